Source: an optimization exercise on an open RTL-to-GDS flow (aim: small area, a short achievable clock period and few clock cycles per item). Production flows keep margins and buffers that such runs may drop. At most, simulation tests tie the RTL to the original design; equivalence was not proved. Runs are listed by start time; runs that overlapped did not see each other's results, and the first one shown may already differ from the original design. Not every run is shown, and edits may drop behaviour that the tests do not exercise. The RTL of runs 1 and 2 was laid out without a check of its function. No activity file was given, so power comes from the tool's default toggle rates.

## flow/config.mk

```make
export PLATFORM = sky130hd
export DESIGN_NAME = m17_viterbi
export DESIGN_NICKNAME = m17_viterbi
export VERILOG_FILES = /design/flow/design.v
export SDC_FILE = /design/flow/constraint.sdc
export NUM_CORES = 4
export LEC_CHECK = 0
export CAP_MARGIN = 20
export CORE_MARGIN = 2
export CORE_UTILIZATION = 40
export SLEW_MARGIN = 20
```

## flow/run.sh

```bash
#!/bin/bash
# synth_recipe.tcl (not shown) runs the flow's synth.tcl, then flattens the netlist and writes it again
# the make line also repeats each setting of config.mk as NAME=value (left out here)
make -C /OpenROAD-flow-scripts/flow DESIGN_CONFIG=/design/flow/config.mk WORK_HOME=/design/flow/orfs CLKGATE_MAP_FILE= SYNTH_SCRIPT=/design/flow/synth_recipe.tcl finish
```

## flow/design.v

```verilog
module m17_viterbi (
    input  wire         clk,
    input  wire         rst,         
    input  wire         in_valid,
    output wire         in_ready,
    input  wire         in_scheme,   
    input  wire [4:0]   in_len,      
    input  wire [407:0] in_data,     
    output reg          out_valid,
    output reg  [239:0] out_data     
);
    localparam MW      = 10;         
    localparam [MW-1:0] BIAS = 10'd512;   
    localparam CBITS   = 408;        
    localparam NSTEPS  = 244;        
    localparam [1:0] S_IDLE = 2'd0, S_ACS = 2'd1, S_TB = 2'd2;
    reg [1:0]        state;
    reg              scheme;
    reg [7:0]        tlast;          
    reg [7:0]        t;              
    reg [4:0]        col;            
    reg [CBITS-1:0]  cbuf;           
    reg [16*MW-1:0]  pm;             
    reg [3:0]        s;              
    reg [15:0]       dec_mem [0:NSTEPS-1];
    assign in_ready = (state == S_IDLE);
    wire accept = in_valid && in_ready;
    reg p1;
    always @* begin
        if (scheme == 1'b0) begin
            p1 = ~col[0];                        
        end else begin
            case (col)
                5'd2, 5'd5, 5'd8, 5'd11, 5'd14, 5'd17, 5'd19: p1 = 1'b0;
                default: p1 = 1'b1;
            endcase
        end
    end
    wire sym0 = cbuf[CBITS-1];
    wire sym1 = cbuf[CBITS-2];
    wire [4:0] col_max = scheme ? 5'd19 : 5'd29;
    function exp0(input [4:0] r);
        exp0 = ^(r & 5'h19);
    endfunction
    function exp1(input [4:0] r);
        exp1 = ^(r & 5'h17);
    endfunction
    reg [16*MW-1:0] npm;
    reg [15:0]      dec;
    integer sp;
    reg [4:0]       rg;
    reg [3:0]       pred;
    reg [MW-1:0]    m0, m1;
    always @* begin
        npm = {16*MW{1'b0}};
        dec = 16'd0;
        for (sp = 0; sp < 16; sp = sp + 1) begin
            rg   = {1'b0, sp[3:0]};
            pred = {1'b0, sp[3:1]};
            m0   = pm[pred*MW +: MW]
                 + {{(MW-1){1'b0}}, sym0 ^ exp0(rg)}
                 + {{(MW-1){1'b0}}, p1 & (sym1 ^ exp1(rg))};
            rg   = {1'b1, sp[3:0]};
            pred = {1'b1, sp[3:1]};
            m1   = pm[pred*MW +: MW]
                 + {{(MW-1){1'b0}}, sym0 ^ exp0(rg)}
                 + {{(MW-1){1'b0}}, p1 & (sym1 ^ exp1(rg))};
            if (m1 < m0) begin
                npm[sp*MW +: MW] = m1;
                dec[sp] = 1'b1;
            end else begin
                npm[sp*MW +: MW] = m0;
                dec[sp] = 1'b0;
            end
        end
    end
    wire [15:0] dec_row = dec_mem[t];
    wire [7:0]  data_steps = {in_len, 3'b000};
    integer i;
    always @(posedge clk) begin
        if (rst) begin
            state     <= S_IDLE;
            out_valid <= 1'b0;
        end else begin
            out_valid <= 1'b0;
            case (state)
                S_IDLE: begin
                    if (accept) begin
                        scheme <= in_scheme;
                        tlast  <= data_steps + 8'd3;
                        t      <= 8'd0;
                        col    <= 5'd0;
                        for (i = 0; i < CBITS; i = i + 1)
                            cbuf[CBITS-1-i] <= in_data[8*(i/8) + 7 - (i%8)];
                        pm     <= {{15{BIAS}}, {MW{1'b0}}};
                        out_data <= 240'd0;
                        state  <= S_ACS;
                    end
                end
                S_ACS: begin
                    pm <= npm;
                    dec_mem[t] <= dec;
                    cbuf <= p1 ? (cbuf << 2) : (cbuf << 1);
                    col <= (col == col_max) ? 5'd0 : col + 5'd1;
                    if (t == tlast) begin
                        s     <= 4'd0;
                        state <= S_TB;
                    end else begin
                        t <= t + 8'd1;
                    end
                end
                S_TB: begin
                    if (t < tlast - 8'd3)
                        out_data[t ^ 8'd7] <= s[0];
                    s <= {dec_row[s], s[3:1]};
                    if (t == 8'd0) begin
                        out_valid <= 1'b1;
                        state     <= S_IDLE;
                    end else begin
                        t <= t - 8'd1;
                    end
                end
                default: state <= S_IDLE;
            endcase
        end
    end
endmodule
```

## flow/constraint.sdc

```tcl
create_clock -name core_clock -period 8.0 [get_ports {clk}]
set_input_delay 1.6000 -clock core_clock [delete_from_list [all_inputs] [get_ports {clk}]]
set_output_delay 1.6000 -clock core_clock [all_outputs]
set_load 0.01 [all_outputs]
```

==> results.toml, run 1 <==
[yosys]
synth_ff_type = "edfxtp_1"
yosysMostFrequentCell = "edfxtp_1"
synthTopCellsByArea = "edfxtp_1 (71%), mux4_2 (11%), nand2_1 (2.7%)"
syn_inst = 12000
synth_edf_count = 4735
ys_seq_elements = 4746
synth_area_leader_cell = "edfxtp_1"
ys_warn_count = 1
ys_types = 75
yosys-top-cells-count = "edfxtp_1 (4735), nand2_1 (1427), mux4_2 (973)"
synth-async-reset-ratio_pct = 0
syn_area_sq_um = 201000
synth.avg_cell_area_sq_um = 16.7
synth_top_area_share_pct = 70.9
ys_seq_area_share_pct = 71.0

[cts]
cts_setup_buffers = 0
tritoncts = "built"
clk_latency_ns = 1.07
htree_levels = 6
cts_sinks = 4746
cts_resized = 0
root_buffer = "clkbuf_16"
clk_pin_slew_ns = 0.06
cts_buffers = 520
clk_path_buf_depth = 4
postCtsHoldBufs = 0

[sta]
setup_viol_count_final = 0
fin_ws_ns = 1.48
period_share_pct = 81.5
tightest_slew_ns = 1.22
finalMaxSlewViolations = 0
relSlewSlack_pct = 18.2
fmax_ghz = 0.153
tns_ns = 0
hold_viol = 0
rsz0062_at_grt = "false"
period_minus_slack_ns = 6.52
fin_skew_ns = 0.0691

[placement]
hpwl_um = 394000
gp_congestion = 0.888
portBuffers = 658
preCtsSetupSlack_ns = 1.51
place_area_sq_um = 217000

[layout]
n_fill_cell = 42800
multiInputGateArea_sq_um = 55200
area_delta_synth_final_pct = 16.5
regArea_sq_um = 142000
fin_area_sq_um = 234000
fin_nets = 13600
layout-drive-gt1-share_pct = 18.6

[setup_path]
cp.required_ns = 8.77
critPathLaunch = "col[0]"
end_kind = "register"
cp_common_cell = "a21o_1"
slowest_delay_ns = 0.51
worstSetupStartpointType = "register"
worstSetupPathType = "reg2reg"
worstPathCellList = "ha_1, or2_2, a21oi_1, o22ai_1, a31oi_4, nand2_1, buf_4, xnor2_1, ha_1, a31o_2, ha_1, ha_1, a21o_1, a21o_1, a21o_1, a21o_1, a21o_1, a211oi_1, o31ai_2, inv_8, buf_12"
critPathMaxFanout = 113
crit_path_top_delay_cell = "nand2_1"
critical_path_arrival_ns = 7.29
r2r-start = "col[0]"

[pwr]
peakVddDrop_mv = 0.241
power_frac_seq_pct = 47.7
clkPwrFrac_pct = 37.6
powerDensity_nw_per_um2 = 263
p_total_uw = 61500
p_int_uw = 45100
total_leakage_power_uw = 0.0756
switching_share_pct = 26.6
switchingPower_uw = 16400
p_comb_share_pct = 14.7

[hold_path]
hold_class = "reg2reg"
hp-start = "state[0]"

[floorplan]
num_rows = 260
fp.dieW_um = 712
io_pins = 659
die-area_sq_um = 507000
start_util_pct = 40.1
core-area_sq_um = 500000
die_y_um = 712

[detailed_routing]
drt-initial-drc-count = 15700
num_vias = 119000
routed_wl_um = 633000
wl_per_cell_um = 31.6
ant_nets = 0
drc = 0
viasPerCell = 5.96
dr.pass1.iters = 6

[grt]
gr-total-overflow = 0
grt_pass1_wl_um = 888000
grtUsageTotal_pct = 24.3
grt_max_degree = 184
grt_pass1_vias = 114000
antenna_found_initial = 40

[status]
outcome = "complete, no violations"

[run]
max_cap_viol_count = 0
[cells in the final DEF (no fill, tap or decap), types with 17 or more instances in the layout]
cell             netlist  layout
buf_12                 2      51
clkdlybuf4s50_1        0     658
xor2_1               158     158
and3_1                25      25
a21o_1                98      98
diode_2                0      31
ha_1                 248     246
o221ai_1              22      22
a21boi_0             151     151
mux2i_1              249     247
mux4_2               973     973
o211a_1              114     114
nand2_1             1427    1425
bufinv_16              0      30
nor2_2                 0     137
nand2b_1              39      38
nor2_4                 0      41
nor2_1               880     702
clkinv_1               3     116
mux2_2                18      18
a211oi_1              66      66
a22oi_1              127     127
nor2b_1              141     133
xnor2_1              147     147
edfxtp_1            4735    4735
nand4_1               53      53
and2_1                85      84
nand3_1              207     192
clkinv_2               0      75
clkbuf_1             469      93
buf_4                 60     459
a21oi_1              114     114
o21ai_0              285     285
o22ai_1               60      60
a221oi_1              17      17
inv_1                 68      51
clkbuf_16              0     535
a31oi_1              429     427
nor3_1                56      55
inv_6                  0      19
[metal layers]
layer  global-route usage (%)  up-vias  share of wire [%]
li1                         -    49200                  -
met4                     8.81       26                4.1
met3                     5.22     1099                 10
met1                     34.2    62400                 40
met2                     37.4     6452                 46
met5                        0        -              0.028
[per-stage QoR]
| step | util, % | std cells | hold WS (ns) |
|---|---|---|---|
| 2_1_floorplan | - | 12000 | 0.467 |
| 3_3_place_gp | 43.5 | 19100 | 0.525 |
| 3_5_place_dp | 43.5 | 19100 | 0.531 |
| 4_1_cts | 46.7 | 20000 | 0.540 |
| 5_1_grt | 46.7 | 20000 | 0.571 |
| 6_report | 46.7 | 20000 | 0.536 |
[final timing paths]
path | endpoint | slack [ns] | depth (start not counted)
setup / recovery | dec_mem[216][15] | 1.48 | 21
hold / removal | state[0] | 0.54 | 2
setup reg to reg | dec_mem[216][15] | 1.48 | 21
hold reg to reg | state[0] | 0.54 | 2
[sequential cells by signal (all words and copies together), names as in the netlist, named ones only]
| signal | flops |
|---|---|
| cbuf | 408 |
| col | 5 |
| state | 2 |
| t | 8 |
| out_data | 240 |
| s | 4 |
| scheme | 1 |
| out_valid | 1 |
| tlast | 5 |
| dec_mem | 3904 |
| pm | 160 |
[power by group through the flow]
stage | clock network [uW] | logic, uW | registers (uW)
6_report | 23100 | 9020 | 29300
5_1_grt | 24300 | 9580 | 29400
4_1_cts | 23400 | 8990 | 29300
3_5_place_dp | 0 | 8960 | 29800
3_3_place_gp | 0 | 8910 | 29800
2_1_floorplan | 0 | 5270 | 30000
[critical path, delay by kind of cell, from the launching register on]
family	cells	cell delay, ns
simple gates	2	0.82
compound gates	11	2.14
xor+xnor	1	0.14
flops	1	0.47
buf+inv	3	1.18
fa+ha+maj	4	1.05
[area by class of cell]
class | count | area share, %
clock buffers | 628 | 5.88
diodes | 31 | 0.0332
flip-flops and latches | 4746 | 61.0
repair buffers | 1169 | 4.74
multi-input cells | 6418 | 23.6
clock inverters | 269 | 0.991
inverters | 72 | 0.169
well taps | 6681 | 3.58
[kinds of logic (layout without fill, tap and decap cells)]
kind of cell	after synthesis	in the layout	share of synthesized area, %
AO/OA/AOI/OAI	1647	1647	5.61
multiplexers	1240	1240	12.3
AND/OR/NAND/NOR	2977	2977	6.27
adder cells (fa/ha/maj)	249	249	1.56
buffers and inverters	824	2138	1.95
XOR/XNOR	305	305	1.33
flip-flops	4746	4746	71.0
other	0	31	0
==> run 2: changes to the inputs <==
==> flow/design.v (replaced) <==
module m17_viterbi (
    input  wire         clk,
    input  wire         rst,         
    input  wire         in_valid,
    output wire         in_ready,
    input  wire         in_scheme,   
    input  wire [4:0]   in_len,      
    input  wire [407:0] in_data,     
    output reg          out_valid,
    output wire [239:0] out_data     
);
    localparam NS  = 64;             
    localparam NB  = NS / 8;         
    localparam R   = 403;            
    localparam MW  = 5;              
    localparam [2:0] S_IDLE = 3'd0, S_RUN = 3'd1, S_MOVE = 3'd2,
                     S_FLR  = 3'd3, S_REW = 3'd4;
    reg [2:0]   st;
    reg         rdy;                 
    reg         sch;
    reg [4:0]   len;
    reg [7:0]   t;                   
    reg [7:0]   tlast;               
    reg [4:0]   col;                 
    reg [8:0]   qpos;                
    reg [R-1:0] cb;                  
    reg         fb;                  
    reg         fail;                
    reg [7:0]   plo;                 
    reg [3:0]   mst;                 
    reg [1:0]   mcnt;
    assign in_ready = rdy;
    reg p1;
    always @* begin
        if (sch == 1'b0) begin
            p1 = ~col[0];
        end else begin
            case (col)
                5'd2, 5'd5, 5'd8, 5'd11, 5'd14, 5'd17, 5'd19: p1 = 1'b0;
                default: p1 = 1'b1;
            endcase
        end
    end
    wire sym0 = cb[R-1];
    wire sym1 = cb[R-2];
    wire [1:0] bm00 = {1'b0, sym0}        + {1'b0, p1 & sym1};
    wire [1:0] bm01 = {1'b0, sym0}        + {1'b0, p1 & ~sym1};
    wire [1:0] bm10 = {1'b0, ~sym0}       + {1'b0, p1 & sym1};
    wire [1:0] bm11 = {1'b0, ~sym0}       + {1'b0, p1 & ~sym1};
    function [1:0] bmsel(input e0, input e1, input [1:0] a, input [1:0] b,
                         input [1:0] c, input [1:0] d);
        case ({e0, e1})
            2'b00: bmsel = a;
            2'b01: bmsel = b;
            2'b10: bmsel = c;
            default: bmsel = d;
        endcase
    endfunction
    reg [MW-1:0] pm [0:15];
    reg [MW-1:0] npm [0:15];
    reg [15:0]   dec;
    reg          warm;               
    integer sp;
    reg [4:0]    rg;
    reg          e0, e1;
    reg [MW-1:0] m0, m1, dm;
    always @* begin
        for (sp = 0; sp < 16; sp = sp + 1) begin
            rg = {1'b0, sp[3:0]};
            e0 = rg[4] ^ rg[3] ^ rg[0];
            e1 = rg[4] ^ rg[2] ^ rg[1] ^ rg[0];
            m0 = pm[sp >> 1]
               + {3'b000, bmsel(e0, e1, bm00, bm01, bm10, bm11)};
            m1 = pm[(sp >> 1) | 8]
               + {3'b000, bmsel(~e0, ~e1, bm00, bm01, bm10, bm11)};
            dm = m1 - m0;
            dec[sp] = warm & dm[MW-1];
            npm[sp] = dec[sp] ? m1 : m0;
        end
    end
    reg [15:0]   dec_r;
    reg [NS-1:0] pth [0:15];
    integer s2;
    always @(posedge clk) begin
        for (s2 = 0; s2 < 16; s2 = s2 + 1)
            pth[s2] <= dec_r[s2] ? {pth[(s2 >> 1) | 8][NS-2:0], 1'b1}
                                 : {pth[s2 >> 1][NS-2:0], 1'b0};
    end
    reg        xv, cv;
    reg [7:0]  xt;
    reg signed [9:0] ck;
    reg signed [9:0] lim;            
    wire [15:0] oldest;
    genvar gs;
    generate
        for (gs = 0; gs < 16; gs = gs + 1) begin : g_old
            assign oldest[gs] = pth[gs][NS-3];
        end
    endgenerate
    wire agree = (oldest == 16'h0000) | (oldest == 16'hffff);
    wire c_in  = cv & ~ck[9] & (ck < lim);
    wire c_wr  = c_in & agree;
    wire c_bad = c_in & ~agree & ~fb;
    reg          fl_req;             
    reg          fl_req_fin;
    reg [4:0]    fl_req_top;
    reg [NS-1:0] fl;
    reg          fl_busy, fl_fin;
    reg [3:0]    fl_cnt;
    reg signed [5:0] fl_byte;
    reg  [239:0] ob;
    assign out_data = ob;
    reg          clr;
    reg  [29:0]  w_byte;
    reg  [7:0]   w_lane;
    reg  [7:0]   w_data;
    integer jb;
    always @* begin
        w_byte = 30'd0;
        w_lane = 8'd0;
        w_data = 8'd0;
        if (clr) begin
            w_byte = {30{1'b1}};
            w_lane = 8'hff;
        end else if (fl_busy) begin
            for (jb = 0; jb < 30; jb = jb + 1)
                if (fl_byte == jb) w_byte[jb] = 1'b1;
            w_lane = 8'hff;
            w_data = fl[7:0];
        end else if (c_wr) begin
            for (jb = 0; jb < 30; jb = jb + 1)
                if (ck[7:3] == jb) w_byte[jb] = 1'b1;
            w_lane[~ck[2:0]] = 1'b1;
            w_data = {8{oldest[0]}};
        end
    end
    integer jo;
    always @(posedge clk) begin
        for (jo = 0; jo < 240; jo = jo + 1)
            if (w_byte[jo / 8] & w_lane[jo % 8])
                ob[jo] <= w_data[jo % 8];
    end
    wire last   = (t == tlast);
    wire last1  = (t == tlast - 8'd1);
    wire chk    = (t + 8'd3 <= tlast);       
    wire fail_n = fail | c_bad;
    wire [4:0] col_max = sch ? 5'd19 : 5'd29;
    wire [1:0] qinc  = (st == S_RUN) ? (p1 ? 2'd2 : 2'd1)
                     : ((qpos == R - 1) ? 2'd1 : 2'd2);
    wire [9:0] qsum  = {1'b0, qpos} + {8'd0, qinc};
    wire [8:0] qnext = (qsum >= R) ? qsum - R : qsum[8:0];
    wire       rot1  = (qinc == 2'd1);
    wire signed [9:0] jnext = $signed({2'b00, tlast}) - (NS - 8);
    wire       fb_fin = $signed({2'b00, tlast}) - (NS - 1) <= $signed({2'b00, plo});
    reg        fl_req1;
    integer i;
    always @(posedge clk) begin
        if (rdy) begin
            for (i = 0; i < R; i = i + 1)
                cb[R-1-i] <= in_data[8*(i/8) + 7 - (i%8)];
            qpos <= 9'd0;
        end else begin
            cb   <= rot1 ? {cb[R-2:0], cb[R-1]} : {cb[R-3:0], cb[R-1:R-2]};
            qpos <= qnext;
        end
        for (i = 0; i < 16; i = i + 1)
            pm[i] <= npm[i];
        dec_r <= dec;
        xv    <= 1'b0;
        xt    <= t;
        cv    <= xv;
        ck    <= $signed({2'b00, xt}) - (NS + 1);
        if (c_bad && !fail) plo <= ck[7:0];
        fail  <= fail_n;
        fl_req1 <= 1'b0;
        fl_req  <= fl_req1 | (st == S_FLR);
        if (fl_req) begin
            fl      <= pth[0];
            fl_busy <= 1'b1;
            fl_fin  <= fl_req_fin;
            fl_cnt  <= NB - 1;
            fl_byte <= {1'b0, fl_req_top};
            mst     <= {pth[0][NS-5], pth[0][NS-6], pth[0][NS-7], pth[0][NS-8]};
        end else begin
            fl      <= fl >> 8;
            fl_byte <= fl_byte - 6'sd1;
            fl_cnt  <= fl_cnt - 4'd1;
            if (fl_cnt == 4'd0) fl_busy <= 1'b0;
        end
        out_valid <= fl_busy & fl_fin & (fl_cnt == 4'd0);
        clr       <= fl_busy & fl_fin & (fl_cnt == 4'd0);
        case (st)
            S_IDLE: begin
                t    <= 8'd0;
                col  <= 5'd0;
                warm <= 1'b0;
                if (in_valid) begin
                    sch   <= in_scheme;
                    len   <= in_len;
                    tlast <= {in_len, 3'b000} + 8'd3;
                    lim   <= $signed({2'b00, in_len, 3'b000}) - NS;
                    fail  <= 1'b0;
                    fb    <= 1'b0;
                    rdy   <= 1'b0;
                    st    <= S_RUN;
                end
            end
            S_RUN: begin
                xv   <= chk;
                t    <= t + 8'd1;
                col  <= (col == col_max) ? 5'd0 : col + 5'd1;
                if (t == 8'd3) warm <= 1'b1;
                rdy  <= last1 & ~fb & ~fail_n;
                if (last) begin
                    t    <= 8'd0;
                    col  <= 5'd0;
                    warm <= 1'b0;
                    if (!fb) begin
                        fl_req1    <= 1'b1;
                        fl_req_top <= len - 5'd1;
                        fl_req_fin <= rdy;
                        if (rdy) begin
                            if (in_valid) begin
                                sch   <= in_scheme;
                                len   <= in_len;
                                tlast <= {in_len, 3'b000} + 8'd3;
                                lim   <= $signed({2'b00, in_len, 3'b000}) - NS;
                                fail  <= 1'b0;
                                rdy   <= 1'b0;
                            end else begin
                                rdy   <= 1'b1;
                                st    <= S_IDLE;
                            end
                        end else begin
                            fb    <= 1'b1;
                            tlast <= {len, 3'b000} - (NS - 7);
                            st    <= S_REW;
                        end
                    end else begin
                        mcnt <= 2'd0;
                        st   <= S_MOVE;
                    end
                end
            end
            S_MOVE: begin
                dec_r <= {16{mst[3]}};
                mst   <= {mst[2:0], 1'b0};
                mcnt  <= mcnt + 2'd1;
                if (mcnt == 2'd3) st <= S_FLR;
            end
            S_FLR: begin
                fl_req_top <= tlast[7:3];
                fl_req_fin <= fb_fin;
                if (fb_fin) begin
                    rdy <= 1'b1;
                    st  <= S_IDLE;
                end else begin
                    tlast <= jnext[7:0];
                    st    <= S_REW;
                end
            end
            S_REW: begin
                if (qnext == 9'd0) st <= S_RUN;
            end
            default: st <= S_IDLE;
        endcase
        if (rst) begin
            st        <= S_IDLE;
            rdy       <= 1'b1;
            fl_busy   <= 1'b0;
            fl_req    <= 1'b0;
            fl_req1   <= 1'b0;
            out_valid <= 1'b0;
            clr       <= 1'b1;
            xv        <= 1'b0;
            cv        <= 1'b0;
        end
    end
endmodule
==> results.toml, run 2 <==
[cts]
cts_sinks = 1899
cts_resized = 0
clk_path_buf_depth = 3
htree_levels = 4
clk_latency_ns = 0.85
root_buffer = "clkbuf_16"
cts_setup_buffers = 0
cts_buffers = 196
postCtsHoldBufs = 0
tritoncts = "built"
clk_pin_slew_ns = 0.06

[pwr]
total_leakage_power_uw = 0.0348
peakVddDrop_mv = 0.243
powerDensity_nw_per_um2 = 429

[sta]
tns_ns = 0
hold_viol = 0
finalMaxSlewViolations = 0
rsz0062_at_grt = "false"
fmax_ghz = 0.186
period_minus_slack_ns = 5.37
tightest_slew_ns = 1.17
finalHoldWorstSlack_ns = 0.411
period_share_pct = 67.1
fin_ws_ns = 2.63
relSlewSlack_pct = 22.2
setup_viol_count_final = 0
fin_skew_ns = 0.0470

[yosys]
ys_seq_elements = 1899
synth_top_area_share_pct = 44.4
synth.avg_cell_area_sq_um = 12.2
synth-async-reset-ratio_pct = 0
ys_types = 77
ys_seq_area_share_pct = 56.5
yosys-top-cells-count = "dfxtp_1 (1607), mux2_2 (1070), nand2_1 (476)"
syn_area_sq_um = 72500
yosysMostFrequentCell = "dfxtp_1"
ys_warn_count = 4
synth_ff_type = "dfxtp_1"
syn_inst = 5959
synth_area_leader_cell = "dfxtp_1"
synthTopCellsByArea = "dfxtp_1 (44%), mux2_2 (17%), edfxtp_1 (12%)"
synth_edf_count = 292

[floorplan]
core-area_sq_um = 180000
num_rows = 156
io_pins = 659
die-area_sq_um = 185000
die_y_um = 430
start_util_pct = 40.2
fp.dieW_um = 430

[layout]
area_delta_synth_final_pct = 20.9
largest-register = "pth"
n_fill_cell = 16100
fin_nets = 7144
fin_cells = 9079
largest_reg_flops = 995
layout-drive-gt1-share_pct = 22.5
fin_area_sq_um = 87600
top_regs = "pth x995, cb x403, ob x240"
final_common_cell = "dfxtp_1"
final_cell_mix = "dfxtp_1 (1588), mux2_2 (1070), clkdlybuf4s50_1 (653)"

[detailed_routing]
wl_per_cell_um = 19.7
drt-initial-drc-count = 2223
ant_nets = 0
dr.pass1.iters = 5
drc = 0
routed_wl_um = 179000
num_vias = 44900
viasPerCell = 4.94

[setup_path]
critical_path_arrival_ns = 6.08
end_kind = "register"
critPathMaxFanout = 9
worstPathCellList = "inv_1, ha_1, nor2_1, o211a_1, o311ai_2, o21ai_0, nor2b_1, ha_1, inv_1, ha_1, fa_1, inv_1, ha_1, a21o_1, a21o_1, a21oi_1, xnor2_1, nand2_1, mux2_2"
cp_top_family = "adder cells"
reg2reg_depth = 19
slowest_delay_ns = 0.58
crit_path_top_delay_cell = "ha_1"
worst-path-buf-inv = 3
worstSetupStartpointType = "register"
worstSetupPathType = "reg2reg"
cp_common_cell = "ha_1"
cp.required_ns = 8.71
crit_cells = 19

[status]
outcome = "complete, no violations"

[grt]
grt_max_degree = 231
grt_pass1_vias = 46100
gr-total-overflow = 0
grtUsageTotal_pct = 19.0
antenna_found_initial = 34
grt_pass1_wl_um = 274000

[placement]
hpwl_um = 123000
place_area_sq_um = 80900
portBuffers = 653
dp.cells = 8700
gp_congestion = 0.820
preCtsSetupSlack_ns = 2.56

[run]
max_cap_viol_count = 0

[hold_path]
hold_class = "reg2reg"
whs_path_depth = 1
[run 2: cell families (layout without fill, tap and decap cells)]
family,Yosys count,after routing,share of synthesized area [%]
flops,1899,1899,56.5
mux,1514,1514,22.8
simple gates,1005,1005,5.89
compound gates,707,707,5.71
buf+inv,438,1172,2.97
fa+ha+maj,198,198,3.76
xor+xnor,198,198,2.39
other cells,0,16,0
[run 2: final cells by class]
type / instances / area (sq um) / area share (%)
repair buffers: 709 / 6980 / 7.96
flip-flops and latches: 1899 / 41000 / 46.8
well taps: 2370 / 2970 / 3.38
inverters: 101 / 405 / 0.463
diodes: 16 / 40.0 / 0.0457
clock buffers: 290 / 5670 / 6.47
clock inverters: 72 / 1030 / 1.17
multi-input cells: 3622 / 29500 / 33.7
[run 2: worst reg2reg max path, delay by kind of cell (launching register included)]
kind	cells	cell delay, ns
multiplexers	1	0.36
AND/OR/NAND/NOR	3	0.52
AO/OA/AOI/OAI	6	1.29
XOR/XNOR	1	0.16
flip-flops	1	0.51
adder cells (fa/ha/maj)	5	1.86
buffers and inverters	3	0.57
[run 2: stage by stage]
step | util [%] | power, uW
after floorplan | - | 25200
after global placement | 44.8 | 28300
after detailed placement | 44.8 | 28500
after CTS | 48.5 | 38000
after global routing | 48.6 | 40200
final | 48.6 | 37600
[run 2: per-layer routing]
metal	share of wire, %	GRT usage [%]
met2	49	32.5
met4	2.8	6.20
met1	43	23.8
met3	4.7	4.00
met5	0.11	0
[run 2: worst paths after layout]
path	start	end	slack, ns
worst min register to register	fl_cnt[0]	fl_cnt[0]	0.41
worst min-delay path	fl_cnt[0]	fl_cnt[0]	0.41
worst max-delay path	col[0]	pm[15][0]	2.63
worst max register to register	col[0]	pm[15][0]	2.63
[run 2: where the power goes]
part / internal (uW) / leakage (uW) / switching, uW
clock: 5400 / 0.00326 / 3890
sequential: 13000 / 0.0162 / 2240
combinational: 6730 / 0.0154 / 6320
==> run 3: changes to the inputs <==
--- a/flow/design.v
+++ b/flow/design.v
@@ -89,6 +89,6 @@
     reg        xv, cv;
     reg [7:0]  xt;
-    reg signed [9:0] ck;
-    reg signed [9:0] lim;            
+    reg [9:0]  ck;               
+    reg [9:0]  lim;                        
     wire [15:0] oldest;
     genvar gs;
@@ -99,5 +99,5 @@
     endgenerate
     wire agree = (oldest == 16'h0000) | (oldest == 16'hffff);
-    wire c_in  = cv & ~ck[9] & (ck < lim);
+    wire c_in  = cv & ~ck[9] & ~lim[9] & (ck[8:0] < lim[8:0]);
     wire c_wr  = c_in & agree;
     wire c_bad = c_in & ~agree & ~fb;
@@ -108,5 +108,5 @@
     reg          fl_busy, fl_fin;
     reg [3:0]    fl_cnt;
-    reg signed [5:0] fl_byte;
+    reg [5:0]  fl_byte;        
     reg  [239:0] ob;
     assign out_data = ob;
@@ -151,6 +151,7 @@
     wire [8:0] qnext = (qsum >= R) ? qsum - R : qsum[8:0];
     wire       rot1  = (qinc == 2'd1);
-    wire signed [9:0] jnext = $signed({2'b00, tlast}) - (NS - 8);
-    wire       fb_fin = $signed({2'b00, tlast}) - (NS - 1) <= $signed({2'b00, plo});
+    wire [9:0] jnext = {2'b00, tlast} - (NS - 8);
+    wire [9:0] jlow  = {2'b00, tlast} - (NS - 1);
+    wire       fb_fin = jlow[9] | (jlow[8:0] <= {1'b0, plo});
     reg        fl_req1;
     integer i;
@@ -170,5 +171,5 @@
         xt    <= t;
         cv    <= xv;
-        ck    <= $signed({2'b00, xt}) - (NS + 1);
+        ck    <= {2'b00, xt} - (NS + 1);
         if (c_bad && !fail) plo <= ck[7:0];
         fail  <= fail_n;
@@ -184,5 +185,5 @@
         end else begin
             fl      <= fl >> 8;
-            fl_byte <= fl_byte - 6'sd1;
+            fl_byte <= fl_byte - 6'd1;
             fl_cnt  <= fl_cnt - 4'd1;
             if (fl_cnt == 4'd0) fl_busy <= 1'b0;
@@ -199,5 +200,5 @@
                     len   <= in_len;
                     tlast <= {in_len, 3'b000} + 8'd3;
-                    lim   <= $signed({2'b00, in_len, 3'b000}) - NS;
+                    lim   <= {2'b00, in_len, 3'b000} - NS;
                     fail  <= 1'b0;
                     fb    <= 1'b0;
@@ -225,5 +226,5 @@
                                 len   <= in_len;
                                 tlast <= {in_len, 3'b000} + 8'd3;
-                                lim   <= $signed({2'b00, in_len, 3'b000}) - NS;
+                                lim   <= {2'b00, in_len, 3'b000} - NS;
                                 fail  <= 1'b0;
                                 rdy   <= 1'b0;
==> results.toml, run 3 <==
[floorplan]
fp.dieW_um = 428
num_rows = 155
die_y_um = 428
io_pins = 659
die-area_sq_um = 183000
core-area_sq_um = 179000
start_util_pct = 40.3

[sta]
fmax_ghz = 0.189
period_minus_slack_ns = 5.29
setup_viol_count_final = 0
period_share_pct = 66.2
tns_ns = 0
finalMaxSlewViolations = 0
hold_viol = 0
relSlewSlack_pct = 20.6
fin_skew_ns = 0.0933
tightest_slew_ns = 1.19
rsz0062_at_grt = "false"

[layout]
fin_area_sq_um = 87300
top_regs = "pth x995, cb x403, ob x240"
area_delta_synth_final_pct = 21.4
final_common_cell = "dfxtp_1"
fin_nets = 7160
layout-drive-gt1-share_pct = 22.1
largest_reg_flops = 995
largest-register = "pth"
final_cell_mix = "dfxtp_1 (1589), mux2_2 (1070), clkdlybuf4s50_1 (653)"

[yosys]
synth.avg_cell_area_sq_um = 12.0
yosys-top-cells-count = "dfxtp_1 (1607), mux2_2 (1070), nand2_1 (486)"
syn_area_sq_um = 71900
synth_edf_count = 292
ys_seq_area_share_pct = 56.9
ys_types = 63
synth-async-reset-ratio_pct = 0
ys_warn_count = 4
yosysMostFrequentCell = "dfxtp_1"
synth_top_area_share_pct = 44.7
synth_area_leader_cell = "dfxtp_1"
ys_seq_elements = 1899
synthTopCellsByArea = "dfxtp_1 (45%), mux2_2 (17%), edfxtp_1 (12%)"
synth_ff_type = "dfxtp_1"
syn_inst = 5973

[setup_path]
r2r-start = "col[0]"
end_kind = "register"
critPathLaunch = "col[0]"
cp.required_ns = 8.62
critPathMaxFanout = 9
rrSetupSlack_ns = 2.71
critical_path_arrival_ns = 5.92
reg2reg_depth = 18
worstSetupStartpointType = "register"
setup.worst_path.end = "pm[5][1]"
worstSetupPathType = "reg2reg"
regToRegEndpoint = "pm[5][1]"

[detailed_routing]
drc = 0
wl_per_cell_um = 19.5
drt-initial-drc-count = 2294
ant_nets = 0
num_vias = 44600
dr.pass1.iters = 5
routed_wl_um = 177000
viasPerCell = 4.92

[grt]
grtUsageTotal_pct = 18.9
gr-total-overflow = 0
grt_pass1_vias = 45700
grt_pass1_wl_um = 270000
antenna_found_initial = 43
grt_max_degree = 282

[placement]
hpwl_um = 119000
portBuffers = 653
place_area_sq_um = 80600
gp_congestion = 0.838

[status]
outcome = "complete, no violations"

[cts]
cts_sinks = 1899
cts_resized = 0
root_buffer = "clkbuf_16"
htree_levels = 4
clk_path_buf_depth = 3
clk_pin_slew_ns = 0.06
clk_latency_ns = 0.83
postCtsHoldBufs = 0
cts_buffers = 193
tritoncts = "built"
cts_setup_buffers = 0

[pwr]
peakVddDrop_mv = 0.233
total_leakage_power_uw = 0.0346
powerDensity_nw_per_um2 = 432

[hold_path]
whs_path_depth = 1
hold_class = "reg2reg"
hp-start = "fl_cnt[0]"

[run]
max_cap_viol_count = 0
## run 3: cell types whose count changed after synthesis, sizes merged, moves of 8 or more
cell    previous run  this run
nor2             312       363
a21oi             81       123
inv              100        81
a21boi            18         0
mux2i            443       426
xor2              95        78
o21ba             16         0
clkbuf           281       268
xnor2            103       114
buf               56        66
nand2            476       486
a21o              53        62
a31o               8         0
## run 3: kinds of logic (layout without fill, tap and decap cells)
kind of cell | after synthesis | in the layout | share of synthesized area [%]
compound gates | 708 | 708 | 5.50
mux | 1496 | 1496 | 22.7
other cells | 0 | 23 | 0
fa+ha+maj | 197 | 197 | 3.77
simple gates | 1066 | 1066 | 6.35
flops | 1899 | 1899 | 56.9
buf+inv | 415 | 1145 | 2.41
xor+xnor | 192 | 192 | 2.34
## run 3: layout make-up
class,count,area [sq um]
inverters,81,304
clock inverters,63,837
multi-input cells,3659,29300
diodes,23,57.6
well taps,2355,2950
repair buffers,712,7140
flip-flops and latches,1899,41000
clock buffers,289,5670
fillers,15900,91300
## run 3: through the flow
| stage | total power, uW | instances | utilization, % | worst slack (ns) | hold slack (ns) |
|---|---|---|---|---|---|
| 6_report | 37700 | 9081 | 48.9 | 2.71 | 0.407 |
| 3_3_place_gp | 28500 | 8701 | 45.1 | 2.49 | 0.390 |
| 4_1_cts | 38000 | 9053 | 48.8 | 2.29 | 0.410 |
| 3_5_place_dp | 28700 | 8701 | 45.1 | 2.40 | 0.395 |
| 5_1_grt | 40300 | 9078 | 48.9 | 2.14 | 0.423 |
| 2_1_floorplan | 25200 | 5973 | - | 3.72 | 0.329 |
## run 3: where the power goes
group          internal, uW  leakage, uW  switching (uW)
registers             13100       0.0162            2480
clock network          5310      0.00319            3790
logic                  6740       0.0153            6250
## run 3: worst min path at each step
stage,end
floorplan,pth[0][0]
global placement,fl_cnt[0]
detailed placement,fl_cnt[0]
CTS,fl_cnt[0]
global route,fl_fin
finish,fl_cnt[0]
## run 3: critical path: stages (launching register included)
cell      delay (ns)
edfxtp_1        0.49
ha_1            0.30
nor2_1          0.10
o21ai_0         0.09
a21oi_1         0.15
o211ai_1        0.09
o21ai_1         0.42
nor2b_1         0.27
ha_2            0.41
inv_1           0.41
ha_1            0.29
fa_1            0.45
ha_1            0.31
a21o_1          0.17
a21o_1          0.17
a21oi_1         0.18
xnor2_1         0.13
nand2_1         0.26
mux2_2          0.42
## run 3: metal layers
layer / global-route usage, % / routed length, um
met1: 23.3 / 77500
met2: 32.5 / 86700
met3: 3.90 / 7600
met4: 6.84 / 5260
met5: 0 / 257
Testbench counts for the RTL of run 3, summed over its fixed seeds: cycles 35,568, items 192.
==> run 4: changes to the inputs <==
==> flow/design.v (replaced) <==
module m17_viterbi (
    input  wire         clk,
    input  wire         rst,         
    input  wire         in_valid,
    output wire         in_ready,
    input  wire         in_scheme,   
    input  wire [4:0]   in_len,      
    input  wire [407:0] in_data,     
    output reg          out_valid,
    output wire [239:0] out_data     
);
    localparam NS  = 64;             
    localparam NB  = NS / 8;         
    localparam R   = 403;            
    localparam MW  = 4;              
    localparam K0  = NS - 2;         
    localparam [2:0] S_IDLE = 3'd0, S_RUN = 3'd1, S_MOVE = 3'd2,
                     S_FLR  = 3'd3, S_REW = 3'd4;
    reg [2:0]   st;
    reg         rdy;                 
    reg         sch;
    reg [4:0]   len;
    reg [7:0]   t;                   
    reg [7:0]   tlast;               
    reg [4:0]   col;                 
    reg [8:0]   qpos;                
    reg [R-1:0] cb;                  
    reg         fb;                  
    reg         fail;                
    reg [7:0]   plo;                 
    reg [3:0]   mst;                 
    reg         warm;                
    assign in_ready = rdy;
    function punct1(input s, input [4:0] c);
        if (s == 1'b0)
            punct1 = ~c[0];
        else
            case (c)
                5'd2, 5'd5, 5'd8, 5'd11, 5'd14, 5'd17, 5'd19: punct1 = 1'b0;
                default: punct1 = 1'b1;
            endcase
    endfunction
    reg  p1a, p1b;                   
    reg  p1a_d, p1b_d;               
    wire [3:0] cbt_d;                
    wire s0a = cbt_d[3];
    wire s1a = cbt_d[2];
    wire s0b = p1a_d ? cbt_d[1] : cbt_d[2];
    wire s1b = p1a_d ? cbt_d[0] : cbt_d[1];
    reg [MW-1:0] pm [0:15];
    reg [MW-1:0] pmb [0:15];
    reg [15:0]   deca, decb;
    function ex0(input [3:0] s); ex0 = s[3] ^ s[0]; endfunction
    function ex1(input [3:0] s); ex1 = s[2] ^ s[1] ^ s[0]; endfunction
    function [1:0] bmv(input [1:0] e, input y0, input y1, input p);
        bmv = {1'b0, y0 ^ e[1]} + {1'b0, p & (y1 ^ e[0])};
    endfunction
    function [1:0] ecl(input x, input [3:0] s);
        ecl = {ex0(s) ^ x, ex1(s) ^ x};
    endfunction
    function [4:0] lt5(input [3:0] x);
        case (x)
            4'd0: lt5 = 5'b11000;
            4'd1: lt5 = 5'b10000;
            4'd2: lt5 = 5'b00000;
            4'd3: lt5 = 5'b00000;
            4'd4: lt5 = 5'b00000;
            4'd5: lt5 = 5'b00000;
            4'd6: lt5 = 5'b00000;
            4'd7: lt5 = 5'b00000;
            4'd8: lt5 = 5'b11111;
            4'd9: lt5 = 5'b11111;
            4'd10: lt5 = 5'b11111;
            4'd11: lt5 = 5'b11111;
            4'd12: lt5 = 5'b11111;
            4'd13: lt5 = 5'b11111;
            4'd14: lt5 = 5'b11110;
            4'd15: lt5 = 5'b11100;
        endcase
    endfunction
    function [8:0] lt9(input [3:0] x);
        case (x)
            4'd0: lt9 = 9'b111100000;
            4'd1: lt9 = 9'b111000000;
            4'd2: lt9 = 9'b110000000;
            4'd3: lt9 = 9'b100000000;
            4'd4: lt9 = 9'b000000000;
            4'd5: lt9 = 9'b000000000;
            4'd6: lt9 = 9'b000000000;
            4'd7: lt9 = 9'b000000000;
            4'd8: lt9 = 9'b111111111;
            4'd9: lt9 = 9'b111111111;
            4'd10: lt9 = 9'b111111111;
            4'd11: lt9 = 9'b111111111;
            4'd12: lt9 = 9'b111111110;
            4'd13: lt9 = 9'b111111100;
            4'd14: lt9 = 9'b111111000;
            4'd15: lt9 = 9'b111110000;
        endcase
    endfunction
    function [8:0] oh9(input [3:0] v);
        case (v)
            4'd12: oh9 = 9'b000000001;    
            4'd13: oh9 = 9'b000000010;
            4'd14: oh9 = 9'b000000100;
            4'd15: oh9 = 9'b000001000;
            4'd0:  oh9 = 9'b000010000;
            4'd1:  oh9 = 9'b000100000;
            4'd2:  oh9 = 9'b001000000;
            4'd3:  oh9 = 9'b010000000;
            4'd4:  oh9 = 9'b100000000;    
            default: oh9 = 9'b000000000;
        endcase
    endfunction
    reg [3:0] dv;
    reg [1:0] ba [0:3];
    reg [1:0] bb [0:3];
    reg [2:0] kk [0:15];             
    reg [2:0] kk_r [0:15];           
    reg [4:0] sela_d [0:3];
    reg [4:0] sela [0:3];            
    integer ci;
    always @* begin
        for (ci = 0; ci < 4; ci = ci + 1) begin
            ba[ci] = bmv(ci[1:0], s0a, s1a, p1a_d);
            bb[ci] = bmv(ci[1:0], s0b, s1b, p1b_d);
        end
        for (ci = 0; ci < 16; ci = ci + 1)
            kk[ci] = {1'b0, ba[ci[3:2]]} + {1'b0, bb[ci[1:0]]};
        for (ci = 0; ci < 4; ci = ci + 1) begin
            dv = {2'b00, ba[ci]} - {2'b00, ba[3 - ci]};
            sela_d[ci] = oh9(dv) >> 2;
        end
    end
    always @(posedge clk) begin
        for (ci = 0; ci < 16; ci = ci + 1)
            kk_r[ci] <= kk[ci];
        for (ci = 0; ci < 4; ci = ci + 1)
            sela[ci] <= sela_d[ci];
    end
    reg [MW-1:0] d1 [0:7];
    reg [4:0]    ta [0:7];
    integer k, sp, a, b;
    always @* begin
        for (k = 0; k < 8; k = k + 1) begin
            d1[k] = pm[k | 8] - pm[k];
            ta[k] = lt5(d1[k]);
        end
        for (sp = 0; sp < 16; sp = sp + 1)
            deca[sp] = warm & |(ta[sp >> 1] & sela[ecl(1'b0, sp[3:0])]);
    end
    reg [MW-1:0] qd [0:15];          
    reg [8:0]    tq [0:15];
    reg [3:0]    gg;
    reg [3:0]    sa, sb, s1;
    reg [2:0]    kc0, kc1, kca, kcb;
    reg [3:0]    cv4;
    reg [MW-1:0] cand0, cand1;
    reg          d1a, d1b;
    integer bs;
    always @* begin
        for (bs = 0; bs < 4; bs = bs + 1)
            for (a = 0; a < 2; a = a + 1)
                for (b = 0; b < 2; b = b + 1) begin
                    qd[{bs[1:0], a[0], b[0]}] = pm[{a[0], 1'b1, bs[1:0]}]
                                              - pm[{b[0], 1'b0, bs[1:0]}];
                    tq[{bs[1:0], a[0], b[0]}] = lt9(qd[{bs[1:0], a[0], b[0]}]);
                end
        for (sp = 0; sp < 16; sp = sp + 1) begin
            sa = {1'b0, sp[3:1]};
            sb = {1'b1, sp[3:1]};
            for (a = 0; a < 2; a = a + 1)
                for (b = 0; b < 2; b = b + 1) begin
                    kca = kk_r[{ecl(a[0], sb), ecl(1'b1, sp[3:0])}];
                    kcb = kk_r[{ecl(b[0], sa), ecl(1'b0, sp[3:0])}];
                    cv4 = {1'b0, kcb} - {1'b0, kca};
                    gg[{a[0], b[0]}] = |(tq[{sp[3:2], a[0], b[0]}] & oh9(cv4));
                end
            d1a = deca[sa];
            d1b = deca[sb];
            decb[sp] = warm & gg[{d1b, d1a}];
            cand0 = pm[{d1a, 1'b0, sp[3:2]}] + {1'b0, kk_r[{ecl(d1a, sa), ecl(1'b0, sp[3:0])}]};
            cand1 = pm[{d1b, 1'b1, sp[3:2]}] + {1'b0, kk_r[{ecl(d1b, sb), ecl(1'b1, sp[3:0])}]};
            pmb[sp] = decb[sp] ? cand1 : cand0;
        end
    end
    reg [15:0]   da_r, db_r;
    reg [NS-1:0] pth [0:15];
    reg [NS-1:0] pmid [0:15];
    integer s2;
    always @* begin
        for (s2 = 0; s2 < 16; s2 = s2 + 1)
            pmid[s2] = da_r[s2] ? {pth[(s2 >> 1) | 8][NS-2:0], 1'b1}
                                : {pth[s2 >> 1][NS-2:0], 1'b0};
    end
    always @(posedge clk) begin
        for (s2 = 0; s2 < 16; s2 = s2 + 1)
            pth[s2] <= db_r[s2] ? {pmid[(s2 >> 1) | 8][NS-2:0], 1'b1}
                                : {pmid[s2 >> 1][NS-2:0], 1'b0};
    end
    reg        xv, cv;
    reg [7:0]  xt;
    reg [9:0]  ck;               
    reg [9:0]  lim;                        
    wire [15:0] oa, ob1;
    genvar gs;
    generate
        for (gs = 0; gs < 16; gs = gs + 1) begin : g_old
            assign oa[gs]  = pth[gs][K0-3];
            assign ob1[gs] = pth[gs][K0-4];
        end
    endgenerate
    wire agree_a = (oa  == 16'h0000) | (oa  == 16'hffff);
    wire agree_b = (ob1 == 16'h0000) | (ob1 == 16'hffff);
    reg  c_in;                       
    wire c_bad_a = c_in & ~agree_a & ~fb;
    wire c_bad_b = c_in & ~agree_b & ~fb;
    wire c_bad   = c_bad_a | c_bad_b;
    reg          fl_req;             
    reg          fl_req1;
    reg          fl_req_fin;
    reg [4:0]    fl_req_top;
    reg [NS-1:0] fl;
    reg          fl_busy, fl_fin;
    reg [3:0]    fl_cnt;
    reg [5:0]  fl_byte;                
    reg  [239:0] obuf;
    assign out_data = obuf;
    reg          clr;
    reg  [7:0]   stg;                
    wire         c_wr = c_in & ~fb;
    reg  [29:0]  w_byte;
    reg  [7:0]   w_even, w_odd;
    integer jb;
    always @* begin
        w_byte = 30'd0;
        w_even = 8'd0;
        w_odd  = 8'd0;
        if (clr) begin
            w_byte = {30{1'b1}};
        end else if (fl_busy) begin
            for (jb = 0; jb < 30; jb = jb + 1)
                if (fl_byte == jb || fl_byte - 6'd1 == jb) w_byte[jb] = 1'b1;
            if (fl_byte[0]) begin
                w_odd  = fl[7:0];
                w_even = fl[15:8];
            end else begin
                w_even = fl[7:0];
                w_odd  = fl[15:8];
            end
        end else if (c_wr && ck[2:1] == 2'b11) begin
            for (jb = 0; jb < 30; jb = jb + 1)
                if (ck[7:3] == jb) w_byte[jb] = 1'b1;
            w_even = {stg[7:2], oa[0], ob1[0]};
            w_odd  = {stg[7:2], oa[0], ob1[0]};
        end
    end
    integer jo;
    always @(posedge clk) begin
        for (jo = 0; jo < 240; jo = jo + 1)
            if (w_byte[jo / 8])
                obuf[jo] <= ((jo / 8) % 2) ? w_odd[jo % 8] : w_even[jo % 8];
        case (ck[2:1])
            2'd0: stg[7:6] <= {oa[0], ob1[0]};
            2'd1: stg[5:4] <= {oa[0], ob1[0]};
            2'd2: stg[3:2] <= {oa[0], ob1[0]};
            default: ;
        endcase
    end
    wire last   = (t + 8'd1 == tlast);
    wire last1  = (t + 8'd3 == tlast);
    wire chk    = (t + 8'd7 <= tlast);       
    wire fail_n = fail | c_bad;
    wire [4:0] col_max = sch ? 5'd18 : 5'd28;
    wire [4:0] col2    = (col == col_max) ? 5'd0 : col + 5'd2;
    wire [9:0] qrem  = R - {1'b0, qpos};
    wire       sh3 = (st == S_RUN) ? ~(p1a & p1b)
                   : (qrem == 10'd1 || qrem == 10'd2 || qrem == 10'd3 ||
                      qrem == 10'd6 || qrem == 10'd9);
    wire [2:0] qinc = sh3 ? 3'd3 : 3'd4;
    wire [9:0] qsum  = {1'b0, qpos} + {7'd0, qinc};
    wire [8:0] qnext = (qsum >= R) ? qsum - R : qsum[8:0];
    wire [9:0] jnext = {2'b00, tlast} - (NS - 8);
    wire [9:0] jlow  = {2'b00, tlast} - (NS - 1);
    wire       fb_fin = jlow[9] | (jlow[8:0] <= {1'b0, plo});
    wire [9:0] ck_n = {2'b00, xt} - K0;
    always @* begin
        p1a_d = p1a;
        p1b_d = p1b;
        if (st == S_IDLE) begin
            p1a_d = 1'b1;
            p1b_d = in_scheme;
        end else if (st == S_RUN) begin
            if (last) begin
                p1a_d = 1'b1;
                p1b_d = (rdy & in_valid) ? in_scheme : sch;
            end else begin
                p1a_d = punct1(sch, col2);
                p1b_d = punct1(sch, col2 + 5'd1);
            end
        end
    end
    assign cbt_d = rdy ? {in_data[7], in_data[6], in_data[5], in_data[4]}
                 : sh3 ? cb[R-4:R-7] : cb[R-5:R-8];
    integer i;
    always @(posedge clk) begin
        p1a <= p1a_d;
        p1b <= p1b_d;
        if (rdy) begin
            for (i = 0; i < R; i = i + 1)
                cb[R-1-i] <= in_data[8*(i/8) + 7 - (i%8)];
            qpos <= 9'd0;
        end else begin
            cb   <= sh3 ? {cb[R-4:0], cb[R-1:R-3]} : {cb[R-5:0], cb[R-1:R-4]};
            qpos <= qnext;
        end
        for (i = 0; i < 16; i = i + 1)
            pm[i] <= pmb[i];
        da_r  <= deca;
        db_r  <= decb;
        xv    <= 1'b0;
        xt    <= t;
        cv    <= xv;
        ck    <= ck_n;
        c_in  <= xv & ~ck_n[9] & ~lim[9] & (ck_n[8:0] < lim[8:0]);   
        if (c_bad && !fail) plo <= c_bad_a ? ck[7:0] : ck[7:0] + 8'd1;
        fail  <= fail_n;
        fl_req1 <= 1'b0;
        fl_req  <= fl_req1 | (st == S_FLR);
        if (fl_req) begin
            fl      <= pth[0];
            fl_busy <= 1'b1;
            fl_fin  <= fl_req_fin;
            fl_cnt  <= NB / 2 - 1;
            fl_byte <= {1'b0, fl_req_top};
            mst     <= {pth[0][NS-5], pth[0][NS-6], pth[0][NS-7], pth[0][NS-8]};
        end else begin
            fl      <= fl >> 16;
            fl_byte <= fl_byte - 6'd2;
            fl_cnt  <= fl_cnt - 4'd1;
            if (fl_cnt == 4'd0) fl_busy <= 1'b0;
        end
        out_valid <= fl_busy & fl_fin & (fl_cnt == 4'd0);
        clr       <= fl_busy & fl_fin & (fl_cnt == 4'd0);
        case (st)
            S_IDLE: begin
                t    <= 8'd0;
                col  <= 5'd0;
                warm <= 1'b0;
                if (in_valid) begin
                    sch   <= in_scheme;
                    len   <= in_len;
                    tlast <= {in_len, 3'b000} + 8'd3;
                    lim   <= {2'b00, in_len, 3'b000} - NS;
                    fail  <= 1'b0;
                    fb    <= 1'b0;
                    rdy   <= 1'b0;
                    st    <= S_RUN;
                end
            end
            S_RUN: begin
                xv   <= chk;
                t    <= t + 8'd2;
                col  <= col2;
                if (t == 8'd2) warm <= 1'b1;
                rdy  <= last1 & ~fb & ~fail_n;
                if (last) begin
                    t    <= 8'd0;
                    col  <= 5'd0;
                    warm <= 1'b0;
                    if (!fb) begin
                        fl_req1    <= 1'b1;
                        fl_req_top <= len - 5'd1;
                        fl_req_fin <= rdy;
                        if (rdy) begin
                            if (in_valid) begin
                                sch   <= in_scheme;
                                len   <= in_len;
                                tlast <= {in_len, 3'b000} + 8'd3;
                                lim   <= {2'b00, in_len, 3'b000} - NS;
                                fail  <= 1'b0;
                                rdy   <= 1'b0;
                            end else begin
                                rdy   <= 1'b1;
                                st    <= S_IDLE;
                            end
                        end else begin
                            fb    <= 1'b1;
                            tlast <= {len, 3'b000} - (NS - 7);
                            st    <= S_REW;
                        end
                    end else begin
                        st   <= S_MOVE;
                        warm <= 1'b1;
                    end
                end
            end
            S_MOVE: begin
                da_r <= {16{mst[3]}};
                db_r <= {16{mst[2]}};
                mst  <= {mst[1:0], 2'b00};
                warm <= 1'b0;
                if (!warm) st <= S_FLR;
            end
            S_FLR: begin
                fl_req_top <= tlast[7:3];
                fl_req_fin <= fb_fin;
                if (fb_fin) begin
                    rdy <= 1'b1;
                    st  <= S_IDLE;
                end else begin
                    tlast <= jnext[7:0];
                    st    <= S_REW;
                end
            end
            S_REW: begin
                if (qnext == 9'd0) st <= S_RUN;
            end
            default: st <= S_IDLE;
        endcase
        if (rst) begin
            st        <= S_IDLE;
            rdy       <= 1'b1;
            fl_busy   <= 1'b0;
            fl_req    <= 1'b0;
            fl_req1   <= 1'b0;
            out_valid <= 1'b0;
            clr       <= 1'b1;
            xv        <= 1'b0;
            cv        <= 1'b0;
            c_in      <= 1'b0;
        end
    end
endmodule
--- a/flow/config.mk
+++ b/flow/config.mk
@@ -8,4 +8,5 @@
 export CAP_MARGIN = 20
 export CORE_MARGIN = 2
-export CORE_UTILIZATION = 40
+export CORE_UTILIZATION = 55
+export SETUP_SLACK_MARGIN = 4
 export SLEW_MARGIN = 20
==> results.toml, run 4 <==
[layout]
largest-register = "pth"
top_regs = "pth x970, cb x403, obuf x240"
n_fill_cell = 14200
regArea_sq_um = 42100
final_cell_mix = "dfxtp_1 (1568), a21oi_1 (1212), nor2_1 (1197)"
multiInputGateArea_sq_um = 52200
final_core_utilization_pct = 65.5
final_common_cell = "dfxtp_1"
area_delta_synth_final_pct = 18.1
layout-drive-gt1-share_pct = 13.3
fin_nets = 11700
largest_reg_flops = 970

[setup_path]
critPathLaunch = "qpos[0]"
worstSetupStartpointType = "register"
worstPathCellList = "buf_6, a211oi_2, nand2_1, a2111oi_4, a21oi_4, buf_12, clkinv_8, ha_4, fa_2, ha_4, buf_6, inv_4, a41oi_2, o32a_1, o21a_4, nor4b_4, a41oi_2, a32o_2, nor3_4, o22ai_2"
crit_path_top_delay_cell = "fa_2"
cp.required_ns = 8.71
worstSetupPathType = "reg2reg"
end_kind = "register"
critical_path_arrival_ns = 4.86
r2r-start = "qpos[0]"
slowest_delay_ns = 0.46
critPathMaxFanout = 5

[yosys]
ys_types = 107
synth.avg_cell_area_sq_um = 9.32
syn_area_sq_um = 96700
synth_top_area_share_pct = 34.2
ys_seq_area_share_pct = 43.3
synth-async-reset-ratio_pct = 0
ys_seq_elements = 1944
yosysMostFrequentCell = "dfxtp_1"
synth_edf_count = 295
ys_warn_count = 15
synth_ff_type = "dfxtp_1"
synth_area_leader_cell = "dfxtp_1"
synthTopCellsByArea = "dfxtp_1 (34%), mux2i_1 (10%), edfxtp_1 (9.2%)"
yosys-top-cells-count = "dfxtp_1 (1649), a21oi_1 (1220), nor2_1 (1203)"
syn_inst = 10400

[status]
outcome = "complete, no violations"

[sta]
period_share_pct = 51.9
fmax_ghz = 0.241
finalMaxSlewViolations = 0
rsz0062_at_grt = "true"
tightest_slew_ns = 1.19
period_minus_slack_ns = 4.15
hold_viol = 0
relSlewSlack_pct = 20.2
setup_viol_count_final = 0
tns_ns = 0
fin_skew_ns = 0.0576

[detailed_routing]
viasPerCell = 6.05
dr.pass1.iters = 6
drt-initial-drc-count = 7409
num_vias = 80600
ant_nets = 0
routed_wl_um = 331000
drc = 0
wl_per_cell_um = 24.9

[placement]
portBuffers = 653
gp_congestion = 1.07
hpwl_um = 232000

[floorplan]
num_rows = 153
io_pins = 659
fp.dieW_um = 423
core-area_sq_um = 174000
start_util_pct = 55.5
die_y_um = 423
die-area_sq_um = 179000

[grt]
gr-total-overflow = 0
grt_max_degree = 339
grtUsageTotal_pct = 35.3
antenna_found_initial = 44
grt_pass1_wl_um = 481000
grt_pass1_vias = 77100

[cts]
clk_path_buf_depth = 3
cts_sinks = 1944
clk_pin_slew_ns = 0.06
clk_latency_ns = 0.87
root_buffer = "clkbuf_16"
cts_buffers = 197
tritoncts = "built"
htree_levels = 4

[hold_path]
hp-start = "fl_cnt[0]"
hold_class = "reg2reg"

[run]
max_cap_viol_count = 0
==> run 4: worst max-delay path: cells and delay by family, from the launching register on <==
kind / cells / cell delay [ns]
AO/OA/AOI/OAI: 9 / 1.81
adder cells (fa/ha/maj): 3 / 0.79
AND/OR/NAND/NOR: 3 / 0.54
buffers and inverters: 5 / 0.48
flip-flops: 1 / 0.35
==> run 4: path summary, 6_finish.rpt <==
path                                   to  slack (ns)  cells past startpoint
worst max-delay path                st[2]        3.85                     20
worst min-delay path            fl_cnt[0]        0.43                      1
worst max register to register      st[2]        3.85                     20
worst min register to register  fl_cnt[0]        0.43                      1
==> run 4: final cells by class <==
cell class | instances | area share (%)
inverter | 359 | 1.27
multi-input combinational | 7426 | 45.8
tap | 2325 | 2.55
clock buffer | 285 | 5.06
clock inverter | 76 | 0.868
antenna | 20 | 0.0439
timing repair buffer | 887 | 7.55
sequential | 1944 | 36.9
==> run 4: per-layer routing <==
layer  share of wire, %  wire [um]  track usage [%]  vias up
li1                   -          -                -    37500
met1                 40     132000             44.4    38700
met2                 46     151000             56.4     3476
met3                8.3      27600             7.02      854
met4                6.1      20100             19.9       36
met5              0.072        240                0        -
==> run 4: cell families (layout without fill, tap and decap cells) <==
| group | Yosys count | count (layout) | share of synthesized area [%] |
|---|---|---|---|
| buffers and inverters | 1009 | 1607 | 4.02 |
| and+or+nand+nor | 2579 | 2585 | 11.6 |
| xor gates and xnor gates | 207 | 207 | 1.88 |
| adders and majority gates | 447 | 447 | 6.58 |
| muxes | 1540 | 1540 | 16.7 |
| DFF | 1944 | 1944 | 43.3 |
| other | 0 | 20 | 0 |
| AOI/OAI and AO/OA | 2647 | 2647 | 15.9 |
==> run 4: timing repair <==
item	in CTS	in global routing
pin swaps	25	33
cloned	4	7
resized for setup	189	160
setup buffers	52	80
endpoints found under the setup margin	295	211
hold buffers	0	0
==> run 4: per-stage QoR <==
stage	worst slack [ns]	instances	hold WS (ns)	cell area, sq um
after floorplan	3.73	10400	0.329	96800
after global routing	3.61	13300	0.440	114000
after CTS	3.82	13200	0.435	113000
after detailed placement	2.72	12800	0.421	105000
after global placement	2.73	12800	0.390	105000
final	3.85	13300	0.434	114000
Testbench counts for the RTL of run 4, summed over its fixed seeds: cycles 17,896, items 192.
Power of run 4 is not shown: the default activity estimate is doubtful for this run.
==> run 5: changes to the inputs <==
==> flow/flow/run.sh (new file) <==
#!/bin/bash
# Standard layout, with the port buffers made of the smallest buffer cell
# (sky130_fd_sc_hd__buf_1) instead of the one buffer_ports picks by default.
set -e
cp standard.sh standard_copy.txt
echo "export BUFFER_PORTS_ARGS = -buffer_cell sky130_fd_sc_hd__buf_1" >> config.mk
bash standard.sh > standard.log 2>&1
==> flow/standard.sh (new file) <==
#!/bin/bash
# synth_recipe.tcl (not shown) runs the flow's synth.tcl, then flattens the netlist and writes it again
# the make line also repeats each setting of config.mk as NAME=value (left out here)
make -C /OpenROAD-flow-scripts/flow DESIGN_CONFIG=/design/flow/config.mk WORK_HOME=/design/flow/orfs CLKGATE_MAP_FILE= SYNTH_SCRIPT=/design/flow/synth_recipe.tcl "${@:-finish}"
--- a/flow/config.mk
+++ b/flow/config.mk
@@ -11,2 +11,3 @@
 export SETUP_SLACK_MARGIN = 4
 export SLEW_MARGIN = 20
+export BUFFER_PORTS_ARGS = -buffer_cell sky130_fd_sc_hd__buf_1
removed: flow/run.sh
==> results.toml, run 5 <==
[detailed_routing]
drt-initial-drc-count = 8069
dr.pass1.iters = 9
viasPerCell = 6.08
wl_per_cell_um = 25.0
ant_nets = 0
drc = 0
routed_wl_um = 333000
num_vias = 81000

[sta]
fin_skew_ns = 0.0845
tns_ns = 0
period_minus_slack_ns = 4.09
tightest_slew_ns = 1.19
relSlewSlack_pct = 20.9
fmax_ghz = 0.245
finalMaxSlewViolations = 0
setup_viol_count_final = 0
hold_viol = 0
rsz0062_at_grt = "true"
period_share_pct = 51.1

[yosys]
synth.avg_cell_area_sq_um = 9.32
synth_area_leader_cell = "dfxtp_1"
synth-async-reset-ratio_pct = 0
syn_inst = 10400
ys_seq_elements = 1944
ys_types = 107
yosysMostFrequentCell = "dfxtp_1"
synthTopCellsByArea = "dfxtp_1 (34%), mux2i_1 (10%), edfxtp_1 (9.2%)"
synth_ff_type = "dfxtp_1"
ys_seq_area_share_pct = 43.3
synth_edf_count = 295
synth_top_area_share_pct = 34.2
ys_warn_count = 15
yosys-top-cells-count = "dfxtp_1 (1649), a21oi_1 (1220), nor2_1 (1203)"
syn_area_sq_um = 96700

[cts]
clk_pin_slew_ns = 0.06
htree_levels = 4
clk_path_buf_depth = 3
postCtsHoldBufs = 0
tritoncts = "built"
clk_latency_ns = 0.89
cts_sinks = 1944
cts_buffers = 198
root_buffer = "clkbuf_16"

[hold_path]
hold_class = "reg2reg"

[setup_path]
worstSetupPathType = "reg2reg"
worstPathCellList = "nand2b_4, o22ai_2, nand3b_1, a2111oi_4, a21oi_4, clkinv_4, ha_4, fa_2, ha_4, o41ai_4, a41oi_2, o32a_1, o21a_4, nor4b_2, a41oi_1, a32o_2, nor3_4, o2bb2ai_1"
worst-path-buf-inv = 1
slowest_delay_ns = 0.48
worstSetupStartpointType = "register"
end_kind = "register"
crit_path_top_delay_cell = "fa_2"
critical_path_arrival_ns = 4.83
cp_top_family = "compound AO/OA/AOI/OAI gates"
critPathMaxFanout = 5
cp_common_cell = "ha_4"
cp.required_ns = 8.74

[layout]
final_core_utilization_pct = 63.0
largest-register = "pth"
final_common_cell = "dfxtp_1"
largest_reg_flops = 970
fin_area_sq_um = 110000
area_delta_synth_final_pct = 13.6
final_cell_mix = "dfxtp_1 (1568), a21oi_1 (1210), nor2_1 (1199)"
layout-drive-gt1-share_pct = 13.2
fin_nets = 11700
top_regs = "pth x970, cb x403, obuf x240"

[placement]
gp_congestion = 1.11
portBuffers = 653
place_area_sq_um = 101000
hpwl_um = 232000

[grt]
grtUsageTotal_pct = 35.6
grt_max_degree = 272
antenna_found_initial = 48
grt_pass1_wl_um = 483000
gr-total-overflow = 0
grt_pass1_vias = 76400

[floorplan]
start_util_pct = 55.5
io_pins = 659
die_y_um = 423
die-area_sq_um = 179000
num_rows = 153
fp.dieW_um = 423
core-area_sq_um = 174000

[status]
outcome = "complete, no violations"

[run]
max_cap_viol_count = 0
[run 5: cell types whose count changed in the layout (fill, tap and decap cells not counted), moves of 9 or more]
cell,delta
o21ai_1,-9
clkdlybuf4s50_1,-652
buf_1,+653
buf_12,-9
o21ai_0,+16
clkinvlp_4,+13
[run 5: worst paths after layout]
path,to,start,cells past startpoint,slack (ns)
worst max-delay path,st[0],qpos[0],18,3.91
worst min-delay path,ck[1],xt[1],1,0.38
worst max register to register,st[0],qpos[0],18,3.91
worst min register to register,ck[1],xt[1],1,0.38
[run 5: final cells by class]
type	instances	area (sq um)
Fill cell	14700	64400
Multi-Input combinational cell	7424	52100
Sequential cell	1944	42100
Clock buffer	291	5800
Timing Repair Buffer	875	4310
Tap cell	2325	2910
Inverter	359	1470
Clock inverter	78	1080
Antenna cell	27	67.6
[run 5: what timing repair did]
item                                    4_1_cts  5_1_grt
setup buffers                                58       59
gates resized for setup                     162      148
gates cloned                                  3        3
endpoints found under the hold margin         0        0
pin swaps                                    26       19
endpoints found under the setup margin      315      135
[run 5: cells by family after synthesis]
logic type      count (synthesis)  synth area share (%)
flops                        1944                  43.3
fa+ha+maj                     447                  6.58
compound gates               2647                  15.9
simple gates                 2579                  11.6
buf+inv                      1009                  4.02
mux                          1540                  16.7
xor+xnor                      207                  1.88
[run 5: worst register-to-register path, delay by kind of cell, from the launching register on]
| kind | cells | cell delay (ns) |
|---|---|---|
| compound gates | 10 | 1.98 |
| fa+ha+maj | 3 | 0.82 |
| simple gates | 4 | 0.74 |
| flops | 1 | 0.35 |
| buf+inv | 1 | 0.07 |
[run 5: routing by layer]
metal	GRT usage, %	routed length [um]
met3	8.29	30900
met5	0	272
met4	17.2	17600
met1	45.8	134000
met2	56.2	150000
[run 5: metrics by stage]
stage,hold slack (ns),setup slack [ns],instances
CTS,0.388,3.93,13200
global placement,0.392,3.08,12800
floorplan,0.329,3.73,10400
finish,0.382,3.91,13300
detailed placement,0.398,2.94,12800
global route,0.409,3.74,13300
Power of run 5 is not shown: the default activity estimate is doubtful for this run.
==> run 6: changes to the inputs <==
--- a/flow/design.v
+++ b/flow/design.v
@@ -24,5 +24,5 @@
     reg [7:0]   tlast;               
     reg [4:0]   col;                 
-    reg [8:0]   qpos;                
+    reg [8:0]   qrem;                
     reg [R-1:0] cb;                  
     reg         fb;                  
@@ -30,4 +30,8 @@
     reg [7:0]   plo;                 
     reg [3:0]   mst;                 
+    reg         capv;
+    reg [7:0]   jcap;
+    reg [3:0]   scap;
+    reg         pok;                 
     reg         warm;                
     assign in_ready = rdy;
@@ -120,4 +124,8 @@
     reg [4:0] sela_d [0:3];
     reg [4:0] sela [0:3];            
+    reg [4:0] sel2a_d [0:15];
+    reg [4:0] sel2a [0:15];          
+    reg [4:0] sel2b_d [0:3];
+    reg [4:0] sel2b [0:3];           
     integer ci;
     always @* begin
@@ -131,4 +139,11 @@
             dv = {2'b00, ba[ci]} - {2'b00, ba[3 - ci]};
             sela_d[ci] = oh9(dv) >> 2;
+            dv = {2'b00, bb[ci]} - {2'b00, bb[3 - ci]};
+            sel2b_d[ci] = oh9(dv) >> 2;
+        end
+        for (ci = 0; ci < 16; ci = ci + 1) begin
+            dv = {2'b00, ba[ci[3:2] ^ {ci[0], ci[0]}]}
+               - {2'b00, ba[ci[3:2] ^ 2'b10 ^ {ci[1], ci[1]}]};
+            sel2a_d[ci] = oh9(dv) >> 2;
         end
     end
@@ -136,6 +151,10 @@
         for (ci = 0; ci < 16; ci = ci + 1)
             kk_r[ci] <= kk[ci];
-        for (ci = 0; ci < 4; ci = ci + 1)
-            sela[ci] <= sela_d[ci];
+        for (ci = 0; ci < 4; ci = ci + 1) begin
+            sela[ci]  <= sela_d[ci];
+            sel2b[ci] <= sel2b_d[ci];
+        end
+        for (ci = 0; ci < 16; ci = ci + 1)
+            sel2a[ci] <= sel2a_d[ci];
     end
     reg [MW-1:0] d1 [0:7];
@@ -151,12 +170,13 @@
     end
     reg [MW-1:0] qd [0:15];          
-    reg [8:0]    tq [0:15];
+    reg [8:0]    tq [0:15];          
+    reg [4:0]    uu [0:31];          
+    reg [4:0]    oa5;
     reg [3:0]    gg;
-    reg [3:0]    sa, sb, s1;
-    reg [2:0]    kc0, kc1, kca, kcb;
-    reg [3:0]    cv4;
-    reg [MW-1:0] cand0, cand1;
+    reg [3:0]    sa, sb;
+    reg [MW-1:0] cd [0:3];           
+    reg [MW-1:0] cs0, cs1;
     reg          d1a, d1b;
-    integer bs;
+    integer bs, pr, iz, ia, xx;
     always @* begin
         for (bs = 0; bs < 4; bs = bs + 1)
@@ -167,20 +187,32 @@
                     tq[{bs[1:0], a[0], b[0]}] = lt9(qd[{bs[1:0], a[0], b[0]}]);
                 end
+        for (pr = 0; pr < 8; pr = pr + 1)
+            for (a = 0; a < 2; a = a + 1)
+                for (b = 0; b < 2; b = b + 1) begin
+                    oa5 = sel2a[{ecl(1'b0, {1'b0, pr[2:0]}), a[0], b[0]}];
+                    for (iz = 0; iz < 5; iz = iz + 1) begin
+                        uu[{pr[2:0], a[0], b[0]}][iz] = 1'b0;
+                        for (ia = 0; ia < 5; ia = ia + 1)
+                            uu[{pr[2:0], a[0], b[0]}][iz] = uu[{pr[2:0], a[0], b[0]}][iz]
+                                | (oa5[ia] & tq[{pr[2:1], a[0], b[0]}][ia + iz]);
+                    end
+                end
         for (sp = 0; sp < 16; sp = sp + 1) begin
             sa = {1'b0, sp[3:1]};
             sb = {1'b1, sp[3:1]};
             for (a = 0; a < 2; a = a + 1)
-                for (b = 0; b < 2; b = b + 1) begin
-                    kca = kk_r[{ecl(a[0], sb), ecl(1'b1, sp[3:0])}];
-                    kcb = kk_r[{ecl(b[0], sa), ecl(1'b0, sp[3:0])}];
-                    cv4 = {1'b0, kcb} - {1'b0, kca};
-                    gg[{a[0], b[0]}] = |(tq[{sp[3:2], a[0], b[0]}] & oh9(cv4));
-                end
+                for (b = 0; b < 2; b = b + 1)
+                    gg[{a[0], b[0]}] = |(uu[{sp[3:1], a[0], b[0]}]
+                                         & sel2b[ecl(1'b0, sp[3:0])]);
+            for (xx = 0; xx < 4; xx = xx + 1)
+                cd[xx] = pm[{xx[1], xx[0], sp[3:2]}]
+                       + {1'b0, kk_r[{ecl(xx[1], {xx[0], sp[3:1]}),
+                                      ecl(xx[0], sp[3:0])}]};
             d1a = deca[sa];
             d1b = deca[sb];
             decb[sp] = warm & gg[{d1b, d1a}];
-            cand0 = pm[{d1a, 1'b0, sp[3:2]}] + {1'b0, kk_r[{ecl(d1a, sa), ecl(1'b0, sp[3:0])}]};
-            cand1 = pm[{d1b, 1'b1, sp[3:2]}] + {1'b0, kk_r[{ecl(d1b, sb), ecl(1'b1, sp[3:0])}]};
-            pmb[sp] = decb[sp] ? cand1 : cand0;
+            cs0 = d1a ? cd[2] : cd[0];
+            cs1 = d1b ? cd[3] : cd[1];
+            pmb[sp] = decb[sp] ? cs1 : cs0;
         end
     end
@@ -220,4 +252,5 @@
     reg          fl_req1;
     reg          fl_req_fin;
+    reg          fl_req_mst;         
     reg [4:0]    fl_req_top;
     reg [NS-1:0] fl;
@@ -268,5 +301,5 @@
         endcase
     end
-    wire last   = (t + 8'd1 == tlast);
+    reg  last;                       
     wire last1  = (t + 8'd3 == tlast);
     wire chk    = (t + 8'd7 <= tlast);       
@@ -274,11 +307,10 @@
     wire [4:0] col_max = sch ? 5'd18 : 5'd28;
     wire [4:0] col2    = (col == col_max) ? 5'd0 : col + 5'd2;
-    wire [9:0] qrem  = R - {1'b0, qpos};
     wire       sh3 = (st == S_RUN) ? ~(p1a & p1b)
-                   : (qrem == 10'd1 || qrem == 10'd2 || qrem == 10'd3 ||
-                      qrem == 10'd6 || qrem == 10'd9);
-    wire [2:0] qinc = sh3 ? 3'd3 : 3'd4;
-    wire [9:0] qsum  = {1'b0, qpos} + {7'd0, qinc};
-    wire [8:0] qnext = (qsum >= R) ? qsum - R : qsum[8:0];
+                   : (qrem == 9'd1 || qrem == 9'd2 || qrem == 9'd3 ||
+                      qrem == 9'd6 || qrem == 9'd9);
+    wire [8:0] qinc  = sh3 ? 9'd3 : 9'd4;
+    wire [8:0] qnext = (qrem > qinc) ? qrem - qinc : qrem + (R - qinc);
+    wire       qhome = (qrem == 9'd3) | (qrem == 9'd4);   
     wire [9:0] jnext = {2'b00, tlast} - (NS - 8);
     wire [9:0] jlow  = {2'b00, tlast} - (NS - 1);
@@ -294,5 +326,5 @@
             if (last) begin
                 p1a_d = 1'b1;
-                p1b_d = (rdy & in_valid) ? in_scheme : sch;
+                p1b_d = rdy ? in_scheme : sch;
             end else begin
                 p1a_d = punct1(sch, col2);
@@ -307,11 +339,12 @@
         p1a <= p1a_d;
         p1b <= p1b_d;
+        last <= (st == S_RUN) & last1 & ~rst;
         if (rdy) begin
             for (i = 0; i < R; i = i + 1)
                 cb[R-1-i] <= in_data[8*(i/8) + 7 - (i%8)];
-            qpos <= 9'd0;
+            qrem <= R;
         end else begin
             cb   <= sh3 ? {cb[R-4:0], cb[R-1:R-3]} : {cb[R-5:0], cb[R-1:R-4]};
-            qpos <= qnext;
+            qrem <= qnext;
         end
         for (i = 0; i < 16; i = i + 1)
@@ -325,4 +358,12 @@
         c_in  <= xv & ~ck_n[9] & ~lim[9] & (ck_n[8:0] < lim[8:0]);   
         if (c_bad && !fail) plo <= c_bad_a ? ck[7:0] : ck[7:0] + 8'd1;
+        pok <= c_in & ~c_bad;
+        if (c_bad) begin
+            capv <= 1'b0;
+        end else if (c_in && !fb && ck[2:1] == 2'b11 && pok && !capv) begin
+            capv <= 1'b1;
+            jcap <= ck[7:0] + 8'd1;
+            scap <= {stg[3:2], oa[0], ob1[0]};
+        end
         fail  <= fail_n;
         fl_req1 <= 1'b0;
@@ -334,5 +375,6 @@
             fl_cnt  <= NB / 2 - 1;
             fl_byte <= {1'b0, fl_req_top};
-            mst     <= {pth[0][NS-5], pth[0][NS-6], pth[0][NS-7], pth[0][NS-8]};
+            if (fl_req_mst)
+                mst <= {pth[0][NS-5], pth[0][NS-6], pth[0][NS-7], pth[0][NS-8]};
         end else begin
             fl      <= fl >> 16;
@@ -354,4 +396,5 @@
                     lim   <= {2'b00, in_len, 3'b000} - NS;
                     fail  <= 1'b0;
+                    capv  <= 1'b0;
                     fb    <= 1'b0;
                     rdy   <= 1'b0;
@@ -373,4 +416,5 @@
                         fl_req_top <= len - 5'd1;
                         fl_req_fin <= rdy;
+                        fl_req_mst <= ~capv;
                         if (rdy) begin
                             if (in_valid) begin
@@ -380,4 +424,5 @@
                                 lim   <= {2'b00, in_len, 3'b000} - NS;
                                 fail  <= 1'b0;
+                                capv  <= 1'b0;
                                 rdy   <= 1'b0;
                             end else begin
@@ -387,5 +432,6 @@
                         end else begin
                             fb    <= 1'b1;
-                            tlast <= {len, 3'b000} - (NS - 7);
+                            tlast <= capv ? jcap : {len, 3'b000} - (NS - 7);
+                            if (capv) mst <= scap;
                             st    <= S_REW;
                         end
@@ -406,4 +452,5 @@
                 fl_req_top <= tlast[7:3];
                 fl_req_fin <= fb_fin;
+                fl_req_mst <= 1'b1;
                 if (fb_fin) begin
                     rdy <= 1'b1;
@@ -415,5 +462,5 @@
             end
             S_REW: begin
-                if (qnext == 9'd0) st <= S_RUN;
+                if (qhome) st <= S_RUN;
             end
             default: st <= S_IDLE;
==> flow/flow/run.sh (replaced) <==
#!/bin/bash
# The standard layout (standard.sh: ORFS synthesis to final layout),
# with one change: the buffers ORFS puts on the input and output ports are
# the smallest buffer cell, sky130_fd_sc_hd__buf_1, instead of the cell
# buffer_ports picks by itself.  The full ORFS output is in standard.log,
# and each step's log under orfs/logs/.
set -e
echo "export BUFFER_PORTS_ARGS = -buffer_cell sky130_fd_sc_hd__buf_1" >> config.mk
bash standard.sh > standard.log 2>&1
--- a/flow/config.mk
+++ b/flow/config.mk
@@ -9,5 +9,5 @@
 export CORE_MARGIN = 2
 export CORE_UTILIZATION = 55
-export SETUP_SLACK_MARGIN = 4
+export SETUP_SLACK_MARGIN = 4.4
 export SLEW_MARGIN = 20
 export BUFFER_PORTS_ARGS = -buffer_cell sky130_fd_sc_hd__buf_1
==> results.toml, run 6 <==
[yosys]
synth_simple_gate_area_share_pct = 10.3
synth_area_leader_cell = "dfxtp_1"
synth_ff_type = "dfxtp_1"
ys_seq_area_share_pct = 44.2
ys_warn_count = 21
synth-xor-area-share_pct = 2.49
synthTopCellsByArea = "dfxtp_1 (35%), mux2i_1 (10%), edfxtp_1 (9.3%)"
synth_top_area_share_pct = 34.9
synthMuxAreaShare_pct = 16.8
synth-async-reset-ratio_pct = 0
synth.avg_cell_area_sq_um = 9.44
syn_inst = 10400
yosysMostFrequentCell = "dfxtp_1"
synth_edf_count = 305
ys_seq_elements = 2017
synth_compound_area_share_pct = 15.6
yosys.area_share.adder_pct = 6.67
synth_comb_area_leader = "multiplexers"
ys_types = 95
yosys-top-cells-count = "dfxtp_1 (1712), a21oi_1 (1319), nor2_1 (1248)"
syn_area_sq_um = 98300

[setup_path]
cp_common_cell = "buf_4"
critPathLaunch = "col[2]"
end_kind = "register"
worstSetupPathType = "reg2reg"
r2r-start = "col[2]"
slowest_delay_ns = 0.47
rrSetupSlack_ns = 4.31
critPathMaxFanout = 6
worstSetupStartpointType = "register"
crit_path_top_delay_cell = "edfxtp_1"
worstPathCellList = "buf_4, a21bo_2, o211ai_1, buf_4, nand2_1, buf_4, o211a_1, o221ai_2, o21a_4, buf_6, inv_2, nor2_4, ha_4, clkinvlp_4, buf_4, ha_4, inv_4, ha_4, a21oi_4, and3b_1"
reg2reg_depth = 20
critical_path_arrival_ns = 4.47
crit_cells = 20
cp_top_family = "compound AO/OA/AOI/OAI gates"
worst-path-buf-inv = 8
regToRegEndpoint = "sel2a[13][1]"
setup.worst_path.end = "sel2a[13][1]"
cp.required_ns = 8.79

[layout]
final_cell_mix = "dfxtp_1 (1625), a21oi_1 (1297), nor2_1 (1236)"
fin_nets = 11800
multiInputGateArea_sq_um = 53800
largest-register = "pth"
area_delta_synth_final_pct = 16.7
n_fill_cell = 14700
final_common_cell = "dfxtp_1"
layout-drive-gt1-share_pct = 16.1
regArea_sq_um = 43700
top_regs = "pth x970, cb x403, obuf x240"
largest_reg_flops = 970

[cts]
cts_buffers = 207
postCtsHoldBufs = 0
clk_pin_slew_ns = 0.06
root_buffer = "clkbuf_16"
htree_levels = 4
clk_latency_ns = 0.87
clk_path_buf_depth = 3
cts_sinks = 2017
tritoncts = "built"

[sta]
relSlewSlack_pct = 21.0
period_share_pct = 46.1
fmax_ghz = 0.271
hold_viol = 0
tightest_slew_ns = 1.18
finalMaxSlewViolations = 0
period_minus_slack_ns = 3.69
rsz0062_at_grt = "true"
fin_skew_ns = 0.0473
tns_ns = 0
setup_viol_count_final = 0

[grt]
grtUsageTotal_pct = 34.9
antenna_found_initial = 31
grt_pass1_vias = 77600
grt_max_degree = 267
grt_pass1_wl_um = 483000
gr-total-overflow = 0

[detailed_routing]
drt-initial-drc-count = 7410
wl_per_cell_um = 24.7
viasPerCell = 6.03
dr.pass1.iters = 6
num_vias = 81400
ant_nets = 0
drc = 0
routed_wl_um = 334000

[floorplan]
io_pins = 659
num_rows = 155
core-area_sq_um = 178000
fp.dieW_um = 427
die_y_um = 427
die-area_sq_um = 182000
start_util_pct = 55.2

[status]
outcome = "complete, no violations"

[run]
max_cap_viol_count = 0

[hold_path]
hold_class = "reg2reg"

[placement]
gp_congestion = 0.991
hpwl_um = 227000
portBuffers = 653
run 6: cell types whose count changed after synthesis, moves of 54 or more:
cell and change:
o21ai_0 -87, a221oi_1 +65, clkbuf_1 +76, dfxtp_1 +63, a21oi_1 +99, nor2b_1 -54
inv_1 -83
run 6: worst reg2reg max path: cells and delay by family, from the launching register on:
family	cells	cell delay, ns
AO/OA/AOI/OAI	6	1.13
buffers and inverters	8	1.07
adder cells (fa/ha/maj)	3	0.52
flip-flops	1	0.47
AND/OR/NAND/NOR	3	0.42
run 6: layout make-up:
cell class                 instances  share of cell area [%]
multi-input combinational       7399                    46.9
clock inverter                    88                   0.884
sequential                      2017                    38.1
clock buffer                     301                    5.30
antenna                           22                  0.0480
timing repair buffer            1046                    5.25
inverter                         273                   0.986
tap                             2355                    2.57
run 6: kinds of logic (layout without fill, tap and decap cells):
logic type               after synthesis  after routing
AO/OA/AOI/OAI                       2644           2645
AND/OR/NAND/NOR                     2426           2427
flip-flops                          2017           2017
multiplexers                        1576           1576
buffers and inverters               1010           1708
adder cells (fa/ha/maj)              464            464
XOR/XNOR                             275            275
other                                  1             34
run 6: timing repair:
| action | 4_1_cts | 5_1_grt |
|---|---|---|
| pin swaps | 65 | 107 |
| endpoints found under the setup margin | 543 | 433 |
| resized for setup | 349 | 317 |
| setup buffers | 133 | 116 |
| cloned | 5 | 3 |
run 6: per-layer routing:
metal  GRT usage [%]  share of wire [%]  up-vias
met2            56.9                 46     3499
met4            17.8                5.7       16
met3            5.68                7.1      892
li1                -                  -    37900
met1            44.6                 41    39200
met5               0              0.033        -
run 6: worst min-delay path by stage:
stage	startpoint	end	slack, ns	cells past startpoint
detailed placement	xt[1]	ck[1]	0.40	1
CTS	xt[1]	ck[1]	0.41	1
global placement	fl_cnt[0]	fl_cnt[0]	0.39	1
floorplan	db_r[0]	pth[0][0]	0.33	0
global route	xt[1]	ck[1]	0.42	1
finish	fl_cnt[0]	fl_cnt[0]	0.41	1
run 6: per-stage QoR:
stage	std cells	hold slack [ns]	setup slack, ns	util (%)	instance area (sq um)
after floorplan	10400	0.329	4.37	-	98500
after global placement	12800	0.395	2.86	57.4	102000
after detailed placement	12800	0.396	2.77	57.4	102000
after CTS	13400	0.410	4.36	62.9	112000
after global routing	13500	0.424	4.20	64.4	115000
final	13500	0.411	4.31	64.4	115000
Testbench counts for the RTL of run 6, summed over its fixed seeds: cycles 17,273, items 192.
Power of run 6 is not shown: the default activity estimate is doubtful for this run.
==> run 7: changes to the inputs <==
--- a/flow/design.v
+++ b/flow/design.v
@@ -171,6 +171,6 @@
     reg [MW-1:0] qd [0:15];          
     reg [8:0]    tq [0:15];          
-    reg [4:0]    uu [0:31];          
-    reg [4:0]    oa5;
+    reg [4:0]    oa5, oz5;
+    reg [8:0]    ohc;             
     reg [3:0]    gg;
     reg [3:0]    sa, sb;
@@ -178,5 +178,5 @@
     reg [MW-1:0] cs0, cs1;
     reg          d1a, d1b;
-    integer bs, pr, iz, ia, xx;
+    integer bs, xx;
     always @* begin
         for (bs = 0; bs < 4; bs = bs + 1)
@@ -187,22 +187,18 @@
                     tq[{bs[1:0], a[0], b[0]}] = lt9(qd[{bs[1:0], a[0], b[0]}]);
                 end
-        for (pr = 0; pr < 8; pr = pr + 1)
-            for (a = 0; a < 2; a = a + 1)
-                for (b = 0; b < 2; b = b + 1) begin
-                    oa5 = sel2a[{ecl(1'b0, {1'b0, pr[2:0]}), a[0], b[0]}];
-                    for (iz = 0; iz < 5; iz = iz + 1) begin
-                        uu[{pr[2:0], a[0], b[0]}][iz] = 1'b0;
-                        for (ia = 0; ia < 5; ia = ia + 1)
-                            uu[{pr[2:0], a[0], b[0]}][iz] = uu[{pr[2:0], a[0], b[0]}][iz]
-                                | (oa5[ia] & tq[{pr[2:1], a[0], b[0]}][ia + iz]);
-                    end
-                end
         for (sp = 0; sp < 16; sp = sp + 1) begin
             sa = {1'b0, sp[3:1]};
             sb = {1'b1, sp[3:1]};
             for (a = 0; a < 2; a = a + 1)
-                for (b = 0; b < 2; b = b + 1)
-                    gg[{a[0], b[0]}] = |(uu[{sp[3:1], a[0], b[0]}]
-                                         & sel2b[ecl(1'b0, sp[3:0])]);
+                for (b = 0; b < 2; b = b + 1) begin
+                    oa5 = sel2a[{ecl(1'b0, sa), a[0], b[0]}];
+                    oz5 = sel2b[ecl(1'b0, sp[3:0])];
+                    ohc = ({4'd0, oa5       } & {9{oz5[0]}})
+                        | ({3'd0, oa5, 1'd0} & {9{oz5[1]}})
+                        | ({2'd0, oa5, 2'd0} & {9{oz5[2]}})
+                        | ({1'd0, oa5, 3'd0} & {9{oz5[3]}})
+                        | ({      oa5, 4'd0} & {9{oz5[4]}});
+                    gg[{a[0], b[0]}] = |(tq[{sp[3:2], a[0], b[0]}] & ohc);
+                end
             for (xx = 0; xx < 4; xx = xx + 1)
                 cd[xx] = pm[{xx[1], xx[0], sp[3:2]}]
@@ -254,8 +250,21 @@
     reg          fl_req_mst;         
     reg [4:0]    fl_req_top;
-    reg [NS-1:0] fl;
-    reg          fl_busy, fl_fin;
-    reg [3:0]    fl_cnt;
-    reg [5:0]  fl_byte;                
+    reg [15:0]   fl;                 
+    reg          fl_busy, fl_fin;    
+    reg [1:0]    fl_k;
+    reg [5:0]    fl_byte_r;
+    reg          fl_act;
+    reg [5:0]    fl_byte;            
+    reg [15:0]   fl_d;
+    always @* begin
+        fl_act  = fl_req | fl_busy;
+        fl_byte = fl_req ? {1'b0, fl_req_top} - 6'd6 : fl_byte_r;
+        case (fl_req ? 2'd0 : fl_k)
+            2'd0:    fl_d = pth[0][63:48];
+            2'd1:    fl_d = pth[0][49:34];
+            2'd2:    fl_d = pth[0][35:20];
+            default: fl_d = fl;
+        endcase
+    end
     reg  [239:0] obuf;
     assign out_data = obuf;
@@ -272,13 +281,13 @@
         if (clr) begin
             w_byte = {30{1'b1}};
-        end else if (fl_busy) begin
+        end else if (fl_act) begin
             for (jb = 0; jb < 30; jb = jb + 1)
                 if (fl_byte == jb || fl_byte - 6'd1 == jb) w_byte[jb] = 1'b1;
             if (fl_byte[0]) begin
-                w_odd  = fl[7:0];
-                w_even = fl[15:8];
+                w_odd  = fl_d[7:0];
+                w_even = fl_d[15:8];
             end else begin
-                w_even = fl[7:0];
-                w_odd  = fl[15:8];
+                w_even = fl_d[7:0];
+                w_odd  = fl_d[15:8];
             end
         end else if (c_wr && ck[2:1] == 2'b11) begin
@@ -370,19 +379,18 @@
         fl_req  <= fl_req1 | (st == S_FLR);
         if (fl_req) begin
-            fl      <= pth[0];
-            fl_busy <= 1'b1;
-            fl_fin  <= fl_req_fin;
-            fl_cnt  <= NB / 2 - 1;
-            fl_byte <= {1'b0, fl_req_top};
+            fl        <= pth[0][15:0];
+            fl_busy   <= 1'b1;
+            fl_fin    <= fl_req_fin;
+            fl_k      <= 2'd1;
+            fl_byte_r <= fl_byte + 6'd2;
             if (fl_req_mst)
                 mst <= {pth[0][NS-5], pth[0][NS-6], pth[0][NS-7], pth[0][NS-8]};
         end else begin
-            fl      <= fl >> 16;
-            fl_byte <= fl_byte - 6'd2;
-            fl_cnt  <= fl_cnt - 4'd1;
-            if (fl_cnt == 4'd0) fl_busy <= 1'b0;
+            fl_byte_r <= fl_byte_r + 6'd2;
+            fl_k      <= fl_k + 2'd1;
+            if (fl_k == 2'd3) fl_busy <= 1'b0;
         end
-        out_valid <= fl_busy & fl_fin & (fl_cnt == 4'd0);
-        clr       <= fl_busy & fl_fin & (fl_cnt == 4'd0);
+        out_valid <= fl_busy & fl_fin & (fl_k == 2'd3);
+        clr       <= fl_busy & fl_fin & (fl_k == 2'd3);
         case (st)
             S_IDLE: begin
--- a/flow/config.mk
+++ b/flow/config.mk
@@ -9,5 +9,5 @@
 export CORE_MARGIN = 2
 export CORE_UTILIZATION = 55
-export SETUP_SLACK_MARGIN = 4.4
+export SETUP_SLACK_MARGIN = 4.7
 export SLEW_MARGIN = 20
 export BUFFER_PORTS_ARGS = -buffer_cell sky130_fd_sc_hd__buf_1
==> results.toml, run 7 <==
[cts]
cts_sinks = 1967
htree_levels = 4
root_buffer = "clkbuf_16"
clk_latency_ns = 0.87
postCtsHoldBufs = 0
cts_buffers = 203
tritoncts = "built"
clk_pin_slew_ns = 0.06
clk_path_buf_depth = 3

[setup_path]
critPathMaxFanout = 5
worstSetupPathType = "reg2reg"
cp.required_ns = 8.77
setup.worst_path.end = "kk_r[1][1]"
rrSetupSlack_ns = 4.48
reg2reg_depth = 15
regToRegEndpoint = "kk_r[1][1]"
critPathLaunch = "qrem[7]"
critical_path_arrival_ns = 4.29
end_kind = "register"
r2r-start = "qrem[7]"
worstSetupStartpointType = "register"

[layout]
fin_nets = 12100
largest_reg_flops = 970
largest-register = "pth"
final_cell_mix = "dfxtp_1 (1557), a21oi_1 (1252), nor2_1 (1146)"
area_delta_synth_final_pct = 18.3
top_regs = "pth x970, cb x403, obuf x240"
final_common_cell = "dfxtp_1"
fin_area_sq_um = 117000
layout-drive-gt1-share_pct = 17.2

[yosys]
yosys.area_share.adder_pct = 6.72
synth_compound_area_share_pct = 17.2
synthTopCellsByArea = "dfxtp_1 (33%), mux2i_1 (10%), edfxtp_1 (9.7%)"
synth_top_area_share_pct = 33.2
yosys-top-cells-count = "dfxtp_1 (1646), a21oi_1 (1277), nor2_1 (1159)"
yosysMostFrequentCell = "dfxtp_1"
syn_inst = 10600
ys_seq_area_share_pct = 43.0
synth_edf_count = 321
syn_area_sq_um = 99200
ys_warn_count = 20
synth-async-reset-ratio_pct = 0
synth.avg_cell_area_sq_um = 9.33
ys_types = 98
synth_area_leader_cell = "dfxtp_1"
synth_ff_type = "dfxtp_1"
ys_seq_elements = 1967
synth_comb_area_leader = "compound AO/OA/AOI/OAI gates"
synth-xor-area-share_pct = 2.37
synthMuxAreaShare_pct = 16.0
synth_simple_gate_area_share_pct = 10.5

[run]
max_cap_viol_count = 0

[detailed_routing]
drt-initial-drc-count = 8169
ant_nets = 0
drc = 0
dr.pass1.iters = 10
wl_per_cell_um = 24.5
viasPerCell = 6.12
num_vias = 84000
routed_wl_um = 337000

[grt]
grtUsageTotal_pct = 34.8
gr-total-overflow = 0
grt_max_degree = 282
grt_pass1_wl_um = 495000
grt_pass1_vias = 80700
antenna_found_initial = 11

[sta]
fin_skew_ns = 0.0774
tns_ns = 0
setup_viol_count_final = 0
hold_viol = 0
period_minus_slack_ns = 3.52
period_share_pct = 44.0
fmax_ghz = 0.284
rsz0062_at_grt = "true"
relSlewSlack_pct = 20.6
finalMaxSlewViolations = 0
tightest_slew_ns = 1.19

[floorplan]
fp.dieW_um = 429
io_pins = 659
start_util_pct = 55.5
die-area_sq_um = 184000
die_y_um = 429
core-area_sq_um = 179000
num_rows = 155

[placement]
portBuffers = 653
gp_congestion = 0.999
place_area_sq_um = 103000
hpwl_um = 222000

[hold_path]
whs_path_depth = 1
hold_class = "reg2reg"

[status]
outcome = "complete, no violations"
run 7: cell types whose count changed after synthesis, sizes merged, moves of 47 or more:
cell	before	now
a221oi	84	25
nor2	1248	1160
buf	144	207
a222oi	5	84
a22o	4	51
nand2	741	866
a22oi	54	205
dfxtp	1712	1646
run 7: stage by stage:
step | worst slack [ns] | std cells | utilization, % | hold WS, ns
2_1_floorplan | 4.46 | 10600 | - | 0.329
3_3_place_gp | 2.85 | 13000 | 57.6 | 0.401
3_5_place_dp | 2.73 | 13000 | 57.6 | 0.403
4_1_cts | 4.51 | 13600 | 64.0 | 0.418
5_1_grt | 4.39 | 13700 | 65.6 | 0.434
6_report | 4.48 | 13700 | 65.6 | 0.416
run 7: what timing repair did:
item                       4_1_cts  5_1_grt
setup buffers                  186      146
gates cloned                     5        6
resized for setup              474      348
setup endpoints to repair      726      387
pin swaps                      118      167
run 7: how the worst min path moves through the flow:
stage | endpoint | slack [ns] | from
floorplan | pth[0][0] | 0.33 | db_r[0]
global placement | ck[1] | 0.40 | xt[1]
detailed placement | ck[1] | 0.40 | xt[1]
CTS | ck[1] | 0.42 | xt[1]
global route | fl_fin | 0.43 | fl_req_fin
finish | ck[1] | 0.42 | xt[1]
run 7: layout make-up:
| cell class | instances | area (sq um) |
|---|---|---|
| Antenna cell | 10 | 25.0 |
| Multi-Input combinational cell | 7607 | 56100 |
| Sequential cell | 1967 | 42900 |
| Clock buffer | 272 | 5710 |
| Fill cell | 14600 | 61500 |
| Tap cell | 2355 | 2950 |
| Clock inverter | 106 | 1490 |
| Timing Repair Buffer | 1122 | 6860 |
| Inverter | 284 | 1240 |
run 7: worst max-delay path, stage by stage, from the launching register on:
cell and delay (ns):
dfxtp_2 0.32, inv_2 0.08, ha_4 0.13, nor4b_4 0.22
o211ai_1 0.18, a21oi_4 0.18, buf_12 0.14, buf_12 0.10
mux2i_4 0.26, o21ai_4 0.17, mux2_4 0.38, ha_4 0.45
ha_4 0.18, inv_2 0.04, fa_2 0.54, inv_1 0.03
run 7: kinds of logic (layout without fill, tap and decap cells):
| family | count (synthesis) | count (layout) |
|---|---|---|
| mux | 1522 | 1522 |
| flops | 1967 | 1967 |
| simple gates | 2479 | 2480 |
| xor+xnor | 268 | 271 |
| compound gates | 2854 | 2854 |
| buf+inv | 1069 | 1784 |
| other cells | 1 | 22 |
| fa+ha+maj | 468 | 468 |
run 7: routing by layer:
layer | up-vias | GRT usage [%] | share of wire, % | wire [um]
met4 | 2 | 19.2 | 6.5 | 21800
met1 | 40200 | 42.7 | 39 | 132000
met5 | - | 0 | 0.0042 | 14
li1 | 39100 | - | - | -
met2 | 3676 | 58.3 | 47 | 159000
met3 | 996 | 5.60 | 7.1 | 23800
Testbench counts for the RTL of run 7, summed over its fixed seeds: cycles 17,265, items 192.
Power of run 7 is not shown: the default activity estimate is doubtful for this run.
==> run 8: changes to the inputs <==
--- a/flow/design.v
+++ b/flow/design.v
@@ -316,7 +316,6 @@
     wire [4:0] col_max = sch ? 5'd18 : 5'd28;
     wire [4:0] col2    = (col == col_max) ? 5'd0 : col + 5'd2;
-    wire       sh3 = (st == S_RUN) ? ~(p1a & p1b)
-                   : (qrem == 9'd1 || qrem == 9'd2 || qrem == 9'd3 ||
-                      qrem == 9'd6 || qrem == 9'd9);
+    reg        nr3;                  
+    wire       sh3 = (st == S_RUN) ? ~(p1a & p1b) : nr3;
     wire [8:0] qinc  = sh3 ? 9'd3 : 9'd4;
     wire [8:0] qnext = (qrem > qinc) ? qrem - qinc : qrem + (R - qinc);
@@ -353,7 +352,10 @@
                 cb[R-1-i] <= in_data[8*(i/8) + 7 - (i%8)];
             qrem <= R;
+            nr3  <= 1'b0;
         end else begin
             cb   <= sh3 ? {cb[R-4:0], cb[R-1:R-3]} : {cb[R-5:0], cb[R-1:R-4]};
             qrem <= qnext;
+            nr3  <= (qnext == 9'd1 || qnext == 9'd2 || qnext == 9'd3 ||
+                     qnext == 9'd6 || qnext == 9'd9);
         end
         for (i = 0; i < 16; i = i + 1)
--- a/flow/config.mk
+++ b/flow/config.mk
@@ -9,5 +9,7 @@
 export CORE_MARGIN = 2
 export CORE_UTILIZATION = 55
-export SETUP_SLACK_MARGIN = 4.7
+export CTS_CLUSTER_DIAMETER = 117
+export CTS_CLUSTER_SIZE = 22
+export SETUP_SLACK_MARGIN = 4.8
 export SLEW_MARGIN = 20
 export BUFFER_PORTS_ARGS = -buffer_cell sky130_fd_sc_hd__buf_1
==> results.toml, run 8 <==
[sta]
tightest_slew_ns = 1.19
setup_viol_count_final = 0
hold_viol = 0
tns_ns = 0
rsz0062_at_grt = "true"
period_share_pct = 43.2
fin_skew_ns = 0.0381
finalMaxSlewViolations = 0
fmax_ghz = 0.289
period_minus_slack_ns = 3.46
relSlewSlack_pct = 20.1

[grt]
grt_max_degree = 221
antenna_found_initial = 39
grt_pass1_wl_um = 503000
gr-total-overflow = 0
grtUsageTotal_pct = 35.6
grt_pass1_vias = 80800

[yosys]
synth_edf_count = 321
synth.avg_cell_area_sq_um = 9.34
synth_area_leader_cell = "dfxtp_1"
ys_seq_elements = 1968
ys_seq_area_share_pct = 43.0
syn_inst = 10600
yosysMostFrequentCell = "dfxtp_1"
ys_types = 104
ys_warn_count = 20
synth-async-reset-ratio_pct = 0
synthTopCellsByArea = "dfxtp_1 (33%), mux2i_1 (10%), edfxtp_1 (9.7%)"
synth_top_area_share_pct = 33.3
yosys-top-cells-count = "dfxtp_1 (1647), a21oi_1 (1294), nor2_1 (1156)"
synth_ff_type = "dfxtp_1"
syn_area_sq_um = 99100

[setup_path]
end_kind = "register"
worstSetupStartpointType = "register"
setup.worst_path.end = "kk_r[11][1]"
critPathLaunch = "col[1]"
r2r-start = "col[1]"
cp.required_ns = 8.70
critPathMaxFanout = 5
regToRegEndpoint = "kk_r[11][1]"
reg2reg_depth = 13
rrSetupSlack_ns = 4.54
critical_path_arrival_ns = 4.16
worstSetupPathType = "reg2reg"

[layout]
area_delta_synth_final_pct = 14.7
final_cell_mix = "dfxtp_1 (1553), a21oi_1 (1265), nor2_1 (1139)"
layout-drive-gt1-share_pct = 16.3
top_regs = "pth x970, cb x403, obuf x240"
largest_reg_flops = 970
fin_nets = 12000
final_common_cell = "dfxtp_1"
largest-register = "pth"

[detailed_routing]
drc = 0
num_vias = 84400
ant_nets = 0
dr.pass1.iters = 12
routed_wl_um = 345000
drt-initial-drc-count = 9431
wl_per_cell_um = 25.4
viasPerCell = 6.23

[hold_path]
hold_class = "reg2reg"

[floorplan]
die-area_sq_um = 184000
fp.dieW_um = 428
die_y_um = 428
num_rows = 155
core-area_sq_um = 179000
start_util_pct = 55.4
io_pins = 659

[cts]
clk_pin_slew_ns = 0.10
cts_buffers = 101
root_buffer = "clkbuf_16"
postCtsHoldBufs = 0
cts_sinks = 1968
htree_levels = 3
clk_latency_ns = 0.81
clk_path_buf_depth = 3
tritoncts = "built"

[placement]
gp_congestion = 1.00
hpwl_um = 232000
portBuffers = 653

[status]
outcome = "complete, no violations"

[run]
max_cap_viol_count = 0
[run 8: cell count changes in the layout (fill, tap and decap cells not counted), sizes merged, moves of 14 or more]
cell    previous run  this run
nand2            867       846
a21oi           1277      1296
clkbuf           273       138
buf             1116      1180
o221ai            23         7
diode             10        24
bufinv            27         0
o21ai            677       706
clkinv            63         8
[run 8: critical path: stages (launching register included)]
cell      delay [ns]
edfxtp_1        0.42
ha_2            0.39
inv_1           0.11
xnor2_2         0.17
o21a_1          0.17
o21ai_1         0.14
o31a_4          0.30
mux2i_4         0.33
and3_4          0.25
buf_4           0.13
ha_4            0.21
inv_1           0.13
fa_2            0.57
inv_1           0.03
[run 8: layer usage]
| layer | part of all wire (%) | up-vias | track usage [%] |
|---|---|---|---|
| met5 | 0.070 | - | 0.312 |
| met2 | 47 | 3844 | 58.3 |
| met3 | 8.1 | 851 | 6.53 |
| met1 | 41 | 40800 | 45.9 |
| met4 | 4.8 | 28 | 15.4 |
| li1 | - | 38900 | - |
[run 8: cell families after synthesis]
kind of cell	synth area share [%]
mux	16.1
buf+inv	4.22
xor+xnor	2.34
simple gates	10.3
fa+ha+maj	6.74
compound gates	17.3
flops	43.0
other cells	0.00379
[run 8: how the worst min path moves through the flow]
stage / cells past startpoint / end / startpoint
2_1_floorplan: 0 / pth[0][0] / db_r[0]
3_3_place_gp: 0 / fl_fin / fl_req_fin
3_5_place_dp: 0 / fl_fin / fl_req_fin
4_1_cts: 0 / fl_fin / fl_req_fin
5_1_grt: 0 / fl_fin / fl_req_fin
6_report: 0 / fl_fin / fl_req_fin
[run 8: final cells by class]
type                    instances  area [sq um]
diodes                         24          60.1
clock buffers                 136          2680
clock inverters                11           205
fillers                     15000         65200
inverters                     279          1200
multi-input cells            7601         56300
flip-flops and latches       1968         42900
well taps                    2355          2950
repair buffers               1184          7300
[run 8: timing repair]
action,CTS,global route
resized for setup,596,329
pin swaps,162,155
endpoints found under the hold margin,0,0
endpoints found under the setup margin,755,488
setup buffers,265,108
gates cloned,5,5
[run 8: metrics by stage]
step	instances	util [%]	area [sq um]	hold slack, ns	setup slack [ns]
global placement	13000	57.7	103000	0.414	2.83
global route	13600	63.6	114000	0.431	4.43
CTS	13400	62.1	111000	0.430	4.56
floorplan	10600	-	99500	0.329	4.46
finish	13600	63.6	114000	0.430	4.54
detailed placement	13000	57.7	103000	0.408	2.73
Testbench counts for the RTL of run 8, summed over its fixed seeds: cycles 17,265, items 192.
Power of run 8 is not shown: the default activity estimate is doubtful for this run.
==> run 9: changes to the inputs <==
--- a/flow/design.v
+++ b/flow/design.v
@@ -14,4 +14,6 @@
     localparam R   = 403;            
     localparam MW  = 4;              
+    localparam [29:0] PAT0 = 30'h15555555;
+    localparam [29:0] PAT1 = 30'h0005b6db;
     localparam K0  = NS - 2;         
     localparam [2:0] S_IDLE = 3'd0, S_RUN = 3'd1, S_MOVE = 3'd2,
@@ -24,4 +26,5 @@
     reg [7:0]   tlast;               
     reg [4:0]   col;                 
+    reg [29:0]  pr;                  
     reg [8:0]   qrem;                
     reg [R-1:0] cb;                  
@@ -336,6 +339,6 @@
                 p1b_d = rdy ? in_scheme : sch;
             end else begin
-                p1a_d = punct1(sch, col2);
-                p1b_d = punct1(sch, col2 + 5'd1);
+                p1a_d = pr[2];
+                p1b_d = pr[3];
             end
         end
@@ -347,4 +350,11 @@
         p1a <= p1a_d;
         p1b <= p1b_d;
+        if (st == S_IDLE)
+            pr <= in_scheme ? PAT1 : PAT0;
+        else if (st == S_RUN)
+            if (last)
+                pr <= (rdy ? in_scheme : sch) ? PAT1 : PAT0;
+            else
+                pr <= sch ? {10'd0, pr[1:0], pr[19:2]} : {pr[1:0], pr[29:2]};
         last <= (st == S_RUN) & last1 & ~rst;
         if (rdy) begin
--- a/flow/config.mk
+++ b/flow/config.mk
@@ -9,6 +9,4 @@
 export CORE_MARGIN = 2
 export CORE_UTILIZATION = 55
-export CTS_CLUSTER_DIAMETER = 117
-export CTS_CLUSTER_SIZE = 22
 export SETUP_SLACK_MARGIN = 4.8
 export SLEW_MARGIN = 20
==> results.toml, run 9 <==
[yosys]
yosysMostFrequentCell = "dfxtp_1"
synth_ff_type = "dfxtp_1"
ys_warn_count = 20
ys_seq_elements = 1991
ys_types = 100
synthTopCellsByArea = "dfxtp_1 (33%), edfxtp_1 (10%), mux2i_1 (10%)"
synth_top_area_share_pct = 33.0
ys_seq_area_share_pct = 43.5
syn_area_sq_um = 99700
synth.avg_cell_area_sq_um = 9.34
synth-async-reset-ratio_pct = 0
yosys-top-cells-count = "dfxtp_1 (1645), a21oi_1 (1301), nor2_1 (1222)"
synth_edf_count = 346
syn_inst = 10700
synth_area_leader_cell = "dfxtp_1"

[floorplan]
io_pins = 659
fp.dieW_um = 430
num_rows = 156
start_util_pct = 55.3
die_y_um = 430
core-area_sq_um = 180000
die-area_sq_um = 185000

[sta]
tns_ns = 0
setup_viol_count_final = 0
period_minus_slack_ns = 3.36
period_share_pct = 42.0
fmax_ghz = 0.297
tightest_slew_ns = 1.27
hold_viol = 0
relSlewSlack_pct = 15.1
rsz0062_at_grt = "true"
fin_skew_ns = 0.0475
finalMaxSlewViolations = 0

[layout]
fin_nets = 12200
largest-register = "pth"
top_regs = "pth x970, cb x403, obuf x240"
layout-drive-gt1-share_pct = 18.1
area_delta_synth_final_pct = 19.1
final_common_cell = "dfxtp_1"
final_cell_mix = "dfxtp_1 (1557), a21oi_1 (1264), nor2_1 (1191)"
largest_reg_flops = 970

[cts]
clk_latency_ns = 0.86
cts_buffers = 205
cts_sinks = 1991
htree_levels = 4
postCtsHoldBufs = 0
root_buffer = "clkbuf_16"
clk_pin_slew_ns = 0.07
tritoncts = "built"
clk_path_buf_depth = 3

[detailed_routing]
dr.pass1.iters = 10
wl_per_cell_um = 24.5
routed_wl_um = 339000
viasPerCell = 6.13
drt-initial-drc-count = 8096
drc = 0
ant_nets = 0
num_vias = 84800

[status]
outcome = "complete, no violations"

[placement]
gp_congestion = 0.983
hpwl_um = 222000
portBuffers = 653

[run]
max_cap_viol_count = 0

[setup_path]
cp_top_family = "compound AO/OA/AOI/OAI gates"
worst-path-buf-inv = 3
worstSetupStartpointType = "register"
cp.required_ns = 8.76
critPathMaxFanout = 5
end_kind = "register"
worstSetupPathType = "reg2reg"
crit_path_top_delay_cell = "dfxtp_4"
worstPathCellList = "inv_1, ha_2, fa_2, xor2_4, buf_6, nand3_2, a32oi_4, o21ai_2, buf_12, a21o_1, o22ai_4, o32a_1, mux2i_1"
critical_path_arrival_ns = 4.12
slowest_delay_ns = 0.43

[grt]
antenna_found_initial = 8
grtUsageTotal_pct = 35.0
grt_max_degree = 129
grt_pass1_wl_um = 498000
gr-total-overflow = 0
grt_pass1_vias = 81700

[hold_path]
hold_class = "reg2reg"
## run 9: worst paths after layout
check | startpoint | endpoint | slack (ns) | cells after the start
max reg2reg | pm[9][0] | pm[7][3] | 4.64 | 13
min reg2reg | fl_k[0] | fl_k[0] | 0.40 | 1
min | fl_k[0] | fl_k[0] | 0.40 | 1
max | pm[9][0] | pm[7][3] | 4.64 | 13
## run 9: layer usage
layer | part of all wire (%) | global-route usage, % | up-vias | wire length (um)
met5 | 0.014 | 0 | - | 46
met4 | 6.5 | 20.3 | 6 | 22000
li1 | - | - | 39300 | -
met2 | 46 | 57.1 | 3930 | 157000
met1 | 40 | 43.9 | 40600 | 135000
met3 | 7.5 | 5.76 | 985 | 25400
## run 9: worst reg2reg max path, cell delays in order (launching register included)
cell and delay [ns]:
dfxtp_4 0.43, inv_1 0.07, ha_2 0.18, fa_2 0.38, xor2_4 0.22, buf_6 0.14
nand3_2 0.10, a32oi_4 0.31, o21ai_2 0.12, buf_12 0.19, a21o_1 0.20, o22ai_4 0.23
o32a_1 0.37, mux2i_1 0.33
## run 9: kinds of logic after synthesis
family | share of synthesized area (%)
other cells | 0.00376
xor+xnor | 2.32
mux | 15.9
simple gates | 10.7
compound gates | 16.9
buf+inv | 4.04
flops | 43.5
fa+ha+maj | 6.66
## run 9: layout make-up
type                       instances  area [sq um]
antenna                           11          27.5
clock buffer                     295          5940
clock inverter                    92          1210
fill                           14500         61600
inverter                         258          1140
multi-input combinational       7656         56700
sequential                      1991         43600
tap                             2370          2970
timing repair buffer            1167          7190
## run 9: repair_timing
action,in CTS,in global routing
gates cloned,2,2
gates resized for setup,555,461
pin swaps,149,232
setup buffers,259,135
endpoints found under the setup margin,729,255
## run 9: stage by stage
step | setup WS [ns] | hold WS [ns] | util, % | instance area [sq um] | std cells
finish | 4.64 | 0.397 | 65.9 | 119000 | 13800
global route | 4.57 | 0.425 | 65.8 | 119000 | 13800
CTS | 4.70 | 0.398 | 64.0 | 115000 | 13700
detailed placement | 2.91 | 0.383 | 57.4 | 104000 | 13000
global placement | 2.93 | 0.379 | 57.4 | 104000 | 13000
floorplan | 4.35 | 0.329 | - | 100000 | 10700
Testbench counts for the RTL of run 9, summed over its fixed seeds: cycles 17,265, items 192.
Power of run 9 is not shown: the default activity estimate is doubtful for this run.

[re-timing with driven ports]
In the flow no input, the clock included, has a driving cell. The finished layouts below were timed again as built, in two steps.
Step 1 sets driving cells, clkbuf_16 on the clock port and buf_2 on the other inputs (assumed; they add their load-dependent delay and slew).
Step 2 adds t to the input delays and takes it off the output delays; t is the mean of the earliest and latest rising clock arrival at the registers after step 1. Input paths then give back, and output paths get back, about the clock's delay inside the block.
Slacks: no drivers / after step 1 / after step 2; pairs: no drivers / after step 1.
| run | shift t [ns] | setup WS [ns] | worst hold slack (ns) |
|---|---|---|---|
| run 1 | 1.157 | 1.482 / 1.482 / 1.482 | 0.536 / 0.536 / 0.536 |
| run 2 | 0.912 | 2.630 / 2.630 / 2.630 | 0.411 / 0.411 / 0.411 |
| run 3 | 0.869 | 2.705 / 2.705 / 2.705 | 0.407 / 0.407 / 0.407 |
| run 4 | 0.933 | 3.846 / 3.846 / 3.216 | 0.434 / 0.434 / 0.434 |
| run 5 | 0.939 | 3.915 / 3.915 / 3.221 | 0.382 / 0.382 / 0.382 |
| run 6 | 0.945 | 4.312 / 4.312 / 3.944 | 0.411 / 0.411 / 0.411 |
| run 7 | 0.925 | 4.484 / 4.484 / 4.012 | 0.416 / 0.416 / 0.416 |
| run 8 | 0.889 | 4.542 / 4.542 / 3.932 | 0.430 / 0.430 / 0.430 |
| run 9 | 0.942 | 4.638 / 4.638 / 3.819 | 0.397 / 0.397 / 0.397 |
After both steps setup and hold are still met in every run listed. For run 9, which loses most, drivers alone change the setup slack by 0.000 ns; drivers and shift together by -0.819 ns.
